Source: an optimization exercise on an open RTL-to-GDS flow (aim: small area). Production flows keep margins and buffers that such runs may drop. The RTL was checked by simulation tests, not by an equivalence proof against the original design. Runs are listed by start time; runs that overlapped did not see each other's results, and the first one shown may already differ from the original design. Not every run is shown, and edits may drop behaviour that the tests do not exercise. Power figures rest on the tool's default switching activity, not on a simulated workload.

[flow/design.v]
module rdm630_core (
    input  wire         clk,
    input  wire         rst,         
    input  wire         rx_valid,
    input  wire [7:0]   rx_data,
    output wire         rx_ready,
    input  wire         eval,
    output wire         res_valid,
    output wire [1:0]   res,
    output wire         fvalid,
    output wire [111:0] frame,
    output wire         xst,
    output wire [39:0]  card,
    output wire [7:0]   csum,
    output wire [7:0]   p6
);
    localparam integer BUF_CAP   = 16;
    localparam integer CW        = 5;
    localparam integer FRAME_LEN = 14;
    localparam [7:0] START_B = 8'h02;
    localparam [7:0] END_B   = 8'h03;
    localparam [1:0] RES_INCOMPLETE = 2'd0;
    localparam [1:0] RES_VALID      = 2'd1;
    localparam [1:0] RES_MALFORMED  = 2'd2;
    localparam [1:0] RES_OVERRUN    = 2'd3;
    reg [CW-1:0] cursor;
    reg          in_frame;
    reg [7:0]    buf_q   [0:BUF_CAP-1];
    reg [7:0]    frame_q [0:FRAME_LEN-1];
    reg          fvalid_q;
    assign rx_ready = (cursor < BUF_CAP) && !rst;
    wire rx_fire  = rx_valid && rx_ready;
    wire is_start = (rx_data == START_B);
    wire is_end   = (rx_data == END_B);
    reg [CW-1:0] cursor_rx;
    reg          in_frame_rx;
    reg [7:0]    buf_rx [0:BUF_CAP-1];
    integer      i;
    always @* begin
        cursor_rx   = cursor;
        in_frame_rx = in_frame;
        for (i = 0; i < BUF_CAP; i = i + 1)
            buf_rx[i] = buf_q[i];
        if (rx_fire) begin
            if (in_frame) begin
                buf_rx[cursor] = rx_data;
                cursor_rx      = cursor + 1'b1;
                if (is_end)
                    in_frame_rx = 1'b0;
            end
            if (is_start) begin
                buf_rx[0]   = START_B;
                cursor_rx   = 1;
                in_frame_rx = 1'b1;
            end
        end
    end
    wire do_eval = eval && !rst;
    reg frame_ok;
    always @* begin
        frame_ok = (buf_rx[0] == START_B) && (buf_rx[FRAME_LEN-1] == END_B);
        for (i = 1; i <= 12; i = i + 1)
            if (!(((buf_rx[i] >= 8'h30) && (buf_rx[i] <= 8'h39)) ||
                  ((buf_rx[i] >= 8'h41) && (buf_rx[i] <= 8'h46))))
                frame_ok = 1'b0;
    end
    wire len_over = (cursor_rx > FRAME_LEN);
    wire len_full = (cursor_rx == FRAME_LEN);
    assign res_valid = do_eval;
    assign res = len_over ? RES_OVERRUN :
                 len_full ? (frame_ok ? RES_VALID : RES_MALFORMED) :
                            RES_INCOMPLETE;
    always @(posedge clk) begin
        if (rst) begin
            cursor   <= {CW{1'b0}};
            in_frame <= 1'b0;
            fvalid_q <= 1'b0;
        end else begin
            cursor   <= cursor_rx;
            in_frame <= in_frame_rx;
            if (do_eval) begin
                if (len_over) begin
                    cursor   <= {CW{1'b0}};
                    fvalid_q <= 1'b0;
                end else if (len_full) begin
                    cursor   <= {CW{1'b0}};
                    fvalid_q <= frame_ok;
                end
            end
        end
    end
    always @(posedge clk) begin
        if (!rst) begin
            for (i = 0; i < BUF_CAP; i = i + 1)
                buf_q[i] <= buf_rx[i];
            if (do_eval && len_full)
                for (i = 0; i < FRAME_LEN; i = i + 1)
                    frame_q[i] <= buf_rx[i];
        end
    end
    assign fvalid = fvalid_q;
    assign xst    = !fvalid_q;
    genvar g;
    generate
        for (g = 0; g < FRAME_LEN; g = g + 1) begin : g_frame
            assign frame[111-8*g -: 8] = frame_q[g];
        end
    endgenerate
    wire [3:0] nib [1:12];
    generate
        for (g = 1; g <= 12; g = g + 1) begin : g_nib
            assign nib[g] = (frame_q[g] <= 8'h39) ? frame_q[g][3:0]
                                                  : frame_q[g][3:0] + 4'd9;
        end
    endgenerate
    wire [7:0] pair [0:5];
    generate
        for (g = 0; g < 6; g = g + 1) begin : g_pair
            assign pair[g] = {nib[1+2*g], nib[2+2*g]};
        end
        for (g = 0; g < 5; g = g + 1) begin : g_card
            assign card[39-8*g -: 8] = pair[g];
        end
    endgenerate
    assign csum = pair[0] ^ pair[1] ^ pair[2] ^ pair[3] ^ pair[4];
    assign p6   = pair[5];
endmodule
[flow/run.sh]
#!/bin/bash
# synth_recipe.tcl (not shown) runs the flow's synth.tcl, then flattens the netlist and writes it again
# the make line also repeats each setting of config.mk as NAME=value (left out here)
make -C /OpenROAD-flow-scripts/flow DESIGN_CONFIG=/design/flow/config.mk WORK_HOME=/design/flow/orfs CLKGATE_MAP_FILE= SYNTH_SCRIPT=/design/flow/synth_recipe.tcl finish
[flow/config.mk]
export PLATFORM = sky130hd
export DESIGN_NAME = rdm630_core
export DESIGN_NICKNAME = rdm630_core
export VERILOG_FILES = /design/flow/design.v
export SDC_FILE = /design/flow/constraint.sdc
export NUM_CORES = 4
export LEC_CHECK = 0
export CAP_MARGIN = 20
export CORE_MARGIN = 2
export CORE_UTILIZATION = 40
export SLEW_MARGIN = 20
[flow/constraint.sdc]
create_clock -name core_clock -period 10.0 [get_ports {clk}]
set_input_delay 2.0000 -clock core_clock [delete_from_list [all_inputs] [get_ports {clk}]]
set_output_delay 2.0000 -clock core_clock [all_outputs]
set_load 0.01 [all_outputs]
==> results of run 1 <==
==> logic make-up (layout without fill, tap and decap cells) <==
logic type / count (synthesis) / count (layout) / synth area share, %
multiplexers: 100 / 100 / 9.39
AND/OR/NAND/NOR: 290 / 290 / 11.6
buffers and inverters: 78 / 281 / 2.56
flip-flops: 231 / 231 / 58.3
adder cells (fa/ha/maj): 41 / 41 / 4.33
AO/OA/AOI/OAI: 138 / 138 / 8.20
XOR/XNOR: 60 / 60 / 5.69
==> routing by layer <==
layer	part of all wire (%)	routed length (um)	global-route usage, %
met1	45	13600	27.3
met3	6.0	1790	3.05
met2	47	14000	30.6
met4	1.8	534	3.75
met5	0	0	0
==> area by class of cell <==
class,instances,area share (%)
flip-flops and latches,231,46.1
multi-input cells,629,31.2
inverters,36,0.924
well taps,384,3.23
clock buffers,35,4.45
repair buffers,201,13.2
clock inverters,9,0.857
==> power breakdown <==
group / total [uW] / switching [uW] / internal [uW]
clock network: 902 / 363 / 539
registers: 1110 / 18.0 / 1090
logic: 98.3 / 62.9 / 35.4
total: 2110 / 444 / 1670
==> final timing paths <==
| path | to | cells after the start | slack, ns |
|---|---|---|---|
| max | res[1] | 10 | 1.11 |
| min | fvalid_q | 2 | 0.50 |
| max reg2reg | fvalid_q | 10 | 5.53 |
| min reg2reg | fvalid_q | 2 | 0.50 |
==> worst max-delay path, delay by kind of cell <==
| family | cells | cell delay [ns] |
|---|---|---|
| and+or+nand+nor | 5 | 3.16 |
| buffers and inverters | 2 | 1.08 |
| AOI/OAI and AO/OA | 3 | 0.65 |
==> per-stage QoR <==
step	setup slack, ns	std cells	util (%)
floorplan	3.01	938	-
global placement	1.32	1481	48.9
detailed placement	1.20	1481	48.9
CTS	1.17	1525	51.6
global route	0.915	1525	51.6
finish	1.11	1525	51.6
==> layout by cell type (no fill, tap or decap), types with 6 or more instances in the layout <==
cell,Yosys,layout
nand2_1,114,114
buf_4,1,16
clkdlybuf4s50_1,0,185
ha_1,40,40
nor4_1,12,10
mux2i_1,15,15
nand2b_1,11,11
nand4_1,8,8
a211oi_1,8,8
o2111ai_1,12,12
edfxtp_1,224,224
inv_1,36,35
nor3_1,21,21
a21oi_1,20,20
clkbuf_16,0,25
xor3_1,6,6
o21ai_0,42,42
nor2_1,63,63
mux2_2,85,85
clkbuf_1,36,10
dfxtp_1,7,7
nand3_1,24,24
xnor2_1,47,47
and3_1,10,10
a31oi_1,7,7
==> flip-flops by register name (all words and copies together), names as in the netlist <==
register,count
buf_q,112
cursor,5
frame_q,112
fvalid_q,1
in_frame,1
==> qor.yml, run 1 <==
post_cts_buffers: 0
arrival_ns: 6.89
synthTopCellsByArea: "edfxtp_1, mux2_2, ha_1"
timing.hold.ws_ns: 0.496
max_freq_ghz: 0.112
track_usage_pct: 19.0
synth_edf_count: 224
tightest_slew_ns: 1.11
yosysMostFrequentCell: "edfxtp_1"
io_buffers: 185
grt_max_degree: 69
end_kind: "primary output"
yosys-top-cells-count: "edfxtp_1, nand2_1, mux2_2, nor2_1, xnor2_1"
rows: 62
io_pins: 186
cts_hold_buffers: 0
vias_per_cell: 5.36
skew_ns: 0.0119
ctsRootBufferMaster: "clkbuf_16"
critical_path_class: "in2out"
gr-total-overflow: 0
grt_setup_unrepaired: "false"
peakVddDrop_mv: 0.0902
num_vias: 8177
multi_input_area_um2: 4640
setup_viol_count_final: 0
ctsResizeCount: 0
cts.sinks: 231
chipWidth_um: 176
synth_seq_cells: 231
min_period_ns: 8.89
postSynthCellCount: 938
drc: 0
start_util_pct: 40.8
first_global_vias: 7916
crit_start: "rst"
synth_flop_cell: "edfxtp_1"
hpwl_um: 21500
yosysUniqueCellTypes: 65
setup_tns_ns: 0
netlist_area_um2: 11800
drtIter0Drc: 721
synthArstFlopShare_pct: 0
hp-start: "fvalid_q"
cts_max_level: 1
outcome: "timing/DRC/antenna clean"
ys_seq_area_share_pct: 58.3
diodes: 0
p_leak_uw: 0.00532
drv_slew: 0
drt_wl_total_um: 29900
gp_congestion: 0.932
cts_buffer_depth: 3
maxSlewHeadroom_pct: 25.6
area_growth_pct: 26.3
crit_chain: "clkdlybuf4s50_1 -> and4bb_2 -> o21ai_0 -> nor2_1 -> o21ai_0 -> or4_1 -> or4_1 -> nor4_1 -> a21oi_1 -> clkdlybuf4s50_1"
die_area_um2: 30900
syn-num-nets: 990
yosysTopAreaCellShare_pct: 57.1
drt-pass1-iter-count: 5
core_um2: 28900
antenna_found_initial: 0
wl_per_cell_um: 19.6
insertion_delay_ns: 0.51
cp.required_ns: 8.00
synth.largest_area_cell: "edfxtp_1"
fin_crit_sh_pct: 88.9
fill_cells: 2546
hold_violations: 0
die_y_um: 176
avgSynthCellArea_um2: 12.6
power_uw: 2110
numCtsBuffers: 25
power_density_nw_per_um2: 142
placed_area_um2: 14100
nNetsFinal: 1176
layout-drive-gt1-share_pct: 12.9
clk_transition_reported_paths_ns: 0.06
critPathMaxFanout: 14
r2r_start: "cursor[0]"
ant_nets: 0
seqCellArea_um2: 6870
cp-start-kind: "input pin"
crit_slowest_cell: "nor2_1"
fin_area_um2: 14900
slowest_delay_ns: 0.79
synth_warnings: 4
grt_pass1_wl_um: 45900
maxCapViolCount: 0
hp-class: "reg2reg"
cts_tree: "built"
==> run 2, diff against run 1 <==
==> flow/design.v (replaced) <==
module rdm630_core (
    input  wire         clk,
    input  wire         rst,         
    input  wire         rx_valid,
    input  wire [7:0]   rx_data,
    output wire         rx_ready,
    input  wire         eval,
    output wire         res_valid,
    output wire [1:0]   res,
    output wire         fvalid,
    output wire [111:0] frame,
    output wire         xst,
    output wire [39:0]  card,
    output wire [7:0]   csum,
    output wire [7:0]   p6
);
    localparam integer FRAME_LEN = 14;
    reg [4:0]   cursor;                  
    reg         in_frame;
    reg         pfx_ok;                  
    reg [111:0] sr;                      
    reg [111:0] frame_q;                 
    reg         fvalid_q;
    assign rx_ready = ~cursor[4] & ~rst;
    wire rx_fire  = rx_valid & rx_ready;
    wire is_start = (rx_data == 8'h02);
    wire is_end   = (rx_data == 8'h03);
    wire is_hex   = ((rx_data[7:4] == 4'h3) & (rx_data[3:0] <= 4'h9)) |
                    ((rx_data[7:4] == 4'h4) & (rx_data[3:0] >= 4'h1) &
                                              (rx_data[3:0] <= 4'h6));
    wire start  = rx_fire & is_start;
    wire append = rx_fire & in_frame & ~is_start;
    wire take   = start | append;        
    wire at13 = (cursor == 5'd13);
    wire at14 = (cursor == 5'd14);
    wire ge14 = (cursor[4] | (cursor[3:1] == 3'b111));
    wire ge15 = (cursor[4] | (cursor[3:0] == 4'hF));
    wire [4:0] cursor_rx   = start ? 5'd1 : append ? cursor + 5'd1 : cursor;
    wire       in_frame_rx = start | (in_frame & ~(rx_fire & is_end));
    wire       ok_rx       = start | (pfx_ok & ~(append & ~(at13 ? is_end : is_hex)));
    wire [111:0] sr_rx = take ? {sr[103:0], rx_data} : sr;
    wire do_eval = eval & ~rst;
    wire len_full = ~start & (append ? at13 : at14);
    wire len_over = ~start & (append ? ge14 : ge15);
    assign res_valid = do_eval;
    assign res = {len_over | (len_full & ~ok_rx), len_over | (len_full & ok_rx)};
    wire clr = do_eval & (len_full | len_over);
    always @(posedge clk) begin
        if (rst) begin
            cursor   <= 5'd0;
            in_frame <= 1'b0;
            fvalid_q <= 1'b0;
        end else begin
            cursor   <= clr ? 5'd0 : cursor_rx;
            in_frame <= in_frame_rx;
            if (clr)
                fvalid_q <= len_full & ok_rx;
        end
    end
    always @(posedge clk) begin
        if (clr)
            pfx_ok <= 1'b0;
        else
            pfx_ok <= ok_rx;
    end
    always @(posedge clk) begin
        sr <= sr_rx;
        if (do_eval & len_full)
            frame_q <= sr_rx;
    end
    assign fvalid = fvalid_q;
    assign xst    = ~fvalid_q;
    assign frame  = frame_q;
    function [3:0] hexval;
        input [7:0] c;
        begin
            hexval[3] = c[6] | c[3];
            hexval[2] = c[2] | (c[6] & c[1] & c[0]);
            hexval[1] = c[1] ^ (c[6] & c[0]);
            hexval[0] = c[0] ^ c[6];
        end
    endfunction
    wire [7:0] pair [0:5];
    genvar g;
    generate
        for (g = 0; g < 6; g = g + 1) begin : g_pair
            assign pair[g] = {hexval(frame_q[111-8*(1+2*g) -: 8]),
                              hexval(frame_q[111-8*(2+2*g) -: 8])};
        end
        for (g = 0; g < 5; g = g + 1) begin : g_card
            assign card[39-8*g -: 8] = pair[g];
        end
    endgenerate
    assign csum = pair[0] ^ pair[1] ^ pair[2] ^ pair[3] ^ pair[4];
    assign p6   = pair[5];
endmodule
==> run 2 against run 1 <==
Against the previous run: sequential cell count grew 1; register-to-register slack gained 1.4 ns; via count shrank 42%; highest routed layer unchanged.
==> qor.yml, run 2 <==
chipWidth_um: 150  # -15%
crit_slowest_cell: "clkdlybuf4s50_1"
grt_setup_unrepaired: "false"
first_global_vias: 5021  # -37%
yosys-top-cells-count: "dfxtp_1, edfxtp_1, mux2_2, mux2_1, xor2_1"
synth_seq_cells: 232  # +0.43%
ant_nets: 0  # unchanged
postSynthCellCount: 500  # -47%
yosys.area_share.simple_pct: 3.67  # -7.9 points
cts_hold_buffers: 0  # unchanged
final_common_cell: "clkdlybuf4s50_1"
syn-num-nets: 527  # -47%
drt-pass1-iter-count: 4  # -1
synthMuxAreaShare_pct: 15.0  # +5.6 points
nNetsFinal: 727  # -38%
die_y_um: 150  # -15%
cts_max_level: 1  # unchanged
ctsRootBufferMaster: "clkbuf_16"
synthTopCellsByArea: "edfxtp_1, dfxtp_1, mux2_2"
setup_viol_count_final: 0  # unchanged
cts_buffer_depth: 3  # unchanged
die_area_um2: 22400  # -27%
setup_tns_ns: 0  # unchanged
critical_path_class: "in2out"
avgSynthCellArea_um2: 17.0  # +35%
netlist_area_um2: 8480  # -28%
arrival_ns: 4.45  # -2.44 ns
cp-start-kind: "input pin"
maxSlewHeadroom_pct: 32.1  # +6.5 points
gr-total-overflow: 0  # unchanged
critPathMaxFanout: 9  # -5
yosysUniqueCellTypes: 47  # -28%
slowest_delay_ns: 0.57  # -0.22 ns
drt_wl_total_um: 17200  # -43%
io_pins: 186  # unchanged
drtIter0Drc: 170  # -76%
insertion_delay_ns: 0.50  # about the same
grt_pass1_wl_um: 26600  # -42%
synth-compound-area-share_pct: 3.54  # -4.7 points
numCtsBuffers: 24  # -4.0%
outcome: "timing/DRC/antenna clean"
layout-drive-gt1-share_pct: 23.4  # +11 points
max_freq_ghz: 0.155  # +38%
wl_per_cell_um: 17.3  # -12%
yosysMostFrequentCell: "dfxtp_1"
synth.largest_area_cell: "edfxtp_1"
antenna_found_initial: 0  # unchanged
synth_comb_area_leader: "multiplexers"
area_growth_pct: 33.5
synthArstFlopShare_pct: 0  # unchanged
hold_violations: 0  # unchanged
num_vias: 4767  # -42%
yosysTopAreaCellShare_pct: 39.7  # -17 points
cts.sinks: 232  # +0.43%
fin_crit_sh_pct: 64.5  # -24 points
hpwl_um: 12200  # -43%
crit_chain: "clkdlybuf4s50_1 -> nand4bb_4 -> or2_2 -> o221a_4 -> a31o_2 -> o21ai_0 -> clkdlybuf4s50_1"
timing.hold.ws_ns: 0.457  # -0.0387 ns
min_period_ns: 6.45  # -2.45 ns
cp_common_cell: "clkdlybuf4s50_1"
grt_max_degree: 77  # +12%
end_kind: "primary output"
vias_per_cell: 4.80  # -10%
hp-class: "reg2reg"
ys_seq_area_share_pct: 68.0  # +9.7 points
gp_congestion: 0.906  # -2.8%
cp.required_ns: 8.00  # about the same
start_util_pct: 40.6  # -0.25 points
rows: 53  # -15%
drc: 0  # unchanged
skew_ns: 0.0161  # +0.00416 ns
synth_flop_cell: "dfxtp_1"
post_cts_buffers: 0  # unchanged
layout_common_cells: "clkdlybuf4s50_1, dfxtp_1, edfxtp_1"
drv_slew: 0  # unchanged
top_regs: "frame_q (112), sr (112), cursor (5)"
maxCapViolCount: 0  # unchanged
synth_edf_count: 112  # -50%
synth_warnings: 1  # -3
ctsResizeCount: 0  # unchanged
clk_transition_reported_paths_ns: 0.06  # about the same
io_buffers: 185  # unchanged
synth-xor-area-share_pct: 5.39  # -0.30 points
diodes: 0  # unchanged
fill_cells: 1734  # -32%
core_um2: 20900  # -28%
cts_tree: "built"
track_usage_pct: 15.1  # -3.9 points
synthAdderAreaFrac_pct: 2.21  # -2.1 points
tightest_slew_ns: 1.02  # -0.0886 ns
-- run 2: cell count changes after synthesis, sizes merged, moves of 19 or more --
cell    before  now
dfxtp        7  120
edfxtp     224  112
nand2      114    5
nor2        63    5
o21ai       42    5
clkbuf      36    2
xnor2       47   13
inv         36    7
mux2        85  113
ha          40   15
nand3       24    5
-- run 2: final timing paths --
kind | startpoint | slack, ns | cells after the start | to
hold reg to reg | sr[106] | 0.46 | 1 | sr[106]
setup reg to reg | cursor[1] | 6.93 | 8 | frame_q[26]
hold / removal | sr[106] | 0.46 | 1 | sr[106]
setup / recovery | rst | 3.55 | 7 | res[0]
-- run 2: routing by layer --
metal	vias to the layer above	global-route usage [%]	wire length, um	share of wire, %
met1	2348	17.7	6900	40
li1	2259	-	-	-
met5	-	0	0	0
met3	25	3.84	1170	6.8
met2	135	27.6	8870	52
met4	0	3.67	252	1.5
-- run 2: critical path, delay by kind of cell --
family,cells,cell delay [ns]
and+or+nand+nor,2,0.72
AOI/OAI and AO/OA,3,0.60
buffers and inverters,2,1.14
-- run 2: final cells by class --
cell class | instances | area, um2 | share of cell area, %
clock inverter | 6 | 65.1 | 0.575
sequential | 232 | 5770 | 50.9
timing repair buffer | 188 | 1870 | 16.6
tap | 275 | 344 | 3.04
clock buffer | 38 | 703 | 6.21
inverter | 7 | 26.3 | 0.232
multi-input combinational | 247 | 2540 | 22.4
-- run 2: kinds of logic after synthesis --
group           count (synthesis)
mux                           113
flops                         232
compound gates                 36
xor+xnor                       39
buf+inv                        21
fa+ha+maj                      15
simple gates                   44
-- run 2: metrics by stage --
| stage | instance area (um2) | setup slack (ns) | utilization, % | instances |
|---|---|---|---|---|
| 2_1_floorplan | 8480 | 2.08 | - | 500 |
| 3_3_place_gp | 10600 | 3.64 | 50.5 | 949 |
| 3_5_place_dp | 10600 | 3.58 | 50.5 | 949 |
| 4_1_cts | 11300 | 3.57 | 54.2 | 993 |
| 5_1_grt | 11300 | 3.45 | 54.2 | 993 |
| 6_report | 11300 | 3.55 | 54.2 | 993 |
Power of run 2 is not shown: the default activity estimate is doubtful for this run.
==> run 3, diff against run 2 <==
==> flow/flow/run.sh (new file) <==
#!/bin/bash
# Standard ORFS layout, with the port buffers made from the smallest buffer
# cell instead of the one buffer_ports picks by default.
set -euo pipefail
bash standard.sh "BUFFER_PORTS_ARGS=-buffer_cell sky130_fd_sc_hd__buf_1" finish > flow_orfs.log 2>&1
==> flow/standard.sh (new file) <==
#!/bin/bash
# synth_recipe.tcl (not shown) runs the flow's synth.tcl, then flattens the netlist and writes it again
# the make line also repeats each setting of config.mk as NAME=value (left out here)
make -C /OpenROAD-flow-scripts/flow DESIGN_CONFIG=/design/flow/config.mk WORK_HOME=/design/flow/orfs CLKGATE_MAP_FILE= SYNTH_SCRIPT=/design/flow/synth_recipe.tcl "${@:-finish}"
--- a/flow/config.mk
+++ b/flow/config.mk
@@ -10,2 +10,3 @@
 export CORE_UTILIZATION = 40
+export CTS_BUF_LIST = sky130_fd_sc_hd__clkbuf_4 sky130_fd_sc_hd__clkbuf_8
 export SLEW_MARGIN = 20
removed: flow/run.sh
==> run 3 against run 2 <==
Against the previous run: core utilization fell by 5.3 points; fmax rose by 14%; register-to-register slack improved by 0.10 ns; count of clock-buffer cells in the layout rose by 15; still clean on timing, DRC and antenna; synthesized cell count did not move; first-iteration DRC count rose by 51%; highest routed layer unchanged; largest cell class unchanged; critical path type unchanged; worst hold slack got worse by 0.00084 ns.
==> qor.yml, run 3 <==
synth_warnings: 1  # unchanged
seqCellArea_um2: 5770  # unchanged
synthArstFlopShare_pct: 0  # unchanged
yosysMostFrequentCell: "dfxtp_1"
synth.largest_area_cell: "edfxtp_1"
hold_violations: 0  # unchanged
cp_common_cell: "buf_1"
ctsResizeCount: 0  # unchanged
synth_edf_count: 112  # unchanged
num_vias: 4898  # +2.7%
post_cts_buffers: 0  # unchanged
drtIter0Drc: 257  # +51%
ys_seq_area_share_pct: 68.0  # unchanged
netlist_area_um2: 8480  # unchanged
grt_max_degree: 71  # -7.8%
cts.sinks: 232  # unchanged
cts_hold_buffers: 0  # unchanged
timing.hold.ws_ns: 0.456  # -0.000841 ns
setup_tns_ns: 0  # unchanged
cp-start-kind: "input pin"
skew_ns: 0.0165  # +0.000421 ns
avgSynthCellArea_um2: 17.0  # unchanged
chipWidth_um: 150  # unchanged
antenna_found_initial: 0  # unchanged
insertion_delay_ns: 0.52  # +0.02 ns
grt_setup_unrepaired: "false"
synth_flop_cell: "dfxtp_1"
io_pins: 186  # unchanged
crit_buf_inv: 2  # unchanged
crit_chain: "buf_1 -> nor4_4 -> a21oi_2 -> o221a_4 -> a31o_2 -> o21ai_0 -> buf_1"
ant_nets: 0  # unchanged
max_freq_ghz: 0.177  # +14%
critPathMaxFanout: 7  # -2
postSynthCellCount: 500  # unchanged
min_period_ns: 5.65  # -0.798 ns
cts_tree: "built"
synth-xor-area-share_pct: 5.39  # unchanged
io_buffers: 185  # unchanged
synth_comb_area_leader: "multiplexers"
synth-compound-area-share_pct: 3.54  # unchanged
critical_path_class: "in2out"
track_usage_pct: 14.6  # -0.48 points
clk_transition_reported_paths_ns: 0.06  # about the same
fin_util_pct: 48.9  # -5.3 points
wl_per_cell_um: 16.7  # -3.8%
vias_per_cell: 4.81  # +0.13%
nNetsFinal: 741  # +1.9%
slowest_delay_ns: 0.51  # -0.06 ns
die_area_um2: 22400  # unchanged
drv_slew: 0  # unchanged
rows: 53  # unchanged
grt_pass1_wl_um: 25500  # -4.1%
first_global_vias: 5001  # -0.40%
synthTopCellsByArea: "edfxtp_1, dfxtp_1, mux2_2"
cp.required_ns: 8.00  # about the same
fin_crit_sh_pct: 56.5  # -8.0 points
synthMuxAreaShare_pct: 15.0  # unchanged
layout_common_cells: "buf_1, dfxtp_1, edfxtp_1"
maxSlewHeadroom_pct: 37.2  # +5.1 points
setup_viol_count_final: 0  # unchanged
yosysUniqueCellTypes: 47  # unchanged
crit_slowest_cell: "nor4_4"
start_util_pct: 40.6  # unchanged
fill_cells: 1829  # +5.5%
drt-pass1-iter-count: 4  # unchanged
die_y_um: 150  # unchanged
yosys.area_share.simple_pct: 3.67  # unchanged
diodes: 0  # unchanged
gr-total-overflow: 0  # unchanged
arrival_ns: 3.65  # -0.80 ns
layout-drive-gt1-share_pct: 26.9  # +3.5 points
yosysTopAreaCellShare_pct: 39.7  # unchanged
synth_seq_cells: 232  # unchanged
hpwl_um: 11800  # -3.6%
ctsRootBufferMaster: "clkbuf_8"
maxCapViolCount: 0  # unchanged
outcome: "timing/DRC/antenna clean"
top_regs: "frame_q (112), sr (112), cursor (5)"
gp_congestion: 0.948  # +4.7%
drt_wl_total_um: 17000  # -1.3%
synthAdderAreaFrac_pct: 2.21  # unchanged
drc: 0  # unchanged
cts_max_level: 2  # +1
syn-num-nets: 527  # unchanged
tightest_slew_ns: 0.942  # -0.0759 ns
yosys-top-cells-count: "dfxtp_1, edfxtp_1, mux2_2, mux2_1, xor2_1"
area_growth_pct: 20.4
hp-class: "reg2reg"
cts_buffer_depth: 3  # unchanged
final_common_cell: "buf_1"
numCtsBuffers: 38  # +58%
multi_input_area_um2: 2540  # unchanged
core_um2: 20900  # unchanged
critPathTopFamily: "compound AO/OA/AOI/OAI gates"
end_kind: "primary output"
## run 3: cell families (layout without fill, tap and decap cells)
group / after synthesis / after routing
and+or+nand+nor: 44 / 44
buffers and inverters: 21 / 265
xor gates and xnor gates: 39 / 39
AOI/OAI and AO/OA: 36 / 36
adders and majority gates: 15 / 15
muxes: 113 / 113
DFF: 232 / 232
## run 3: final cells by class
class | instances | area share [%]
sequential | 232 | 56.5
multi-input combinational | 247 | 24.9
timing repair buffer | 188 | 7.02
clock buffer | 53 | 6.53
tap | 275 | 3.37
clock inverter | 17 | 1.42
inverter | 7 | 0.257
## run 3: final timing paths
| path | startpoint | end | slack [ns] | cells past startpoint |
|---|---|---|---|---|
| max | rx_data[3] | res[0] | 4.35 | 7 |
| min | sr[107] | sr[107] | 0.46 | 1 |
| max reg2reg | cursor[4] | frame_q[10] | 7.03 | 5 |
| min reg2reg | sr[107] | sr[107] | 0.46 | 1 |
## run 3: metal layers
layer | share of wire (%) | track usage [%] | wire [um] | up-vias
li1 | - | - | - | 2308
met1 | 39 | 16.4 | 6660 | 2399
met2 | 52 | 26.2 | 8780 | 167
met3 | 7.5 | 4.63 | 1270 | 24
met4 | 1.5 | 5.05 | 263 | 0
met5 | 0 | 0 | 0 | -
## run 3: worst reg2reg max path, delay by kind of cell (launching register included)
| kind | cells | cell delay, ns |
|---|---|---|
| muxes | 1 | 0.50 |
| buffers and inverters | 1 | 0.84 |
| and+or+nand+nor | 3 | 0.98 |
| DFF | 1 | 0.39 |
## run 3: per-stage QoR
step | cells | instance area (um2) | worst slack, ns
6_report | 1019 | 10200 | 4.35
5_1_grt | 1019 | 10200 | 4.26
4_1_cts | 1019 | 10200 | 4.40
3_5_place_dp | 949 | 9390 | 4.40
3_3_place_gp | 949 | 9390 | 4.45
2_1_floorplan | 500 | 8480 | 2.08
Power of run 3 is not shown: the default activity estimate is doubtful for this run.
==> run 4, diff against run 3 <==
==> flow/flow/run.sh (replaced) <==
#!/bin/bash
# Standard ORFS layout, except:
#  * the port buffers are made from the smallest buffer cell instead of the
#    one buffer_ports picks by default;
#  * clock tree synthesis clusters more sinks per leaf buffer and adds no
#    dummy loads.
set -euo pipefail
bash standard.sh \
  "BUFFER_PORTS_ARGS=-buffer_cell sky130_fd_sc_hd__buf_1" \
  "CTS_ARGS=-sink_clustering_enable -repair_clock_nets -dont_use_dummy_load -sink_clustering_size 20 -sink_clustering_max_diameter 60 -buf_list {sky130_fd_sc_hd__clkbuf_4 sky130_fd_sc_hd__clkbuf_8}" \
  finish > flow_orfs.log 2>&1
--- a/flow/config.mk
+++ b/flow/config.mk
@@ -7,6 +7,6 @@
 export LEC_CHECK = 0
+export ABC_AREA = 1
 export CAP_MARGIN = 20
 export CORE_MARGIN = 2
-export CORE_UTILIZATION = 40
-export CTS_BUF_LIST = sky130_fd_sc_hd__clkbuf_4 sky130_fd_sc_hd__clkbuf_8
+export CORE_UTILIZATION = 65
 export SLEW_MARGIN = 20
==> run 4 against run 3 <==
Against the previous run: still clean on timing, DRC and antenna; area after synthesis increased by 2.5%; count of clock-buffer cells in the layout decreased by 38; sequential share of layout area increased by 3.4 points; worst setup slack improved by 0.35 ns; synthesized cell count increased by 48%; core utilization increased by 24 points; critical path depth increased by 2; die area decreased by 36%; first-iteration DRC count increased by 25%; fmax increased by 6.6%; critical path type unchanged.
==> qor.yml, run 4 <==
swShare_pct: 21.0
critical_path_class: "in2out"
multi_input_area_um2: 2340  # -8.1%
cts_tree: "built"
yosys-top-cells-count: "dfxtp_1, edfxtp_1, inv_1, nand2_1, nor2_1"
synthArstFlopShare_pct: 0  # unchanged
diodes: 0  # unchanged
maxCapViolCount: 0  # unchanged
track_usage_pct: 23.0  # +8.3 points
drc: 0  # unchanged
power_density_nw_per_um2: 159
tightest_slew_ns: 1.01  # +0.0672 ns
yosysTopAreaCellShare_pct: 38.7  # -0.96 points
seqCellArea_um2: 5770  # unchanged
min_period_ns: 5.30  # -0.351 ns
gp_congestion: 0.836  # -12%
setup_tns_ns: 0  # unchanged
io_buffers: 185  # unchanged
peakVddDrop_mv: 0.126
max_freq_ghz: 0.189  # +6.6%
cts_max_level: 1  # -1
synth_seq_cells: 232  # unchanged
postSynthCellCount: 742  # +48%
cts_hold_buffers: 0  # unchanged
hp-class: "reg2reg"
grt_max_degree: 134  # +89%
yosysUniqueCellTypes: 32  # -32%
ant_nets: 0  # unchanged
drt-pass1-iter-count: 4  # unchanged
num_vias: 5542  # +13%
syn-num-nets: 769  # +46%
layout-drive-gt1-share_pct: 11.2  # -16 points
top_regs: "frame_q (112), sr (112), cursor (5)"
cts.sinks: 232  # unchanged
grt_setup_unrepaired: "false"
drv_slew: 0  # unchanged
synth.largest_area_cell: "edfxtp_1"
final_common_cell: "buf_1"
layout_common_cells: "buf_1, dfxtp_1, edfxtp_1"
rows: 42  # -21%
core_um2: 13100  # -37%
place_ws_ns: 4.72  # +0.316 ns
hpwl_um: 12000  # +2.1%
die_y_um: 120  # -20%
die_area_um2: 14300  # -36%
numCtsBuffers: 15  # -61%
timing.hold.ws_ns: 0.458  # +0.00152 ns
yosysMostFrequentCell: "dfxtp_1"
fill_cells: 955  # -48%
synthTopCellsByArea: "edfxtp_1, dfxtp_1, a21oi_2"
switching_power_uw: 321
drt_wl_total_um: 16600  # -2.2%
netlist_area_um2: 8690  # +2.5%
synth_flop_cell: "dfxtp_1"
setup_viol_count_final: 0  # unchanged
ctsResizeCount: 0  # unchanged
avgSynthCellArea_um2: 11.7  # -31%
arrival_ns: 3.30  # -0.35 ns
worst_slack_ns: 4.70  # +0.351 ns
wl_per_cell_um: 15.1  # -9.2%
cp.required_ns: 8.00  # about the same
p_leak_uw: 0.00374
p_int_uw: 1210
start_util_pct: 66.1  # +26 points
area_growth_pct: 10.7
nNetsFinal: 950  # +28%
power_frac_seq_pct: 69.3
skew_ns: 0.0268  # +0.0103 ns
antenna_found_initial: 0  # unchanged
vias_per_cell: 5.05  # +5.1%
io_pins: 186  # unchanged
insertion_delay_ns: 0.48  # -0.04 ns
grt_pass1_wl_um: 26300  # +3.3%
clk_transition_reported_paths_ns: 0.12  # +0.06 ns
post_cts_buffers: 0  # unchanged
hold_violations: 0  # unchanged
cp-start-kind: "input pin"
gr-total-overflow: 0  # unchanged
end_kind: "primary output"
comb_power_share_pct: 5.1
first_global_vias: 5475  # +9.5%
chipWidth_um: 120  # -20%
fin_crit_sh_pct: 53.0  # -3.5 points
ctsRootBufferMaster: "clkbuf_8"
ys_seq_area_share_pct: 66.3  # -1.6 points
critPathMaxFanout: 7  # unchanged
synth_edf_count: 112  # unchanged
synth_warnings: 1  # unchanged
cts_buffer_depth: 3  # unchanged
outcome: "timing/DRC/antenna clean"
power_uw: 1530
drtIter0Drc: 321  # +25%
clkPwrFrac_pct: 25.5
maxSlewHeadroom_pct: 32.7  # -4.5 points
[run 4: cell type report]
cell class	count	share of cell area, %
Inverter	100	3.93
Timing Repair Buffer	188	7.45
Multi-Input combinational cell	386	24.3
Tap cell	176	2.29
Sequential cell	232	59.9
Clock buffer	15	2.15
[run 4: kinds of logic (layout without fill, tap and decap cells)]
group	after synthesis	in the layout	share of synthesized area [%]
flip-flops	232	232	66.3
AND/OR/NAND/NOR	196	196	9.88
AO/OA/AOI/OAI	132	132	10.4
buffers and inverters	124	303	6.90
XOR/XNOR	42	42	4.23
adder cells (fa/ha/maj)	15	15	2.16
multiplexers	1	1	0.130
[run 4: layer usage]
metal | GRT usage [%] | vias up | part of all wire [%]
li1 | - | 2780 | -
met3 | 3.94 | 17 | 6.1
met4 | 4.41 | 0 | 1.4
met2 | 41.9 | 176 | 50
met1 | 29.0 | 2569 | 42
met5 | 0 | - | 0
[run 4: worst paths after layout]
path / slack (ns) / to / cells past startpoint / startpoint
setup / recovery: 4.70 / res[0] / 9 / rst
hold reg to reg: 0.46 / sr[12] / 2 / sr[4]
hold / removal: 0.46 / sr[12] / 2 / sr[4]
setup reg to reg: 7.03 / frame_q[7] / 7 / cursor[4]
[run 4: metrics by stage]
| step | utilization [%] | instances | cell area (um2) |
|---|---|---|---|
| floorplan | - | 742 | 8690 |
| finish | 73.2 | 1097 | 9620 |
| global route | 73.2 | 1097 | 9620 |
| detailed placement | 71.7 | 1082 | 9420 |
| global placement | 71.7 | 1082 | 9420 |
| CTS | 73.2 | 1097 | 9620 |
[run 4: critical path: stages]
cell and delay [ns]:
buf_1 0.19, nor2_4 0.16, nand2_4 0.10, nor2_8 0.13, inv_2 0.08, nand2_1 0.07, nand3_1 0.17, o21ai_0 0.22
buf_1 0.17
[run 4: power by group through the flow]
stage          Clock (uW)  Sequential [uW]  Combinational, uW
5_1_grt               435             1070               90.3
3_3_place_gp            0             1080               72.6
2_1_floorplan           0             1080               61.9
3_5_place_dp            0             1080               78.5
6_report              391             1060               78.4
4_1_cts               405             1060               78.7
==> run 5, diff against run 4 <==
--- a/flow/flow/run.sh
+++ b/flow/flow/run.sh
@@ -9,3 +9,3 @@
   "BUFFER_PORTS_ARGS=-buffer_cell sky130_fd_sc_hd__buf_1" \
-  "CTS_ARGS=-sink_clustering_enable -repair_clock_nets -dont_use_dummy_load -sink_clustering_size 20 -sink_clustering_max_diameter 60 -buf_list {sky130_fd_sc_hd__clkbuf_4 sky130_fd_sc_hd__clkbuf_8}" \
+  "CTS_ARGS=-sink_clustering_enable -repair_clock_nets -dont_use_dummy_load -sink_clustering_size 30 -sink_clustering_max_diameter 80 -buf_list {sky130_fd_sc_hd__clkbuf_8 sky130_fd_sc_hd__clkbuf_16}" \
   finish > flow_orfs.log 2>&1
==> run 5 against run 4 <==
Against the previous run: core utilization increased by 0.52 points; largest power group unchanged; worst setup slack got worse by 0.0064 ns; clock power increased by 17%; die area unchanged; sequential cell count unchanged; non-clock buffer count unchanged.
==> qor.yml, run 5 <==
p_leak_uw: 0.00377  # +0.74%
grt_setup_unrepaired: "false"
drc: 0  # unchanged
die_y_um: 120  # unchanged
swShare_pct: 20.4  # -0.62 points
rows: 42  # unchanged
cts_max_level: 1  # unchanged
yosysTopAreaCellShare_pct: 38.7  # unchanged
ant_nets: 0  # unchanged
cts_tree: "built"
arrival_ns: 3.30  # about the same
rrSetupSlack_ns: 7.06  # +0.03 ns
power_uw: 1600  # +4.4%
min_period_ns: 5.30  # +0.00639 ns
maxSlewHeadroom_pct: 32.8  # +0.057 points
hold_violations: 0  # unchanged
power_frac_seq_pct: 66.4  # -2.9 points
crit_end: "res[0]"
synthTopCellsByArea: "edfxtp_1, dfxtp_1, a21oi_2"
io_pins: 186  # unchanged
grt_max_degree: 134  # unchanged
comb_power_share_pct: 4.9  # -0.2 points
gp_congestion: 0.836  # unchanged
crit_start: "rst"
core_um2: 13100  # unchanged
diodes: 0  # unchanged
grt_pass1_wl_um: 26400  # +0.24%
end_kind: "primary output"
numCtsBuffers: 11  # -4
avgSynthCellArea_um2: 11.7  # unchanged
fin_crit_sh_pct: 53.0  # +0.064 points
skew_ns: 0.0221  # -0.00477 ns
critical_path_class: "in2out"
cts.sinks: 232  # unchanged
gr-total-overflow: 0  # unchanged
synth.largest_area_cell: "edfxtp_1"
drv_slew: 0  # unchanged
yosysMostFrequentCell: "dfxtp_1"
ctsResizeCount: 0  # unchanged
num_vias: 5591  # +0.88%
cts_hold_buffers: 0  # unchanged
drtIter0Drc: 316  # -1.6%
setup_viol_count_final: 0  # unchanged
multi_input_area_um2: 2340  # unchanged
tightest_slew_ns: 1.01  # -0.000854 ns
switching_power_uw: 326  # +1.3%
p_int_uw: 1270  # +5.2%
layout_common_cells: "buf_1, dfxtp_1, edfxtp_1"
top_regs: "frame_q (112), sr (112), cursor (5)"
synth_warnings: 1  # unchanged
vias_per_cell: 5.12  # +1.3%
rr_worst_depth: 7  # unchanged
track_usage_pct: 23.0  # +0.081 points
die_area_um2: 14300  # unchanged
holdPathStages: 2  # unchanged
maxCapViolCount: 0  # unchanged
hp-class: "reg2reg"
nNetsFinal: 946  # -0.42%
insertion_delay_ns: 0.46  # -0.02 ns
wl_per_cell_um: 15.1  # +0.12%
seqCellArea_um2: 5770  # unchanged
clkPwrFrac_pct: 28.6  # +3.1 points
drt_wl_total_um: 16600  # -0.24%
clk_transition_reported_paths_ns: 0.10  # -0.02 ns
layout-drive-gt1-share_pct: 10.8  # -0.39 points
cts_buffer_depth: 3  # unchanged
power_density_nw_per_um2: 165  # +3.6%
cp.required_ns: 8.00  # about the same
synth_seq_cells: 232  # unchanged
antenna_found_initial: 0  # unchanged
synth_edf_count: 112  # unchanged
peakVddDrop_mv: 0.153  # +22%
ctsRootBufferMaster: "clkbuf_16"
fill_cells: 938  # -1.8%
hpwl_um: 12000  # unchanged
postSynthCellCount: 742  # unchanged
final_common_cell: "buf_1"
cp-start-kind: "input pin"
io_buffers: 185  # unchanged
syn-num-nets: 769  # unchanged
area_growth_pct: 11.5
drt-pass1-iter-count: 5  # +1
first_global_vias: 5460  # -0.27%
synthArstFlopShare_pct: 0  # unchanged
chipWidth_um: 120  # unchanged
worst_slack_ns: 4.70  # -0.00639 ns
yosysUniqueCellTypes: 32  # unchanged
max_freq_ghz: 0.189  # -0.12%
critPathMaxFanout: 7  # unchanged
start_util_pct: 66.1  # unchanged
post_cts_buffers: 0  # unchanged
place_ws_ns: 4.72  # unchanged
r2r_start: "cursor[4]"
synth_flop_cell: "dfxtp_1"
netlist_area_um2: 8690  # unchanged
outcome: "timing/DRC/antenna clean"
setup_tns_ns: 0  # unchanged
yosys-top-cells-count: "dfxtp_1, edfxtp_1, inv_1, nand2_1, nor2_1"
ys_seq_area_share_pct: 66.3  # unchanged
rr_endpoint: "frame_q[7]"
## run 5: kinds of logic (layout without fill, tap and decap cells)
| family | after synthesis | in the layout | share of synthesized area (%) |
|---|---|---|---|
| xor gates and xnor gates | 42 | 42 | 4.23 |
| DFF | 232 | 232 | 66.3 |
| AOI/OAI and AO/OA | 132 | 132 | 10.4 |
| buffers and inverters | 124 | 299 | 6.90 |
| adders and majority gates | 15 | 15 | 2.16 |
| and+or+nand+nor | 196 | 196 | 9.88 |
| muxes | 1 | 1 | 0.130 |
## run 5: how the worst min path moves through the flow
| stage | startpoint | to | slack, ns |
|---|---|---|---|
| 2_1_floorplan | sr[0] | sr[8] | 0.44 |
| 3_3_place_gp | sr[100] | sr[108] | 0.45 |
| 3_5_place_dp | sr[101] | sr[109] | 0.46 |
| 4_1_cts | sr[4] | sr[12] | 0.47 |
| 5_1_grt | sr[100] | sr[108] | 0.48 |
| 6_report | sr[100] | sr[108] | 0.47 |
## run 5: final cells by class
cell class | instances | share of cell area, %
Sequential cell | 232 | 59.5
Multi-Input combinational cell | 386 | 24.1
Timing Repair Buffer | 188 | 7.40
Inverter | 100 | 3.90
Clock buffer | 11 | 2.84
Tap cell | 176 | 2.27
## run 5: through the flow
stage | cell area, um2 | hold WS (ns) | instances | utilization, %
3_3_place_gp | 9420 | 0.454 | 1082 | 71.7
2_1_floorplan | 8690 | 0.442 | 742 | -
3_5_place_dp | 9420 | 0.461 | 1082 | 71.7
6_report | 9690 | 0.472 | 1093 | 73.8
5_1_grt | 9690 | 0.484 | 1093 | 73.8
4_1_cts | 9690 | 0.472 | 1093 | 73.8
## run 5: layer usage
| metal | global-route usage, % | vias to the layer above | part of all wire, % |
|---|---|---|---|
| li1 | - | 2776 | - |
| met1 | 29.5 | 2604 | 42 |
| met2 | 41.5 | 189 | 50 |
| met3 | 3.94 | 22 | 6.5 |
| met4 | 4.71 | 0 | 1.6 |
| met5 | 0 | - | 0 |
## run 5: critical path, cell delays in order
cell     delay (ns)
buf_1          0.19
nor2_4         0.16
nand2_4        0.10
nor2_8         0.14
inv_2          0.08
nand2_1        0.07
nand3_1        0.17
o21ai_0        0.22
buf_1          0.17
## run 5: power groups by stage
stage | clock network (uW) | logic, uW | registers (uW)
CTS | 469 | 78.9 | 1060
floorplan | 0 | 61.9 | 1080
finish | 457 | 78.8 | 1060
global route | 500 | 90.5 | 1070
detailed placement | 0 | 78.5 | 1080
global placement | 0 | 72.6 | 1080
==> run 6, diff against run 5 <==
==> flow/flow/run.sh (replaced) <==
#!/bin/bash
# Layout flow:
#  1. the standard synthesis, unchanged (standard.sh synth).
#  2. The combinational cells of that netlist are re-mapped for area with
#     Yosys/ABC; every flip-flop instance is kept as it is (same name, same
#     cell, same connections).
#  3. The rest of the standard ORFS flow, except that the port buffers use the
#     smallest buffer cell, and clock tree synthesis clusters more sinks per
#     leaf buffer and adds no dummy loads.
# Each tool's output goes to a log file of its own in this folder.
set -euo pipefail
here=$(pwd)
R=$here/orfs/results/${FLOW_PLATFORM}/rdm630_core/base
LIB=$FLOW_HOME/platforms/${FLOW_PLATFORM}/lib/sky130_fd_sc_hd__tt_025C_1v80.lib

bash standard.sh synth > log_1_synth.log 2>&1

# --- area re-mapping of the combinational logic ---
cp "$R/1_2_yosys.v" "$here/std_synth.v"
python3 flow/mkmap.py "$LIB" > "$here/cellmap.v"
DU=$(sed -n '/^export DONT_USE_CELLS += /,/^$/p' "$FLOW_HOME/platforms/${FLOW_PLATFORM}/config.mk" \
     | tr -s ' \\\t' '\n' | grep '^sky130' | sort -u | sed 's/^/-dont_use /' | tr '\n' ' ')
cat > "$here/remap.ys" <<EOS
read_liberty -lib $LIB
read_verilog $here/std_synth.v
hierarchy -top $FLOW_TOP
techmap -map $here/cellmap.v
techmap
opt -fast -purge
abc -liberty $LIB $DU -script $here/flow/remap.abc
opt_clean -purge
rename -enumerate -pattern rmw_% w:\$*
rename -enumerate -pattern rmc_% c:\$*
stat -liberty $LIB
write_verilog -noattr -nohex -nodec $here/remapped.v
EOS
yosys -s "$here/remap.ys" > log_2_remap.log 2>&1
cp "$here/remapped.v" "$R/1_2_yosys.v"
rm -f "$R/1_synth.odb" "$R/1_synth.sdc"

bash standard.sh \
  "BUFFER_PORTS_ARGS=-buffer_cell sky130_fd_sc_hd__buf_1" \
  "CTS_ARGS=-sink_clustering_enable -repair_clock_nets -dont_use_dummy_load -sink_clustering_size 20 -sink_clustering_max_diameter 60 -buf_list {sky130_fd_sc_hd__clkbuf_4 sky130_fd_sc_hd__clkbuf_8}" \
  finish > log_3_layout.log 2>&1
==> flow/flow/mkmap.py (new file) <==
import re,sys
lib=open(sys.argv[1]).read()
out=[]
# split into cells
for m in re.finditer(r'\n\s*cell\s*\(\s*"?(\w+)"?\s*\)\s*\{', lib):
    name=m.group(1)
    start=m.end(); depth=1; i=start
    while depth:
        c=lib[i]
        if c=='{': depth+=1
        elif c=='}': depth-=1
        i+=1
    body=lib[start:i]
    if re.search(r'\b(ff|latch|statetable)\s*\(',body): continue
    pins=[]
    for pm in re.finditer(r'\n\s*pin\s*\(\s*"?(\w+)"?\s*\)\s*\{',body):
        ps=pm.end(); d=1; j=ps
        while d:
            c=body[j]
            if c=='{': d+=1
            elif c=='}': d-=1
            j+=1
        pb=body[ps:j]
        dm=re.search(r'direction\s*:\s*"?(\w+)"?',pb)
        fm=re.search(r'\bfunction\s*:\s*"([^"]*)"',pb)
        pins.append((pm.group(1),dm.group(1) if dm else None,fm.group(1) if fm else None))
    outs=[p for p in pins if p[1]=='output']
    if not outs or any(p[2] is None for p in outs): continue
    ins=[p for p in pins if p[1]=='input']
    lines=[f"module {name}({', '.join(p[0] for p in ins+outs)});"]
    for p in ins: lines.append(f"  input {p[0]};")
    for p in outs:
        f=p[2].replace('!','~').replace('*','&').replace('+','|')
        f=re.sub(r"(\w+)'",r"(~\1)",f)
        assert re.fullmatch(r"[\w\s~&|^()]*",f),(name,f)
        lines.append(f"  output {p[0]};\n  assign {p[0]} = {f};")
    lines.append("endmodule")
    out.append("\n".join(lines))
print("\n".join(out))
==> flow/flow/remap.abc (new file) <==
strash
&get -n
&deepsyn -T 30
&dch -f
&nf
&put
--- a/flow/config.mk
+++ b/flow/config.mk
@@ -7,3 +7,2 @@
 export LEC_CHECK = 0
-export ABC_AREA = 1
 export CAP_MARGIN = 20
==> run 6 against run 5 <==
Against the previous run: routed wire length fell by 15%; core utilization increased by 2.5 points; non-clock buffer count down 1; synthesized cell count fell by 34%; design area fell by 5.1%; die area decreased by 7.0%; sequential cell count did not move; register-to-register slack got worse by 0.78 ns; still clean; worst hold slack got worse by 0.0068 ns.
==> qor.yml, run 6 <==
outcome: "timing/DRC/antenna clean"
grt_setup_unrepaired: "false"
cts_max_level: 1  # unchanged
numCtsBuffers: 15  # +4
maxSlewHeadroom_pct: 29.2  # -3.6 points
skew_ns: 0.0285  # +0.00643 ns
fin_crit_sh_pct: 60.6  # +7.6 points
instances_no_fill: 858  # -22%
chipWidth_um: 115  # -3.6%
cts_hold_buffers: 0  # unchanged
io_buffers: 185  # unchanged
dp.cells: 843  # -22%
postSynthCellCount: 488  # -34%
avgSynthCellArea_um2: 16.5  # +41%
end_kind: "primary output"
slowest_delay_ns: 0.78  # +0.56 ns
tightest_slew_ns: 1.06  # +0.0543 ns
crit_chain: "buf_1 -> nor4bb_1 -> a21oi_1 -> o21bai_1 -> nand2_1 -> a21oi_1 -> buf_1"
max_freq_ghz: 0.165  # -13%
layout-drive-gt1-share_pct: 2.75  # -8.0 points
area_growth_pct: 14.1
gr-total-overflow: 0  # unchanged
cts_buffer_depth: 3  # unchanged
insertion_delay_ns: 0.49  # +0.03 ns
wl_per_cell_um: 16.5  # +8.7%
layout_common_cells: "buf_1, dfxtp_1, edfxtp_1, mux2_1, xnor2_1"
cp.required_ns: 8.00  # about the same
first_global_vias: 4384  # -20%
drtIter0Drc: 244  # -23%
maxCapViolCount: 0  # unchanged
die_area_um2: 13300  # -7.0%
critical_path_class: "in2out"
crit_buf_inv: 2  # -1
grt_max_degree: 87  # -35%
critPathMaxFanout: 7  # unchanged
antenna_found_initial: 0  # unchanged
track_usage_pct: 20.8  # -2.2 points
cts.sinks: 232  # unchanged
post_cts_buffers: 0  # unchanged
rows: 40  # -4.8%
ant_nets: 0  # unchanged
vias_per_cell: 5.29  # +3.4%
gp_congestion: 0.869  # +4.0%
crit_slowest_cell: "nor4bb_1"
fill_cells: 802  # -14%
critPathTopFamily: "simple AND/OR/NAND/NOR gates"
num_vias: 4538  # -19%
drv_slew: 0  # unchanged
cp-start-kind: "input pin"
netlist_area_um2: 8060  # -7.3%
nNetsFinal: 704  # -26%
synth_warnings: 1  # unchanged
drc: 0  # unchanged
start_util_pct: 66.8  # +0.65 points
final_common_cell: "buf_1"
syn-num-nets: 500  # -35%
placed_area_um2: 8990  # -4.6%
drt_wl_total_um: 14100  # -15%
fin_area_um2: 9200  # -5.1%
min_period_ns: 6.06  # +0.758 ns
ctsRootBufferMaster: "clkbuf_8"
arrival_ns: 4.06  # +0.76 ns
hp-class: "reg2reg"
die_y_um: 115  # -3.6%
cts_tree: "built"
hold_violations: 0  # unchanged
rrSetupSlack_ns: 6.28  # -0.78 ns
diodes: 0  # unchanged
core_um2: 12100  # -8.2%
ctsResizeCount: 0  # unchanged
io_pins: 186  # unchanged
grt_pass1_wl_um: 21500  # -19%
setup_viol_count_final: 0  # unchanged
clk_transition_reported_paths_ns: 0.11  # about the same
hpwl_um: 10100  # -16%
drt-pass1-iter-count: 4  # -1
top_regs: "frame_q (112), sr (112), cursor (5)"
setup_tns_ns: 0  # unchanged
==> run 6: routing by layer <==
layer,vias up,part of all wire [%],track usage [%]
met5,-,0,0
met4,0,2.2,5.78
met3,23,6.8,5.17
met2,140,49,35.5
met1,2199,42,26.8
li1,2176,-,-
==> run 6: final timing paths <==
path,from,endpoint,cells past startpoint
setup / recovery,rst,res[1],7
hold / removal,sr[93],sr[101],1
setup reg to reg,cursor[4],frame_q[30],6
hold reg to reg,sr[93],sr[101],1
==> run 6: cell type report <==
class / instances / area [um2] / area share [%]
clock buffers: 15 / 206 / 2.24
inverters: 4 / 17.5 / 0.190
multi-input cells: 252 / 2280 / 24.8
flip-flops and latches: 232 / 5770 / 62.7
well taps: 168 / 210 / 2.29
repair buffers: 187 / 713 / 7.76
==> run 6: worst register-to-register path: stages, from the launching register on <==
cell	delay (ns)
dfxtp_1	0.38
nor4bb_1	0.78
a21oi_1	0.22
o21bai_1	0.40
nand4_1	0.27
inv_4	0.36
buf_4	0.87
==> run 6: through the flow <==
step / hold slack [ns] / util, % / setup slack (ns)
after floorplan: 0.429 / - / 3.70
after global routing: 0.490 / 76.2 / 3.75
after CTS: 0.468 / 76.2 / 4.01
after detailed placement: 0.445 / 74.5 / 4.04
after global placement: 0.437 / 74.5 / 4.39
final: 0.465 / 76.2 / 3.94
Power of run 6 is not shown: the default activity estimate is doubtful for this run.
==> run 7, diff against run 6 <==
--- a/flow/flow/run.sh
+++ b/flow/flow/run.sh
@@ -42,3 +42,3 @@
   "BUFFER_PORTS_ARGS=-buffer_cell sky130_fd_sc_hd__buf_1" \
-  "CTS_ARGS=-sink_clustering_enable -repair_clock_nets -dont_use_dummy_load -sink_clustering_size 20 -sink_clustering_max_diameter 60 -buf_list {sky130_fd_sc_hd__clkbuf_4 sky130_fd_sc_hd__clkbuf_8}" \
+  "CTS_ARGS=-sink_clustering_enable -repair_clock_nets -dont_use_dummy_load -sink_clustering_size 30 -sink_clustering_max_diameter 40 -buf_list {sky130_fd_sc_hd__clkbuf_16}" \
   finish > log_3_layout.log 2>&1
--- a/flow/config.mk
+++ b/flow/config.mk
@@ -9,3 +9,3 @@
 export CORE_MARGIN = 2
-export CORE_UTILIZATION = 65
+export CORE_UTILIZATION = 75
 export SLEW_MARGIN = 20
==> run 7 against run 6 <==
Against the previous run: design area is 3.3% higher; first-iteration DRC count grew 98%; routed wire length grew 30%; critical path depth unchanged; sequential share of layout area shrank 2.0 points; global-route usage is 11 points higher.
==> qor.yml, run 7 <==
outcome: "timing/DRC/antenna clean"
vias_per_cell: 5.95  # +13%
netlist_area_um2: 8060  # unchanged
post_cts_buffers: 0  # unchanged
grt_setup_unrepaired: "false"
hpwl_um: 11000  # +9.0%
core_um2: 10400  # -14%
diodes: 0  # unchanged
io_pins: 186  # unchanged
final_common_cell: "buf_1"
cts.sinks: 232  # unchanged
rr_endpoint: "frame_q[33]"
area_growth_pct: 18.0
top_regs: "frame_q (112), sr (112), cursor (5)"
hold_violations: 0  # unchanged
syn-num-nets: 500  # unchanged
clk_transition_reported_paths_ns: 0.05  # -0.06 ns
arrival_ns: 4.07  # about the same
cp-start-kind: "input pin"
grt_pass1_wl_um: 27600  # +28%
worst_slack_ns: 3.93  # -0.00881 ns
critPathMaxFanout: 7  # unchanged
min_period_ns: 6.07  # +0.00881 ns
r2r_start: "cursor[4]"
first_global_vias: 4980  # +14%
start_util_pct: 77.7  # +11 points
layout-drive-gt1-share_pct: 3.87  # +1.1 points
holdPathStages: 1  # unchanged
die_area_um2: 11600  # -13%
drv_slew: 0  # unchanged
io_buffers: 185  # unchanged
rr_worst_depth: 6  # unchanged
max_freq_ghz: 0.165  # -0.14%
maxCapViolCount: 0  # unchanged
cts_max_level: 1  # unchanged
layout_common_cells: "buf_1, dfxtp_1, edfxtp_1, mux2_1, xnor2_1"
skew_ns: 0.0297  # +0.00125 ns
avgSynthCellArea_um2: 16.5  # unchanged
hp-start: "sr[105]"
rrSetupSlack_ns: 6.34  # +0.06 ns
chipWidth_um: 108  # -6.7%
gr-total-overflow: 0  # unchanged
insertion_delay_ns: 0.49  # about the same
die_y_um: 108  # -6.7%
maxSlewHeadroom_pct: 26.5  # -2.6 points
cp.required_ns: 8.00  # about the same
track_usage_pct: 31.5  # +11 points
setup_viol_count_final: 0  # unchanged
drt_wl_total_um: 18400  # +30%
ant_nets: 0  # unchanged
drc: 0  # unchanged
gp_congestion: 0.888  # +2.1%
hold_end: "sr[105]"
drt-pass1-iter-count: 5  # +1
drtIter0Drc: 484  # +98%
wl_per_cell_um: 22.1  # +34%
rows: 37  # -7.5%
grt_max_degree: 85  # -2.3%
numCtsBuffers: 22  # +7
num_vias: 4958  # +9.3%
postSynthCellCount: 488  # unchanged
cts_tree: "built"
hp-class: "reg2reg"
place_ws_ns: 4.12  # +0.0778 ns
fin_crit_sh_pct: 60.7  # +0.088 points
cts_buffer_depth: 3  # unchanged
critical_path_class: "in2out"
cts_hold_buffers: 0  # unchanged
synth_warnings: 1  # unchanged
tightest_slew_ns: 1.10  # +0.0394 ns
antenna_found_initial: 0  # unchanged
setup_tns_ns: 0  # unchanged
ctsResizeCount: 0  # unchanged
ctsRootBufferMaster: "clkbuf_16"
nNetsFinal: 711  # +0.99%
end_kind: "primary output"
## run 7: metrics by stage
stage          hold WS (ns)  instances  instance area, um2  util (%)
5_1_grt               0.480        833                9500      91.6
3_3_place_gp          0.436        811                8950      86.3
2_1_floorplan         0.429        488                8060         -
6_report              0.460        833                9500      91.6
3_5_place_dp          0.449        811                8950      86.3
4_1_cts               0.464        833                9500      91.6
## run 7: layout make-up
| cell class | instances | area (um2) |
|---|---|---|
| clock buffers | 22 | 551 |
| repair buffers | 187 | 709 |
| multi-input cells | 252 | 2290 |
| fillers | 355 | 867 |
| flip-flops and latches | 232 | 5770 |
| well taps | 136 | 170 |
| inverters | 4 | 17.5 |
## run 7: critical path: stages
cell      delay, ns
buf_1          0.17
nor4bb_2       0.69
a21oi_1        0.26
o21bai_1       0.37
nand2_1        0.17
a21oi_1        0.23
buf_1          0.18
## run 7: routing by layer
metal | up-vias | share of wire, % | GRT usage, %
met2 | 268 | 51 | 54.5
met5 | - | 0 | 0
met1 | 2413 | 38 | 39.2
met4 | 0 | 3.7 | 12.5
li1 | 2210 | - | -
met3 | 67 | 7.4 | 6.36
## run 7: worst max-delay path by stage
| stage | startpoint | endpoint | slack, ns | cells past startpoint |
|---|---|---|---|---|
| after global placement | rst | res[0] | 4.40 | 7 |
| after CTS | rst | res[1] | 3.70 | 7 |
| after detailed placement | rst | res[1] | 4.12 | 7 |
| after floorplan | rx_data[2] | frame_q[0] | 3.70 | 5 |
| after global routing | rst | res[1] | 3.84 | 7 |
| final | rst | res[1] | 3.93 | 7 |
Power of run 7 is not shown: the default activity estimate is doubtful for this run.
==> run 8, diff against run 7 <==
--- a/flow/design.v
+++ b/flow/design.v
@@ -17,3 +17,3 @@
     localparam integer FRAME_LEN = 14;
-    reg [4:0]   cursor;                  
+    reg [4:0]   kc;
     reg         in_frame;
@@ -23,6 +23,14 @@
     reg         fvalid_q;
-    assign rx_ready = ~cursor[4] & ~rst;
+    localparam [4:0] K0 = 5'd2;          
+    localparam [4:0] K1 = 5'd3;          
+    wire c_ge14 = kc[4];                           
+    wire c_16   = kc[4] & kc[1];                   
+    wire c_ge15 = kc[4] & (kc[1] | kc[0]);         
+    wire c_14   = kc[4] & ~kc[1] & ~kc[0];         
+    wire c_13   = ~kc[4] & (kc[3:0] == 4'hF);      
+    assign rx_ready = ~c_16 & ~rst;
     wire rx_fire  = rx_valid & rx_ready;
-    wire is_start = (rx_data == 8'h02);
-    wire is_end   = (rx_data == 8'h03);
+    wire ctl_char = (rx_data[7:2] == 6'd0) & rx_data[1];
+    wire is_start = ctl_char & ~rx_data[0];
+    wire is_end   = ctl_char &  rx_data[0];
     wire is_hex   = ((rx_data[7:4] == 4'h3) & (rx_data[3:0] <= 4'h9)) |
@@ -33,13 +41,9 @@
     wire take   = start | append;        
-    wire at13 = (cursor == 5'd13);
-    wire at14 = (cursor == 5'd14);
-    wire ge14 = (cursor[4] | (cursor[3:1] == 3'b111));
-    wire ge15 = (cursor[4] | (cursor[3:0] == 4'hF));
-    wire [4:0] cursor_rx   = start ? 5'd1 : append ? cursor + 5'd1 : cursor;
+    wire [4:0] kc_rx       = start ? K1 : append ? kc + 5'd1 : kc;
     wire       in_frame_rx = start | (in_frame & ~(rx_fire & is_end));
-    wire       ok_rx       = start | (pfx_ok & ~(append & ~(at13 ? is_end : is_hex)));
+    wire       ok_rx       = start | (pfx_ok & ~(append & ~(c_13 ? is_end : is_hex)));
     wire [111:0] sr_rx = take ? {sr[103:0], rx_data} : sr;
     wire do_eval = eval & ~rst;
-    wire len_full = ~start & (append ? at13 : at14);
-    wire len_over = ~start & (append ? ge14 : ge15);
+    wire len_full = ~start & (append ? c_13 : c_14);
+    wire len_over = ~start & (append ? c_ge14 : c_ge15);
     assign res_valid = do_eval;
@@ -49,3 +53,3 @@
         if (rst) begin
-            cursor   <= 5'd0;
+            kc       <= K0;
             in_frame <= 1'b0;
@@ -53,3 +57,3 @@
         end else begin
-            cursor   <= clr ? 5'd0 : cursor_rx;
+            kc       <= clr ? K0 : kc_rx;
             in_frame <= in_frame_rx;
@@ -65,5 +69,8 @@
     end
+    always @(posedge clk)
+        sr <= sr_rx;
     always @(posedge clk) begin
-        sr <= sr_rx;
-        if (do_eval & len_full)
+        if (rst)
+            frame_q <= 112'd0;
+        else if (do_eval & len_full)
             frame_q <= sr_rx;
--- a/flow/flow/run.sh
+++ b/flow/flow/run.sh
@@ -3,5 +3,8 @@
 #  1. the standard synthesis, unchanged (standard.sh synth).
-#  2. The combinational cells of that netlist are re-mapped for area with
-#     Yosys/ABC; every flip-flop instance is kept as it is (same name, same
-#     cell, same connections).
+#  2. Gate-level area recovery on that netlist; every flip-flop instance is
+#     kept as it is (same name, same cell, same connections):
+#     a. fdmap.py rebuilds the hold / hold-and-clear select in front of each
+#        plain flip-flop as one o22a / a22o gate with a shared inverted
+#        select (or shared nor of select and clear);
+#     b. Yosys/ABC re-maps the rest of the combinational cells for area.
 #  3. The rest of the standard ORFS flow, except that the port buffers use the
@@ -17,4 +20,5 @@
 
-# --- area re-mapping of the combinational logic ---
+# --- gate-level area recovery ---
 cp "$R/1_2_yosys.v" "$here/std_synth.v"
+python3 flow/fdmap.py "$LIB" "$here/std_synth.v" "$here/fdmapped.v" > log_2a_fdmap.log 2>&1
 python3 flow/mkmap.py "$LIB" > "$here/cellmap.v"
@@ -24,5 +28,6 @@
 read_liberty -lib $LIB
-read_verilog $here/std_synth.v
+read_verilog $here/fdmapped.v
 hierarchy -top $FLOW_TOP
-techmap -map $here/cellmap.v
+select -set tm $FLOW_TOP/c:* $FLOW_TOP/c:fdm_* %d
+techmap -map $here/cellmap.v @tm
 techmap
@@ -36,3 +41,3 @@
 EOS
-yosys -s "$here/remap.ys" > log_2_remap.log 2>&1
+yosys -s "$here/remap.ys" > log_2b_remap.log 2>&1
 cp "$here/remapped.v" "$R/1_2_yosys.v"
@@ -42,3 +47,3 @@
   "BUFFER_PORTS_ARGS=-buffer_cell sky130_fd_sc_hd__buf_1" \
-  "CTS_ARGS=-sink_clustering_enable -repair_clock_nets -dont_use_dummy_load -sink_clustering_size 30 -sink_clustering_max_diameter 40 -buf_list {sky130_fd_sc_hd__clkbuf_16}" \
+  "CTS_ARGS=-sink_clustering_enable -repair_clock_nets -dont_use_dummy_load -sink_clustering_size 20 -sink_clustering_max_diameter 60 -buf_list {sky130_fd_sc_hd__clkbuf_4 sky130_fd_sc_hd__clkbuf_8}" \
   finish > log_3_layout.log 2>&1
==> flow/flow/fdmap.py (new file) <==
#!/usr/bin/env python3
"""Re-map the select logic in front of plain flip-flops.

Reads a flat gate-level netlist written by Yosys (one module), finds each
sky130 dfxtp flip-flop whose D input is a small exclusive cone computing
    D = S ? X : Q            (hold unless S)            or
    D = S ? X : (Q & ~R)     (hold unless S, clear on R)
where Q is the flip-flop's own output, and rebuilds that cone as
    o22a(Q, S, X, ~S)        with one shared inverter per S, or
    a22o(Q, ~(S|R), X, S)    with one shared nor2 per (S, R).
The new cells are named fdm_*; everything else is left as it is.
usage: fdmap.py LIBERTY IN.v OUT.v
"""
import re, sys, itertools

lib_path, in_path, out_path = sys.argv[1:4]
P = 'sky130_fd_sc_hd__'

# ---- liberty functions -------------------------------------------------
lib = open(lib_path).read()
funcs = {}          # cell -> {outpin: (inputs, pyexpr)}
for m in re.finditer(r'\n\s*cell\s*\(\s*"?(\w+)"?\s*\)\s*\{', lib):
    name = m.group(1)
    i = m.end(); d = 1
    while d:
        c = lib[i]
        d += (c == '{') - (c == '}')
        i += 1
    body = lib[m.end():i]
    if re.search(r'\b(ff|latch|statetable)\s*\(', body):
        continue
    ins, outs = [], {}
    for pm in re.finditer(r'\n\s*pin\s*\(\s*"?(\w+)"?\s*\)\s*\{', body):
        j = pm.end(); d = 1
        while d:
            c = body[j]
            d += (c == '{') - (c == '}')
            j += 1
        pb = body[pm.end():j]
        dm = re.search(r'direction\s*:\s*"?(\w+)"?', pb)
        fm = re.search(r'\bfunction\s*:\s*"([^"]*)"', pb)
        if dm and dm.group(1) == 'input':
            ins.append(pm.group(1))
        elif dm and dm.group(1) == 'output' and fm:
            f = fm.group(1).replace('!', ' not ').replace('*', ' and ').replace('&', ' and ')
            f = f.replace('+', ' or ').replace('|', ' or ').replace('^', ' != ')
            outs[pm.group(1)] = f
    if outs:
        funcs[name] = (ins, outs)

def cell_eval(typ, pin, vals):
    ins, outs = funcs[typ]
    env = {p: bool(vals[p]) for p in ins}
    return bool(eval(outs[pin], {}, env))

# ---- netlist -----------------------------------------------------------
src = open(in_path).read()
inst_re = re.compile(r'^(\s*)(' + P + r'\w+)\s+(\S+)\s*\((.*?)\);\n', re.S | re.M)
insts = []
for m in inst_re.finditer(src):
    pins = {p: n.strip() for p, n in re.findall(r'\.(\w+)\(([^()]*)\)', m.group(4))}
    insts.append({'type': m.group(2), 'name': m.group(3), 'pins': pins, 'span': m.span()})

driver = {}
loads = {}
for k, c in enumerate(insts):
    for p, n in c['pins'].items():
        if c['type'] in funcs and p in funcs[c['type']][1]:
            driver[n] = (k, p)
        elif re.match(P + r'(e?dfx|df)', c['type']) and p == 'Q':
            driver[n] = (k, p)
        else:
            loads.setdefault(n, []).append((k, p))
ports = set(re.findall(r'^\s*output\s+(?:\[[^\]]*\]\s*)?(\S+);', src, re.M))

def fanout(net):
    base = net.split('[')[0].strip()
    return len(loads.get(net, [])) + (1 if base in ports else 0)

def comb(k):
    return insts[k]['type'] in funcs and len(funcs[insts[k]['type']][1]) == 1

replaced = set()
new_cells = []
shared = {}
counter = itertools.count()

def shared_cell(kind, key, make):
    if (kind, key) not in shared:
        shared[(kind, key)] = make()
    return shared[(kind, key)]

def canon(net):
    # follow plain buffers back to the net they copy
    seen = 0
    while net in driver and seen < 20:
        k, p = driver[net]
        if not re.match(P + r'(clk)?buf_\d+$', insts[k]['type']):
            break
        net = insts[k]['pins']['A']
        seen += 1
    return net

def new_net():
    return 'fdm_n%d' % next(counter)

n_sel = n_clr = 0
for fk, f in enumerate(insts):
    if not re.match(P + r'dfxtp_\d$', f['type']):
        continue
    q, d = f['pins']['Q'], f['pins']['D']
    if d not in driver or not comb(driver[d][0]):
        continue
    # exclusive cone: D's driver plus single-fanout comb drivers of its inputs
    root = driver[d][0]
    if root in replaced:
        continue
    cone = [root]
    for p, n in insts[root]['pins'].items():
        if p in funcs[insts[root]['type']][1]:
            continue
        if n in driver and comb(driver[n][0]) and fanout(n) == 1 and driver[n][0] not in replaced:
            sub = driver[n][0]
            if len(funcs[insts[sub]['type']][0]) <= 2:
                cone.append(sub)
    outs_in_cone = {insts[k]['pins'][list(funcs[insts[k]['type']][1])[0]] for k in cone}
    leaves = []
    for k in cone:
        for p in funcs[insts[k]['type']][0]:
            n = insts[k]['pins'][p]
            if n not in outs_in_cone and n not in leaves:
                leaves.append(n)
    if q not in leaves or len(leaves) > 4:
        continue

    def f_eval(assign):
        vals = dict(assign)
        # evaluate cone bottom-up (subs first, root last)
        for k in cone[1:] + [root]:
            typ = insts[k]['type']
            op = list(funcs[typ][1])[0]
            vals[insts[k]['pins'][op]] = cell_eval(typ, op,
                {p: vals[insts[k]['pins'][p]] for p in funcs[typ][0]})
        return vals[d]

    table = {}
    for bits in itertools.product([0, 1], repeat=len(leaves)):
        table[bits] = f_eval(zip(leaves, bits))
    others = [n for n in leaves if n != q]

    def matches(fn):
        for bits, v in table.items():
            env = dict(zip(leaves, bits))
            if fn(env) != v:
                return False
        return True

    done = False
    if len(others) == 2:
        for s, x in itertools.permutations(others):
            for inv in (False, True):
                if matches(lambda e: e[x] if (e[s] != inv) else e[q]):
                    s = canon(s)
                    if not inv:
                        ns = shared_cell('inv', s, lambda: (new_net(),))[0]
                        sel, nsel = s, ns
                    else:
                        sel, nsel = shared_cell('inv', s, lambda: (new_net(),))[0], s
                    # D = sel ? x : q  =  (q | sel) & (x | ~sel)
                    new_cells.append(('o22a_1', {'A1': q, 'A2': sel, 'B1': x, 'B2': nsel, 'X': d}))
                    done = True; n_sel += 1
                    break
            if done:
                break
    elif len(others) == 3:
        for s, x, r in itertools.permutations(others):
            for sinv, rinv in itertools.product((False, True), repeat=2):
                if matches(lambda e: e[x] if (e[s] != sinv) else (e[q] and (e[r] == rinv))):
                    if sinv or rinv:
                        continue  # not needed for the designs at hand
                    s, r = canon(s), canon(r)
                    hold = shared_cell('nor', (s, r), lambda: (new_net(),))[0]
                    new_cells.append(('a22o_1', {'A1': q, 'A2': hold, 'B1': x, 'B2': s, 'X': d}))
                    done = True; n_clr += 1
                    break
            if done:
                break
    if done:
        replaced.update(cone)

# shared helper cells
for (kind, key), (net,) in shared.items():
    if kind == 'inv':
        new_cells.append(('clkinv_1', {'A': key, 'Y': net}))
    else:
        s, r = key
        new_cells.append(('nor2_1', {'A': s, 'B': r, 'Y': net}))

# ---- write ---------------------------------------------------------------
out = []
pos = 0
for k, c in enumerate(insts):
    a, b = c['span']
    out.append(src[pos:a])
    if k not in replaced:
        out.append(src[a:b])
    pos = b
tail = src[pos:]
decl = ''.join('  wire %s;\n' % net for (net,) in shared.values())
body = ''
for i, (typ, pins) in enumerate(new_cells):
    body += '  %s%s fdm_c%d (%s);\n' % (P, typ, i, ', '.join('.%s(%s)' % (p, n + ' ' if n.startswith('\\') else n) for p, n in pins.items()))
tail = tail.replace('endmodule', decl + body + 'endmodule', 1)
text = ''.join(out) + tail
open(out_path, 'w').write(text)
print('fdmap: %d hold selects, %d hold/clear selects, %d shared cells, %d cells removed'
      % (n_sel, n_clr, len(shared), len(replaced)))
==> flow/flow/remap.abc (replaced) <==
strash
&get -n
&deepsyn -T 30
&put
dch -f
amap -m
--- a/flow/config.mk
+++ b/flow/config.mk
@@ -9,3 +9,3 @@
 export CORE_MARGIN = 2
-export CORE_UTILIZATION = 75
+export CORE_UTILIZATION = 65
 export SLEW_MARGIN = 20
==> run 8 against run 7 <==
Against the previous run: via count up 23%; critical path type unchanged; synthesized cell count rose by 38%; critical path depth is 2 higher; global-route usage down 4.7 points.
==> qor.yml, run 8 <==
setup_tns_ns: 0  # unchanged
insertion_delay_ns: 0.48  # about the same
cts_tree: "built"
vias_per_cell: 6.01  # +1.0%
chipWidth_um: 112  # +4.2%
tightest_slew_ns: 0.906  # -0.196 ns
outcome: "timing/DRC/antenna clean"
arrival_ns: 4.40  # +0.33 ns
first_global_vias: 5594  # +12%
fill_cells: 808  # +130%
layout_common_cells: "dfxtp_1, buf_1, a22o_1, o22a_1, nor2_1"
avgSynthCellArea_um2: 11.3  # -31%
clk_transition_reported_paths_ns: 0.11  # +0.06 ns
antenna_found_initial: 0  # unchanged
top_regs: "frame_q (112), sr (112), kc (5)"
power_uw: 1420
grt_pass1_wl_um: 28300  # +2.4%
final_common_cell: "dfxtp_1"
hp-start: "frame_q[0]"
min_period_ns: 6.40  # +0.333 ns
fin_crit_sh_pct: 64.0  # +3.3 points
power_density_nw_per_um2: 162
grt_setup_unrepaired: "false"
holdPathStages: 2  # +1
cp.required_ns: 8.00  # about the same
post_cts_buffers: 0  # unchanged
syn-num-nets: 683  # +37%
critPathMaxFanout: 5  # -2
rrSetupSlack_ns: 5.92  # -0.42 ns
nNetsFinal: 888  # +25%
maxCapViolCount: 0  # unchanged
hold_violations: 0  # unchanged
gr-total-overflow: 0  # unchanged
hold_end: "frame_q[0]"
maxSlewHeadroom_pct: 39.4  # +13 points
track_usage_pct: 26.9  # -4.7 points
end_kind: "primary output"
numCtsBuffers: 15  # -32%
cp-start-kind: "input pin"
postSynthCellCount: 671  # +38%
critical_path_class: "in2out"
drc: 0  # unchanged
fin_util_pct: 76.5  # -15 points
rr_endpoint: "frame_q[75]"
rows: 39  # +5.4%
p_leak_uw: 0.00319
diodes: 0  # unchanged
cts_max_level: 1  # unchanged
peakVddDrop_mv: 0.146
hpwl_um: 11600  # +5.1%
drtIter0Drc: 453  # -6.4%
max_freq_ghz: 0.156  # -5.2%
die_y_um: 112  # +4.2%
setup_viol_count_final: 0  # unchanged
gp_congestion: 0.935  # +5.4%
layout-drive-gt1-share_pct: 2.52  # -1.4 points
cts_hold_buffers: 0  # unchanged
die_area_um2: 12600  # +8.5%
skew_ns: 0.0248  # -0.00495 ns
drv_slew: 0  # unchanged
fin_area_um2: 8730  # -8.1%
ctsRootBufferMaster: "clkbuf_8"
synth_warnings: 1  # unchanged
rr_worst_depth: 15  # +9
instances_no_fill: 1017  # +22%
netlist_area_um2: 7600  # -5.7%
r2r_start: "kc[1]"
num_vias: 6115  # +23%
io_buffers: 185  # unchanged
drt-pass1-iter-count: 5  # unchanged
wl_per_cell_um: 17.2  # -22%
area_growth_pct: 14.9
ant_nets: 0  # unchanged
grt_max_degree: 114  # +34%
cts.sinks: 232  # unchanged
hp-class: "reg2reg"
placed_area_um2: 8530  # -4.7%
io_pins: 186  # unchanged
ctsResizeCount: 0  # unchanged
start_util_pct: 66.6  # -11 points
core_um2: 11400  # +10%
drt_wl_total_um: 17500  # -4.8%
cts_buffer_depth: 3  # unchanged
dp.cells: 1002  # +24%
==> run 8: routing by layer <==
metal | track usage [%] | up-vias | share of wire [%]
li1 | - | 2974 | -
met3 | 4.43 | 21 | 6.8
met5 | 0 | - | 0
met1 | 38.8 | 2909 | 45
met2 | 42.7 | 211 | 47
met4 | 6.59 | 0 | 1.6
==> run 8: worst max-delay path, stage by stage <==
cell and delay [ns]:
buf_1 0.12, or4_1 0.57, nor4b_1 0.48, nand3_1 0.17, nor2_1 0.30, clkinv_1 0.27, o21ai_0 0.26, nor2_1 0.10
buf_1 0.14
==> run 8: per-stage QoR <==
step	setup WS, ns	hold WS (ns)
floorplan	0.786	0.430
global placement	3.83	0.445
detailed placement	3.69	0.446
CTS	3.66	0.473
global route	3.39	0.485
finish	3.60	0.466
==> run 8: worst max-delay path by stage <==
stage / start / cells after the start / endpoint / slack (ns)
3_3_place_gp: rx_data[3] / 9 / res[1] / 3.83
5_1_grt: rx_data[4] / 9 / res[1] / 3.39
4_1_cts: rx_data[4] / 9 / res[1] / 3.66
2_1_floorplan: rst / 14 / frame_q[100] / 0.79
6_report: rx_data[4] / 9 / res[1] / 3.60
3_5_place_dp: rx_data[4] / 9 / res[1] / 3.69
==> run 8: layout make-up <==
cell class                      count  area [um2]  share of cell area [%]
Sequential cell                   232        4640                    53.2
Multi-Input combinational cell    393        2810                    32.1
Timing Repair Buffer              188         721                    8.25
Clock buffer                       15         206                    2.36
Tap cell                          143         179                    2.05
Inverter                           46         178                    2.03
==> run 8: power by group <==
part | internal [uW] | leakage, uW | switching [uW] | total (uW)
registers | 953 | 0.00188 | 15.3 | 968
logic | 28.3 | 0.00121 | 25.0 | 53.3
clock network | 137 | 0.000108 | 260 | 396
==> run 9, diff against run 8 <==
--- a/flow/config.mk
+++ b/flow/config.mk
@@ -7,5 +7,5 @@
 export LEC_CHECK = 0
-export CAP_MARGIN = 20
+export CAP_MARGIN = 0
 export CORE_MARGIN = 2
 export CORE_UTILIZATION = 65
-export SLEW_MARGIN = 20
+export SLEW_MARGIN = 0
==> run 9 against run 8 <==
Against the previous run: first-iteration DRC count rose by 2.6%; count of clock-buffer cells in the layout did not move; power fell by 0.11%; via count barely moved; critical path depth did not move; largest power group unchanged; highest routed layer unchanged; still clean; synthesized cell count did not move; design area barely moved; critical endpoint unchanged; core utilization fell by 0.055 points; worst hold slack improved by 0.0053 ns; largest cell class unchanged; global-route usage fell by 0.56 points.
==> qor.yml, run 9 <==
outcome: "timing/DRC/antenna clean"
top_regs: "frame_q (112), sr (112), kc (5)"
io_buffers: 185  # unchanged
gr-total-overflow: 0  # unchanged
setup_tns_ns: 0  # unchanged
synth_warnings: 1  # unchanged
vias_per_cell: 6.01  # about the same
num_vias: 6114  # -0.016%
insertion_delay_ns: 0.48  # about the same
slowest_delay_ns: 0.56  # about the same
nNetsFinal: 888  # unchanged
crit_chain: "buf_1 -> or4_1 -> nor4b_1 -> nand3_1 -> nor2_1 -> clkinv_1 -> o21ai_0 -> nor2_1 -> buf_1"
ant_nets: 0  # unchanged
start_util_pct: 66.6  # unchanged
track_usage_pct: 26.3  # -0.56 points
crit_buf_inv: 3  # unchanged
drv_slew: 0  # unchanged
gp_congestion: 0.935  # unchanged
rows: 39  # unchanged
cp.required_ns: 8.00  # about the same
crit_start: "rx_data[4]"
first_global_vias: 5570  # -0.43%
cts_buffer_depth: 3  # unchanged
crit_slowest_cell: "or4_1"
die_y_um: 112  # unchanged
cts_tree: "built"
layout-drive-gt1-share_pct: 2.52  # unchanged
hpwl_um: 11600  # +0.10%
maxCapViolCount: 0  # unchanged
arrival_ns: 4.38  # -0.02 ns
io_pins: 186  # unchanged
critPathMaxFanout: 5  # unchanged
drc: 0  # unchanged
clk_transition_reported_paths_ns: 0.11  # about the same
cts_max_level: 1  # unchanged
setup_viol_count_final: 0  # unchanged
postSynthCellCount: 671  # unchanged
final_common_cell: "dfxtp_1"
die_area_um2: 12600  # unchanged
ctsResizeCount: 0  # unchanged
drtIter0Drc: 465  # +2.6%
drt_wl_total_um: 17300  # -1.4%
fin_crit_sh_pct: 63.8  # -0.23 points
syn-num-nets: 683  # unchanged
end_kind: "primary output"
hp-start: "frame_q[0]"
power_density_nw_per_um2: 162  # about the same
p_leak_uw: 0.00319  # about the same
dp.cells: 1002  # unchanged
drt-pass1-iter-count: 7  # +2
r2r_start: "kc[1]"
antenna_found_initial: 0  # unchanged
min_period_ns: 6.38  # -0.0226 ns
peakVddDrop_mv: 0.145  # -0.91%
max_freq_ghz: 0.157  # +0.35%
tightest_slew_ns: 1.20  # +0.295 ns
core_um2: 11400  # unchanged
grt_max_degree: 114  # unchanged
chipWidth_um: 112  # unchanged
avgSynthCellArea_um2: 11.3  # unchanged
critPathTopFamily: "simple AND/OR/NAND/NOR gates"
grt_pass1_wl_um: 27900  # -1.3%
hp-class: "reg2reg"
cts_hold_buffers: 0  # unchanged
layout_common_cells: "dfxtp_1, buf_1, a22o_1, o22a_1, nor2_1"
netlist_area_um2: 7600  # unchanged
grt_setup_unrepaired: "false"
critical_path_class: "in2out"
skew_ns: 0.0298  # +0.00500 ns
diodes: 0  # unchanged
cts.sinks: 232  # unchanged
area_growth_pct: 14.8  # about the same
wl_per_cell_um: 17.0  # -1.4%
hold_violations: 0  # unchanged
ctsRootBufferMaster: "clkbuf_8"
instances_no_fill: 1017  # unchanged
maxSlewHeadroom_pct: 19.9  # -20 points
cp-start-kind: "input pin"
post_cts_buffers: 0  # unchanged
numCtsBuffers: 15  # unchanged
-- run 9: final cells by class --
cell class,instances,area (um2)
sequential,232,4640
multi-input combinational,393,2810
fill,835,2690
timing repair buffer,188,717
clock buffer,15,206
tap,143,179
inverter,46,175
-- run 9: through the flow --
stage	cell area (um2)	total power, uW	util [%]	worst slack (ns)	hold WS [ns]
floorplan	7600	1030	-	0.786	0.430
global placement	8520	1040	74.6	3.83	0.445
detailed placement	8520	1040	74.6	3.68	0.451
CTS	8730	1430	76.4	3.67	0.473
global route	8730	1470	76.4	3.37	0.501
finish	8730	1420	76.4	3.62	0.471
-- run 9: path summary, 6_finish.rpt --
kind | endpoint | slack (ns) | cells past startpoint
max | res[1] | 3.62 | 9
min | frame_q[0] | 0.47 | 2
min reg2reg | frame_q[0] | 0.47 | 2
max reg2reg | frame_q[22] | 5.87 | 15
-- run 9: power breakdown --
group | switching (uW) | leakage, uW | total [uW] | internal, uW
combinational | 25.0 | 0.00120 | 53.2 | 28.3
sequential | 14.9 | 0.00188 | 968 | 953
clock | 258 | 0.000108 | 395 | 137
-- run 9: worst min-delay path: stages (launching register included) --
cell and delay (ns):
dfxtp_1 0.33, clkinv_1 0.04, o31ai_1 0.06
-- run 9: metal layers --
layer  track usage, %  vias up  wire length [um]  share of wire, %
met3             4.81       25              1090               6.3
met4             6.75        0               337               2.0
met5                0        -                 0                 0
met1             37.6     2905              7810                45
met2             41.8      207              8020                46
li1                 -     2977                 -                 -
==> run 10, diff against run 9 <==
--- a/flow/flow/run.sh
+++ b/flow/flow/run.sh
@@ -47,3 +47,3 @@
   "BUFFER_PORTS_ARGS=-buffer_cell sky130_fd_sc_hd__buf_1" \
-  "CTS_ARGS=-sink_clustering_enable -repair_clock_nets -dont_use_dummy_load -sink_clustering_size 20 -sink_clustering_max_diameter 60 -buf_list {sky130_fd_sc_hd__clkbuf_4 sky130_fd_sc_hd__clkbuf_8}" \
+  "CTS_ARGS=-sink_clustering_enable -repair_clock_nets -dont_use_dummy_load -sink_clustering_size 12 -sink_clustering_max_diameter 40 -buf_list {sky130_fd_sc_hd__clkbuf_4}" \
   finish > log_3_layout.log 2>&1
--- a/flow/config.mk
+++ b/flow/config.mk
@@ -7,5 +7,5 @@
 export LEC_CHECK = 0
-export CAP_MARGIN = 0
+export CAP_MARGIN = 20
 export CORE_MARGIN = 2
 export CORE_UTILIZATION = 65
-export SLEW_MARGIN = 0
+export SLEW_MARGIN = 20
==> run 10 against run 9 <==
Against the previous run: still clean; sequential cell count unchanged; non-clock buffer count unchanged; clock skew up 0.028 ns; sequential share of layout area about the same; first-iteration DRC count up 3.2%; register-to-register slack better by 0.05 ns; count of clock-buffer cells in the layout up 11; sequential power about the same; synthesized cell count unchanged.
==> qor.yml, run 10 <==
outcome: "timing/DRC/antenna clean"
setup_viol_count_final: 0  # unchanged
switching_power_uw: 304  # +2.0%
tightest_slew_ns: 0.899  # -0.302 ns
grt_use_met1_pct: 38.4  # +0.74 points
comb_power_share_pct: 3.8  # about the same
io_buffers: 185  # unchanged
p_leak_uw: 0.00320  # +0.43%
vias_per_cell: 6.04  # +0.52%
nNetsFinal: 899  # +1.2%
critPathMaxFanout: 5  # unchanged
cp-start-kind: "input pin"
ant_nets: 0  # unchanged
antenna_found_initial: 0  # unchanged
die_area_um2: 12600  # unchanged
drt-pass1-iter-count: 5  # -2
drv_slew: 0  # unchanged
rows: 39  # unchanged
start_util_pct: 66.6  # unchanged
fin_crit_sh_pct: 64.0  # +0.19 points
worst_slack_ns: 3.60  # -0.0188 ns
skew_ns: 0.0582  # +0.0284 ns
peakVddDrop_mv: 0.128  # -12%
end_kind: "primary output"
cp.required_ns: 8.00  # about the same
p_int_uw: 1100  # -1.5%
max_freq_ghz: 0.156  # -0.29%
grt_setup_unrepaired: "false"
diodes: 0  # unchanged
ctsResizeCount: 0  # unchanged
ctsRootBufferMaster: "clkbuf_4"
cts_tree: "built"
instances_no_fill: 1028  # +1.1%
syn-num-nets: 683  # unchanged
power_density_nw_per_um2: 161  # -0.74%
synth_warnings: 1  # unchanged
insertion_delay_ns: 0.61  # +0.13 ns
postSynthCellCount: 671  # unchanged
gp_congestion: 0.935  # unchanged
gr-usage-met3_pct: 4.16  # -0.65 points
fill_cells: 829  # -0.72%
io_pins: 186  # unchanged
gr-total-overflow: 0  # unchanged
drt_wl_total_um: 17400  # +0.98%
setup_tns_ns: 0  # unchanged
power_frac_seq_pct: 68.9  # +0.6 points
cts_max_level: 1  # unchanged
place_ws_ns: 3.69  # +0.00218 ns
min_period_ns: 6.40  # +0.0188 ns
avgSynthCellArea_um2: 11.3  # unchanged
multi_input_area_um2: 2810  # unchanged
grt_pass1_wl_um: 28100  # +0.70%
maxSlewHeadroom_pct: 39.9  # +20 points
hpwl_um: 11600  # -0.10%
seqCellArea_um2: 4640  # unchanged
top_regs: "frame_q (112), sr (112), kc (5)"
track_usage_pct: 26.5  # +0.21 points
chipWidth_um: 112  # unchanged
drtIter0Drc: 480  # +3.2%
wl_per_cell_um: 17.0  # -0.10%
core_um2: 11400  # unchanged
arrival_ns: 4.40  # +0.02 ns
num_vias: 6212  # +1.6%
area_growth_pct: 14.8  # about the same
layout-drive-gt1-share_pct: 3.73  # +1.2 points
dp.cells: 1002  # unchanged
numCtsBuffers: 26  # +11
clkPwrFrac_pct: 27.3  # -0.6 points
cts_buffer_depth: 3  # unchanged
layout_common_cells: "dfxtp_1, buf_1, a22o_1, o22a_1, nor2_1"
first_global_vias: 5648  # +1.4%
hp-class: "reg2reg"
grt.met2_usage_pct: 42.0  # +0.28 points
die_y_um: 112  # unchanged
drc: 0  # unchanged
final_common_cell: "dfxtp_1"
cts_hold_buffers: 0  # unchanged
power_uw: 1410  # -0.80%
post_cts_buffers: 0  # unchanged
swShare_pct: 21.7  # +0.59 points
cts.sinks: 232  # unchanged
grt_busiest_layer: "met2"
critical_path_class: "in2out"
clk_transition_reported_paths_ns: 0.12  # about the same
maxCapViolCount: 0  # unchanged
hold_violations: 0  # unchanged
grt_max_degree: 114  # unchanged
netlist_area_um2: 7600  # unchanged
run 10: critical path, stage by stage:
cell      delay, ns
buf_1          0.11
or4_1          0.57
nor4b_1        0.48
nand3_1        0.17
nor2_1         0.30
clkinv_1       0.27
o21ai_0        0.26
nor2_1         0.10
buf_1          0.14
run 10: routing by layer:
| layer | part of all wire (%) | up-vias |
|---|---|---|
| li1 | - | 3002 |
| met1 | 45 | 2940 |
| met2 | 47 | 245 |
| met3 | 6.7 | 25 |
| met4 | 1.8 | 0 |
| met5 | 0 | - |
run 10: final timing paths:
path,from,to,slack [ns],depth (start not counted)
max reg2reg,kc[1],frame_q[8],5.92,15
min,frame_q[0],frame_q[0],0.47,2
min reg2reg,frame_q[0],frame_q[0],0.47,2
max,rx_data[4],res[1],3.60,9
run 10: power by group through the flow:
stage	sequential (uW)	clock, uW	combinational (uW)
floorplan	985	0	41.8
global placement	987	0	50.1
detailed placement	989	0	52.8
CTS	968	396	52.8
global route	972	429	58.0
finish	968	384	53.2
run 10: through the flow:
stage	util, %	hold slack (ns)	area [um2]
6_report	76.4	0.467	8720
5_1_grt	76.4	0.486	8720
4_1_cts	76.4	0.474	8720
3_5_place_dp	74.7	0.446	8530
3_3_place_gp	74.6	0.445	8520
2_1_floorplan	-	0.430	7600
run 10: layout make-up:
| cell class | instances | area share (%) |
|---|---|---|
| flip-flops and latches | 232 | 53.2 |
| multi-input cells | 393 | 32.2 |
| repair buffers | 188 | 8.26 |
| clock buffers | 26 | 2.24 |
| well taps | 143 | 2.05 |
| inverters | 46 | 2.04 |
==> run 11, diff against run 10 <==
--- a/flow/config.mk
+++ b/flow/config.mk
@@ -7,5 +7,5 @@
 export LEC_CHECK = 0
-export CAP_MARGIN = 20
+export CAP_MARGIN = 0
 export CORE_MARGIN = 2
-export CORE_UTILIZATION = 65
-export SLEW_MARGIN = 20
+export CORE_UTILIZATION = 75
+export SLEW_MARGIN = 0
==> run 11 against run 10 <==
Against the previous run: still clean; synthesized cell count did not move; combinational power is 3.9% higher; area after synthesis did not move; fmax is 2.3% lower; global-route usage increased by 6.1 points; power fell by 0.98%; count of clock-buffer cells in the layout down 3; clock power down 4%; sequential power is essentially flat; via count increased by 3.5%; die area decreased by 13%; clock skew is 0.017 ns lower.
==> qor.yml, run 11 <==
gp_congestion: 0.922  # -1.5%
drc: 0  # unchanged
outcome: "timing/DRC/antenna clean"
die_area_um2: 11000  # -13%
cp.required_ns: 8.00  # about the same
ctsRootBufferMaster: "clkbuf_4"
top_regs: "frame_q (112), sr (112), kc (5)"
netlist_area_um2: 7600  # unchanged
tightest_slew_ns: 1.24  # +0.337 ns
grt.met2_usage_pct: 55.6  # +14 points
rows: 36  # -7.7%
post_cts_buffers: 0  # unchanged
setup_tns_ns: 0  # unchanged
antenna_found_initial: 0  # unchanged
syn-num-nets: 683  # unchanged
io_buffers: 185  # unchanged
core_um2: 9820  # -14%
max_freq_ghz: 0.153  # -2.3%
gr-usage-met3_pct: 6.49  # +2.3 points
drv_slew: 0  # unchanged
gr-total-overflow: 0  # unchanged
postSynthCellCount: 671  # unchanged
final_common_cell: "dfxtp_1"
end_kind: "primary output"
grt_busiest_layer: "met2"
hold_violations: 0  # unchanged
power_density_nw_per_um2: 160  # -0.69%
skew_ns: 0.0411  # -0.0172 ns
cts_max_level: 1  # unchanged
fin_crit_sh_pct: 65.5  # +1.5 points
fill_cells: 503  # -39%
peakVddDrop_mv: 0.157  # +23%
maxSlewHeadroom_pct: 17.6  # -22 points
place_ws_ns: 3.66  # -0.0256 ns
area_growth_pct: 14.4
min_period_ns: 6.55  # +0.149 ns
drt_wl_total_um: 18500  # +6.1%
grt_use_met1_pct: 42.9  # +4.6 points
grt_pass1_wl_um: 29600  # +5.3%
track_usage_pct: 32.6  # +6.1 points
cp-start-kind: "input pin"
vias_per_cell: 6.31  # +4.5%
maxCapViolCount: 0  # unchanged
p_leak_uw: 0.00320  # -0.24%
drt-pass1-iter-count: 7  # +2
cts.sinks: 232  # unchanged
worst_slack_ns: 3.45  # -0.149 ns
nNetsFinal: 898  # -0.11%
insertion_delay_ns: 0.58  # -0.03 ns
start_util_pct: 77.4  # +11 points
cts_tree: "built"
holdPathStages: 1  # -1
ctsResizeCount: 0  # unchanged
synth_warnings: 1  # unchanged
clk_transition_reported_paths_ns: 0.07  # -0.05 ns
first_global_vias: 5914  # +4.7%
rr_worst_depth: 15  # unchanged
critical_path_class: "in2out"
avgSynthCellArea_um2: 11.3  # unchanged
num_vias: 6427  # +3.5%
arrival_ns: 4.55  # +0.15 ns
setup_viol_count_final: 0  # unchanged
hpwl_um: 12400  # +7.2%
grt_max_degree: 114  # unchanged
grt_setup_unrepaired: "false"
cts_hold_buffers: 0  # unchanged
numCtsBuffers: 23  # -12%
io_pins: 186  # unchanged
die_y_um: 105  # -6.7%
layout-drive-gt1-share_pct: 3.62  # -0.11 points
critPathMaxFanout: 5  # unchanged
hp-class: "reg2reg"
wl_per_cell_um: 18.2  # +7.2%
drtIter0Drc: 555  # +16%
cts_buffer_depth: 3  # unchanged
layout_common_cells: "dfxtp_1, buf_1, a22o_1, o22a_1, nor2_1"
ant_nets: 0  # unchanged
chipWidth_um: 105  # -6.7%
[run 11: path summary, 6_finish.rpt]
path	slack (ns)	endpoint	from
max	3.45	res[1]	rx_data[4]
max reg2reg	5.93	frame_q[0]	kc[1]
min	0.48	frame_q[39]	frame_q[39]
min reg2reg	0.48	frame_q[39]	frame_q[39]
[run 11: final cells by class]
class | instances | area [um2] | area share, %
Sequential cell | 232 | 4640 | 53.4
Antenna cell | 1 | 2.50 | 0.0288
Tap cell | 133 | 166 | 1.91
Timing Repair Buffer | 190 | 732 | 8.41
Multi-Input combinational cell | 393 | 2810 | 32.3
Clock buffer | 23 | 173 | 1.99
Inverter | 46 | 174 | 2.00
[run 11: per-layer routing]
metal  wire (um)  up-vias
met1        7640     3091
met2        9100      293
met3        1390       35
li1            -     3008
met5           0        -
met4         356        0
[run 11: worst max-delay path, cell delays in order]
cell	delay, ns
buf_1	0.12
or4_1	0.56
nor4b_1	0.60
nand3_1	0.18
nor2_1	0.31
clkinv_1	0.27
o21ai_0	0.26
nor2_1	0.10
buf_1	0.14
[run 11: power breakdown]
| part | internal (uW) | leakage [uW] | switching, uW |
|---|---|---|---|
| Sequential | 953 | 0.00188 | 15.6 |
| Clock | 107 | 0.000106 | 261 |
| Combinational | 28.6 | 0.00121 | 26.7 |
| Total | 1090 | 0.00320 | 303 |
[run 11: stage by stage]
stage          cells  hold WS (ns)  cell area (um2)  total power, uW  utilization (%)
6_report        1018         0.482             8700             1390             88.6
5_1_grt         1017         0.490             8700             1430             88.6
3_3_place_gp     994         0.446             8520             1040             86.8
3_5_place_dp     994         0.460             8520             1040             86.8
2_1_floorplan    671         0.430             7600             1030                -
4_1_cts         1017         0.481             8700             1390             88.6
==> run 12, diff against run 11 <==
--- a/flow/config.mk
+++ b/flow/config.mk
@@ -9,3 +9,3 @@
 export CORE_MARGIN = 2
-export CORE_UTILIZATION = 75
+export CORE_UTILIZATION = 65
 export SLEW_MARGIN = 0
==> run 12 against run 11 <==
Against the previous run: cell count up 0.79%; area after synthesis did not move; non-clock buffer count is 2 lower; sequential share of layout area barely moved; critical path type unchanged; highest routed layer unchanged.
==> qor.yml, run 12 <==
power_uw: 1390  # about the same
cts_tree: "built"
first_global_vias: 5671  # -4.1%
core_um2: 11400  # +16%
end_kind: "primary output"
layout-drive-gt1-share_pct: 3.51  # -0.11 points
ctsResizeCount: 0  # unchanged
drt_wl_total_um: 17300  # -6.5%
power_density_nw_per_um2: 160  # about the same
maxCapViolCount: 0  # unchanged
clk_transition_reported_paths_ns: 0.11  # +0.04 ns
setup_tns_ns: 0  # unchanged
diodes: 0  # -1
r2r_start: "kc[1]"
min_period_ns: 6.43  # -0.115 ns
setup_viol_count_final: 0  # unchanged
crit_start: "rx_data[4]"
skew_ns: 0.0422  # +0.00110 ns
insertion_delay_ns: 0.59  # about the same
ant_nets: 0  # unchanged
gp_congestion: 0.935  # +1.5%
hpwl_um: 11600  # -6.6%
ctsRootBufferMaster: "clkbuf_4"
die_y_um: 112  # +7.1%
fin_crit_sh_pct: 64.3  # -1.1 points
arrival_ns: 4.43  # -0.12 ns
outcome: "timing/DRC/antenna clean"
hp-start: "frame_q[0]"
top_regs: "frame_q (112), sr (112), kc (5)"
instances_no_fill: 1026  # +0.79%
max_freq_ghz: 0.155  # +1.8%
maxSlewHeadroom_pct: 20.2  # +2.6 points
num_vias: 6231  # -3.0%
nNetsFinal: 897  # -0.11%
chipWidth_um: 112  # +7.1%
hold_violations: 0  # unchanged
dp.cells: 1002  # +0.80%
gr-total-overflow: 0  # unchanged
cp.required_ns: 8.00  # about the same
hp-class: "reg2reg"
vias_per_cell: 6.07  # -3.8%
synth_warnings: 1  # unchanged
area_growth_pct: 14.5  # about the same
numCtsBuffers: 24  # +4.3%
die_area_um2: 12600  # +15%
layout_common_cells: "dfxtp_1, buf_1, a22o_1, o22a_1, nor2_1"
cp-start-kind: "input pin"
cts_hold_buffers: 0  # unchanged
postSynthCellCount: 671  # unchanged
drt-pass1-iter-count: 6  # -1
track_usage_pct: 26.4  # -6.2 points
cts_buffer_depth: 3  # unchanged
io_pins: 186  # unchanged
wl_per_cell_um: 16.9  # -7.2%
final_common_cell: "dfxtp_1"
syn-num-nets: 683  # unchanged
drc: 0  # unchanged
start_util_pct: 66.6  # -11 points
avgSynthCellArea_um2: 11.3  # unchanged
grt_max_degree: 114  # unchanged
tightest_slew_ns: 1.20  # -0.0387 ns
grt_pass1_wl_um: 28000  # -5.3%
peakVddDrop_mv: 0.127  # -19%
cts.sinks: 232  # unchanged
grt_setup_unrepaired: "false"
cts_max_level: 1  # unchanged
rows: 39  # +8.3%
critical_path_class: "in2out"
io_buffers: 185  # unchanged
drtIter0Drc: 451  # -19%
drv_slew: 0  # unchanged
fin_util_pct: 76.2  # -12 points
p_leak_uw: 0.00319  # -0.11%
netlist_area_um2: 7600  # unchanged
critPathMaxFanout: 5  # unchanged
post_cts_buffers: 0  # unchanged
antenna_found_initial: 0  # unchanged
[run 12: through the flow]
| stage | cell area (um2) | hold WS [ns] | worst slack, ns |
|---|---|---|---|
| global route | 8700 | 0.501 | 3.35 |
| floorplan | 7600 | 0.430 | 0.786 |
| finish | 8700 | 0.472 | 3.57 |
| detailed placement | 8520 | 0.451 | 3.68 |
| CTS | 8700 | 0.473 | 3.66 |
| global placement | 8520 | 0.445 | 3.83 |
[run 12: power by group]
group | switching (uW) | total, uW | internal, uW
clock | 259 | 370 | 111
sequential | 14.9 | 968 | 953
combinational | 25.1 | 53.4 | 28.3
total | 299 | 1390 | 1090
[run 12: final timing paths]
path	endpoint	slack (ns)	cells past startpoint
hold / removal	frame_q[0]	0.47	2
setup / recovery	res[1]	3.57	9
setup reg to reg	frame_q[104]	5.84	15
hold reg to reg	frame_q[0]	0.47	2
[run 12: area by class of cell]
cell class / instances / area [um2]
sequential: 232 / 4640
fill: 847 / 2720
multi-input combinational: 393 / 2810
timing repair buffer: 188 / 717
tap: 143 / 179
inverter: 46 / 175
clock buffer: 24 / 180
[run 12: critical path, cell delays in order]
cell and delay [ns]:
buf_1 0.11, or4_1 0.56, nor4b_1 0.50, nand3_1 0.17
nor2_1 0.31, clkinv_1 0.27, o21ai_0 0.26, nor2_1 0.10
buf_1 0.14
[run 12: layer usage]
metal	global-route usage, %	share of wire (%)	vias up
met5	0	0	-
met4	6.99	1.9	0
met3	5.24	6.8	27
met2	42.1	47	231
met1	37.3	45	2976
li1	-	-	2997
==> run 13, diff against run 12 <==
--- a/flow/flow/fdmap.py
+++ b/flow/flow/fdmap.py
@@ -178,7 +178,6 @@
                 if matches(lambda e: e[x] if (e[s] != sinv) else (e[q] and (e[r] == rinv))):
-                    if sinv or rinv:
-                        continue  # not needed for the designs at hand
                     s, r = canon(s), canon(r)
-                    hold = shared_cell('nor', (s, r), lambda: (new_net(),))[0]
-                    new_cells.append(('a22o_1', {'A1': q, 'A2': hold, 'B1': x, 'B2': s, 'X': d}))
+                    cap = s if not sinv else shared_cell('inv', s, lambda: (new_net(),))[0]
+                    hold = shared_cell(('hold', sinv, rinv), (s, r), lambda: (new_net(),))[0]
+                    new_cells.append(('a22o_1', {'A1': q, 'A2': hold, 'B1': x, 'B2': cap, 'X': d}))
                     done = True; n_clr += 1
@@ -195,4 +194,13 @@
     else:
+        # hold = ~cap & (r == rinv), with cap = s ^ sinv
+        _, sinv, rinv = kind
         s, r = key
-        new_cells.append(('nor2_1', {'A': s, 'B': r, 'Y': net}))
+        if not sinv and not rinv:
+            new_cells.append(('nor2_1', {'A': s, 'B': r, 'Y': net}))
+        elif not sinv and rinv:
+            new_cells.append(('nor2b_1', {'A': s, 'B_N': r, 'Y': net}))
+        elif sinv and not rinv:
+            new_cells.append(('nor2b_1', {'A': r, 'B_N': s, 'Y': net}))
+        else:
+            new_cells.append(('and2_1', {'A': s, 'B': r, 'X': net}))
 
==> run 13 against run 12 <==
Against the previous run: via count is the same; critical path type unchanged; register-to-register slack is essentially flat; highest routed layer unchanged; sequential share of layout area is the same; critical endpoint unchanged.
==> qor.yml, run 13 <==
fin_crit_sh_pct: 64.3  # unchanged
layout-drive-gt1-share_pct: 3.51  # unchanged
end_kind: "primary output"
cts_hold_buffers: 0  # unchanged
comb_power_share_pct: 3.8  # about the same
cp.required_ns: 8.00  # about the same
holdPathStages: 2  # unchanged
dp.cells: 1002  # unchanged
cts_tree: "built"
ant_nets: 0  # unchanged
met2_length_um: 8070  # unchanged
top_regs: "frame_q (112), sr (112), kc (5)"
synth_warnings: 1  # unchanged
power_density_nw_per_um2: 160  # unchanged
grt_max_degree: 114  # unchanged
cts_buffer_depth: 3  # unchanged
postSynthCellCount: 671  # unchanged
crit_slowest_cell: "or4_1"
crit_chain: "buf_1 -> or4_1 -> nor4b_1 -> nand3_1 -> nor2_1 -> clkinv_1 -> o21ai_0 -> nor2_1 -> buf_1"
min_period_ns: 6.43  # unchanged
diodes: 0  # unchanged
die_area_um2: 12600  # unchanged
wl_met3_um: 1170  # unchanged
peakVddDrop_mv: 0.127  # unchanged
syn-num-nets: 683  # unchanged
rows: 39  # unchanged
core_um2: 11400  # unchanged
ctsResizeCount: 0  # unchanged
place_ws_ns: 3.68  # unchanged
nNetsFinal: 897  # unchanged
max_freq_ghz: 0.155  # unchanged
crit_start: "rx_data[4]"
grt_setup_unrepaired: "false"
skew_ns: 0.0422  # unchanged
avgSynthCellArea_um2: 11.3  # unchanged
cp-start-kind: "input pin"
io_buffers: 185  # unchanged
maxSlewHeadroom_pct: 20.2  # unchanged
track_usage_pct: 26.4  # unchanged
crit_buf_inv: 3  # unchanged
area_growth_pct: 14.5  # unchanged
clkPwrFrac_pct: 26.6  # about the same
antenna_found_initial: 0  # unchanged
wl_per_cell_um: 16.9  # unchanged
instances_no_fill: 1026  # unchanged
start_util_pct: 66.6  # unchanged
gp_congestion: 0.935  # unchanged
insertion_delay_ns: 0.59  # about the same
p_leak_uw: 0.00319  # unchanged
gr-total-overflow: 0  # unchanged
outcome: "timing/DRC/antenna clean"
critPathTopFamily: "simple AND/OR/NAND/NOR gates"
setup_viol_count_final: 0  # unchanged
drt-pass1-iter-count: 6  # unchanged
die_y_um: 112  # unchanged
final_common_cell: "dfxtp_1"
drt_wl_total_um: 17300  # unchanged
cts_max_level: 1  # unchanged
drc: 0  # unchanged
vias_per_cell: 6.07  # unchanged
layout_common_cells: "dfxtp_1, buf_1, a22o_1, o22a_1, nor2_1"
switching_power_uw: 299  # unchanged
cts.sinks: 232  # unchanged
netlist_area_um2: 7600  # unchanged
tightest_slew_ns: 1.20  # unchanged
hp-start: "frame_q[0]"
num_vias: 6231  # unchanged
numCtsBuffers: 24  # unchanged
setup_tns_ns: 0  # unchanged
clk_transition_reported_paths_ns: 0.11  # about the same
fin_util_pct: 76.2  # unchanged
drv_slew: 0  # unchanged
post_cts_buffers: 0  # unchanged
grt_pass1_wl_um: 28000  # unchanged
critical_path_class: "in2out"
hold_violations: 0  # unchanged
ctsRootBufferMaster: "clkbuf_4"
power_frac_seq_pct: 69.5  # about the same
slowest_delay_ns: 0.56  # about the same
worst_slack_ns: 3.57  # unchanged
critical_path_depth: 9  # unchanged
drtIter0Drc: 451  # unchanged
r2r_start: "kc[1]"
rr_worst_depth: 15  # unchanged
arrival_ns: 4.43  # about the same
hp-class: "reg2reg"
wl_met1_um: 7720  # unchanged
critPathMaxFanout: 5  # unchanged
fin_area_um2: 8700  # unchanged
placed_area_um2: 8520  # unchanged
dr.max_layer_used: "met4"
maxCapViolCount: 0  # unchanged
fill_cells: 847  # unchanged
p_int_uw: 1090  # unchanged
first_global_vias: 5671  # unchanged
hpwl_um: 11600  # unchanged
chipWidth_um: 112  # unchanged
swShare_pct: 21.5  # unchanged
io_pins: 186  # unchanged
-- run 13: power groups by stage --
stage	Combinational, uW	Sequential [uW]	Clock, uW
2_1_floorplan	41.8	985	0
3_3_place_gp	50.1	987	0
3_5_place_dp	52.8	989	0
4_1_cts	52.8	968	382
5_1_grt	57.9	972	417
6_report	53.4	968	370
-- run 13: path summary, 6_finish.rpt --
| kind | endpoint | slack, ns |
|---|---|---|
| hold / removal | frame_q[0] | 0.47 |
| setup / recovery | res[1] | 3.57 |
| hold reg to reg | frame_q[0] | 0.47 |
| setup reg to reg | frame_q[104] | 5.84 |
-- run 13: area by class of cell --
type	instances	area [um2]	area share (%)
inverter	46	175	2.01
timing repair buffer	188	717	8.24
clock buffer	24	180	2.07
tap	143	179	2.06
multi-input combinational	393	2810	32.3
sequential	232	4640	53.4
-- run 13: routing by layer --
layer | GRT usage (%) | up-vias
met3 | 5.24 | 27
met1 | 37.3 | 2976
met4 | 6.99 | 0
met5 | 0 | -
met2 | 42.1 | 231
li1 | - | 2997
-- run 13: worst reg2reg max path, cell delays in order, from the launching register on --
cell,delay (ns)
dfxtp_1,0.39
a21oi_1,0.13
nand3_1,0.25
nor2b_1,0.13
nand2_1,0.12
clkinv_1,0.11
nand2_1,0.10
clkinv_1,0.07
nand2_1,0.09
clkinv_1,0.12
o21ai_0,0.41
nor2b_1,0.18
nor2b_4,0.18
nor2_4,0.71
buf_4,0.80
a22o_1,0.28
-- run 13: stage by stage --
| step | total power [uW] | hold WS [ns] |
|---|---|---|
| after floorplan | 1030 | 0.430 |
| after global placement | 1040 | 0.445 |
| after detailed placement | 1040 | 0.451 |
| after CTS | 1400 | 0.473 |
| after global routing | 1450 | 0.501 |
| final | 1390 | 0.472 |
==> run 14, diff against run 13 <==
--- a/flow/flow/run.sh
+++ b/flow/flow/run.sh
@@ -47,3 +47,3 @@
   "BUFFER_PORTS_ARGS=-buffer_cell sky130_fd_sc_hd__buf_1" \
-  "CTS_ARGS=-sink_clustering_enable -repair_clock_nets -dont_use_dummy_load -sink_clustering_size 12 -sink_clustering_max_diameter 40 -buf_list {sky130_fd_sc_hd__clkbuf_4}" \
+  "CTS_ARGS=-sink_clustering_enable -repair_clock_nets -dont_use_dummy_load -sink_clustering_size 8 -sink_clustering_max_diameter 30 -buf_list {sky130_fd_sc_hd__clkbuf_2 sky130_fd_sc_hd__clkbuf_4}" \
   finish > log_3_layout.log 2>&1
==> run 14 against run 13 <==
Against the previous run: worst setup slack worse by 0.0041 ns; die area unchanged; critical path type unchanged; core utilization increased by 0.85 points; still clean; first-iteration DRC count increased by 4.0%; cell count up 1.3%; routed wire length rose by 1.9%.
==> qor.yml, run 14 <==
outcome: "timing/DRC/antenna clean"
tightest_slew_ns: 1.21  # +0.00842 ns
met2_length_um: 8350  # +3.5%
ant_nets: 0  # unchanged
fin_crit_sh_pct: 64.4  # about the same
diodes: 0  # unchanged
crit_end: "res[1]"
layout_common_cells: "dfxtp_1, buf_1, a22o_1, o22a_1, nor2_1"
critPathMaxFanout: 5  # unchanged
hold_violations: 0  # unchanged
cp-start-kind: "input pin"
layout-drive-gt1-share_pct: 4.91  # +1.4 points
cts_buffer_depth: 3  # unchanged
max_freq_ghz: 0.155  # about the same
fill_cells: 817  # -3.5%
power_uw: 1470  # +5.6%
p_leak_uw: 0.00325  # +1.9%
r2r_start: "kc[1]"
comb_power_share_pct: 3.6  # -0.2 points
drc: 0  # unchanged
instances_no_fill: 1039  # +1.3%
synth_warnings: 1  # unchanged
numCtsBuffers: 37  # +54%
crit_start: "rx_data[4]"
ctsRootBufferMaster: "clkbuf_4"
vias_per_cell: 6.05  # -0.30%
end_kind: "primary output"
insertion_delay_ns: 0.55  # -0.04 ns
p_int_uw: 1150  # +5.5%
wl_met3_um: 1260  # +7.2%
io_pins: 186  # unchanged
antenna_found_initial: 0  # unchanged
peakVddDrop_mv: 0.110  # -13%
drtIter0Drc: 469  # +4.0%
track_usage_pct: 27.0  # +0.52 points
rrSetupSlack_ns: 5.91  # +0.07 ns
dp.cells: 1002  # unchanged
die_y_um: 112  # unchanged
ctsResizeCount: 0  # unchanged
gr-total-overflow: 0  # unchanged
drv_slew: 0  # unchanged
maxSlewHeadroom_pct: 19.6  # -0.56 points
die_area_um2: 12600  # unchanged
drt_wl_total_um: 17600  # +1.9%
cp.required_ns: 8.00  # about the same
hp-class: "reg2reg"
swShare_pct: 21.6  # +0.099 points
rr_worst_depth: 15  # unchanged
skew_ns: 0.0238  # -0.0183 ns
maxCapViolCount: 0  # unchanged
grt_pass1_wl_um: 28500  # +1.8%
cts.sinks: 232  # unchanged
first_global_vias: 5833  # +2.9%
wl_met1_um: 7760  # +0.54%
gp_congestion: 0.935  # unchanged
cts_hold_buffers: 0  # unchanged
post_cts_buffers: 0  # unchanged
wl_per_cell_um: 17.0  # +0.64%
clk_transition_reported_paths_ns: 0.06  # -0.05 ns
final_common_cell: "dfxtp_1"
hpwl_um: 11600  # unchanged
setup_tns_ns: 0  # unchanged
netlist_area_um2: 7600  # unchanged
power_density_nw_per_um2: 167  # +4.4%
switching_power_uw: 317  # +6.1%
dr.max_layer_used: "met4"
drt-pass1-iter-count: 7  # +1
cts_tree: "built"
grt_max_degree: 114  # unchanged
syn-num-nets: 683  # unchanged
grt_setup_unrepaired: "false"
top_regs: "frame_q (112), sr (112), kc (5)"
num_vias: 6291  # +0.96%
avgSynthCellArea_um2: 11.3  # unchanged
rows: 39  # unchanged
clkPwrFrac_pct: 30.5  # +3.9 points
chipWidth_um: 112  # unchanged
power_frac_seq_pct: 65.8  # -3.7 points
core_um2: 11400  # unchanged
rr_endpoint: "frame_q[2]"
critical_path_class: "in2out"
postSynthCellCount: 671  # unchanged
cts_max_level: 2  # +1
setup_viol_count_final: 0  # unchanged
start_util_pct: 66.6  # unchanged
area_growth_pct: 15.8
io_buffers: 185  # unchanged
nNetsFinal: 910  # +1.4%
min_period_ns: 6.44  # +0.00413 ns
arrival_ns: 4.44  # about the same
run 14: cell type report:
| class | count | area (um2) | share of cell area (%) |
|---|---|---|---|
| Clock buffer | 37 | 278 | 3.16 |
| Inverter | 46 | 175 | 1.99 |
| Multi-Input combinational cell | 393 | 2810 | 31.9 |
| Sequential cell | 232 | 4640 | 52.8 |
| Tap cell | 143 | 179 | 2.03 |
| Timing Repair Buffer | 188 | 717 | 8.15 |
run 14: worst min-delay path by stage:
stage | from | endpoint | slack (ns) | depth (start not counted)
after floorplan | in_frame | in_frame | 0.43 | 2
final | frame_q[0] | frame_q[0] | 0.46 | 2
after CTS | frame_q[0] | frame_q[0] | 0.47 | 2
after detailed placement | frame_q[0] | frame_q[0] | 0.45 | 2
after global placement | pfx_ok | pfx_ok | 0.45 | 2
after global routing | frame_q[0] | frame_q[0] | 0.49 | 2
run 14: through the flow:
step | hold WS (ns) | utilization (%) | cell area [um2] | setup WS, ns
global placement | 0.445 | 74.6 | 8520 | 3.83
floorplan | 0.430 | - | 7600 | 0.786
finish | 0.463 | 77.1 | 8800 | 3.56
CTS | 0.465 | 77.1 | 8800 | 3.66
global route | 0.492 | 77.1 | 8800 | 3.35
detailed placement | 0.451 | 74.6 | 8520 | 3.68
run 14: power groups by stage:
stage	Combinational (uW)	Clock, uW	Sequential, uW
4_1_cts	52.8	462	967
6_report	53.3	449	968
3_3_place_gp	50.1	0	987
3_5_place_dp	52.8	0	989
2_1_floorplan	41.8	0	985
5_1_grt	57.9	497	971
run 14: critical path, cell delays in order:
cell and delay [ns]:
buf_1 0.11, or4_1 0.56, nor4b_1 0.49, nand3_1 0.19, nor2_1 0.32, clkinv_1 0.27, o21ai_0 0.25, nor2_1 0.10
buf_1 0.14
run 14: routing by layer:
| metal | global-route usage, % | up-vias |
|---|---|---|
| met4 | 7.64 | 0 |
| met3 | 5.56 | 22 |
| met5 | 0 | - |
| met2 | 43.1 | 232 |
| met1 | 37.6 | 3005 |
| li1 | - | 3032 |

==> what the ideal ports hide <==
No port has a modelled driver above. Below, the same layouts with a new extraction and two added sets of constraints.
Step 1, drivers: a clkbuf_16 drives clk and a buf_2 each remaining input, both assumed.
Step 2, shift: input delay + t, output delay - t, t = (earliest + latest rising clock arrival at the registers) / 2. This alone moves slack from input paths to output paths.
Slacks: ideal / step 1 / step 2; pairs: ideal / step 1.
run	t, ns	slack for setup (ns)	hold slack, ns	worst setup path after step 2
run 1	0.550	1.107 / 1.086 / 1.086	0.496 / 0.496 / 0.496	input to output
run 2	0.540	3.554 / 3.531 / 3.531	0.457 / 0.457 / 0.457	input to output
run 3	0.550	4.352 / 4.333 / 4.333	0.456 / 0.456 / 0.456	input to output
run 4	0.499	4.702 / 4.681 / 4.681	0.458 / 0.458 / 0.458	input to output
run 5	0.483	4.696 / 4.675 / 4.675	0.472 / 0.472 / 0.472	input to output
run 6	0.506	3.938 / 3.918 / 3.918	0.465 / 0.465 / 0.465	input to output
run 7	0.510	3.929 / 3.903 / 3.903	0.460 / 0.460 / 0.460	input to output
run 8	0.504	3.596 / 3.577 / 3.577	0.466 / 0.466 / 0.466	input to output
run 9	0.506	3.619 / 3.600 / 3.600	0.471 / 0.471 / 0.471	input to output
run 10	0.613	3.600 / 3.580 / 3.580	0.467 / 0.467 / 0.467	input to output
run 11	0.597	3.450 / 3.429 / 3.429	0.482 / 0.482 / 0.482	input to output
run 12	0.605	3.565 / 3.546 / 3.546	0.472 / 0.472 / 0.472	input to output
run 13	0.605	3.565 / 3.546 / 3.546	0.472 / 0.472 / 0.472	input to output
run 14	0.574	3.561 / 3.542 / 3.542	0.463 / 0.463 / 0.463	input to output
After both steps every run listed still meets setup and hold. For run 7, which loses most, drivers alone change the setup slack by -0.026 ns; drivers and shift together by -0.026 ns.
